This design comes from an exercise in tuning for small area on the open sky130 flow, not from production work. At most, simulation tests tie the RTL to the original design; equivalence was not proved. The runs stand in the order in which they began. Some may have run side by side, so a run need not build on the results above it, and the first need not be the original design. Not every run is shown, and edits may drop behaviour that the tests do not exercise. Function not checked in runs 4 and 16: the RTL went through the layout flow alone. The flow treats the clock pin as an ideal source, which a real chip does not have. No activity file was given, so power comes from the tool's default toggle rates.

==> config.mk <==
export PLATFORM = sky130hd
export DESIGN_NAME = pe_core
export DESIGN_NICKNAME = pe_core
export VERILOG_FILES = /design/flow/design.v
export SDC_FILE = /design/flow/constraint.sdc
export NUM_CORES = 4
export LEC_CHECK = 0
export CAP_MARGIN = 20
export CORE_MARGIN = 2
export CORE_UTILIZATION = 40
export SLEW_MARGIN = 20
==> constraint.sdc <==
create_clock -name core_clock -period 10.0 [get_ports {clk}]
set_input_delay 2.0000 -clock core_clock [delete_from_list [all_inputs] [get_ports {clk}]]
set_output_delay 2.0000 -clock core_clock [all_outputs]
set_load 0.01 [all_outputs]
==> design.v <==
module pe_lut (
    input  wire [7:0]  idx,
    output reg  [15:0] val
);
    always @(*) begin
        case (idx)
            8'h00: val = 16'h0000;
            8'h01: val = 16'hC0C1;
            8'h02: val = 16'hC181;
            8'h03: val = 16'h0140;
            8'h04: val = 16'hC301;
            8'h05: val = 16'h03C0;
            8'h06: val = 16'h0280;
            8'h07: val = 16'hC241;
            8'h08: val = 16'hC601;
            8'h09: val = 16'h06C0;
            8'h0A: val = 16'h0780;
            8'h0B: val = 16'hC741;
            8'h0C: val = 16'h0500;
            8'h0D: val = 16'hC5C1;
            8'h0E: val = 16'hC481;
            8'h0F: val = 16'h0440;
            8'h10: val = 16'hCC01;
            8'h11: val = 16'h0CC0;
            8'h12: val = 16'h0D80;
            8'h13: val = 16'hCD41;
            8'h14: val = 16'h0F00;
            8'h15: val = 16'hCFC1;
            8'h16: val = 16'hCE81;
            8'h17: val = 16'h0E40;
            8'h18: val = 16'h0A00;
            8'h19: val = 16'hCAC1;
            8'h1A: val = 16'hCB81;
            8'h1B: val = 16'h0B40;
            8'h1C: val = 16'hC901;
            8'h1D: val = 16'h09C0;
            8'h1E: val = 16'h0880;
            8'h1F: val = 16'hC841;
            8'h20: val = 16'hD801;
            8'h21: val = 16'h18C0;
            8'h22: val = 16'h1980;
            8'h23: val = 16'hD941;
            8'h24: val = 16'h1B00;
            8'h25: val = 16'hDBC1;
            8'h26: val = 16'hDA81;
            8'h27: val = 16'h1A40;
            8'h28: val = 16'h1E00;
            8'h29: val = 16'hDEC1;
            8'h2A: val = 16'hDF81;
            8'h2B: val = 16'h1F40;
            8'h2C: val = 16'hDD01;
            8'h2D: val = 16'h1DC0;
            8'h2E: val = 16'h1C80;
            8'h2F: val = 16'hDC41;
            8'h30: val = 16'h1400;
            8'h31: val = 16'hD4C1;
            8'h32: val = 16'hD581;
            8'h33: val = 16'h1540;
            8'h34: val = 16'hD701;
            8'h35: val = 16'h17C0;
            8'h36: val = 16'h1680;
            8'h37: val = 16'hD641;
            8'h38: val = 16'hD201;
            8'h39: val = 16'h12C0;
            8'h3A: val = 16'h1380;
            8'h3B: val = 16'hD341;
            8'h3C: val = 16'h1100;
            8'h3D: val = 16'hD1C1;
            8'h3E: val = 16'hD081;
            8'h3F: val = 16'h1040;
            8'h40: val = 16'hF001;
            8'h41: val = 16'h30C0;
            8'h42: val = 16'h3180;
            8'h43: val = 16'hF141;
            8'h44: val = 16'h3300;
            8'h45: val = 16'hF3C1;
            8'h46: val = 16'hF281;
            8'h47: val = 16'h3240;
            8'h48: val = 16'h3600;
            8'h49: val = 16'hF6C1;
            8'h4A: val = 16'hF781;
            8'h4B: val = 16'h3740;
            8'h4C: val = 16'hF501;
            8'h4D: val = 16'h35C0;
            8'h4E: val = 16'h3480;
            8'h4F: val = 16'hF441;
            8'h50: val = 16'h3C00;
            8'h51: val = 16'hFCC1;
            8'h52: val = 16'hFD81;
            8'h53: val = 16'h3D40;
            8'h54: val = 16'hFF01;
            8'h55: val = 16'h3FC0;
            8'h56: val = 16'h3E80;
            8'h57: val = 16'hFE41;
            8'h58: val = 16'hFA01;
            8'h59: val = 16'h3AC0;
            8'h5A: val = 16'h3B80;
            8'h5B: val = 16'hFB41;
            8'h5C: val = 16'h3900;
            8'h5D: val = 16'hF9C1;
            8'h5E: val = 16'hF881;
            8'h5F: val = 16'h3840;
            8'h60: val = 16'h2800;
            8'h61: val = 16'hE8C1;
            8'h62: val = 16'hE981;
            8'h63: val = 16'h2940;
            8'h64: val = 16'hEB01;
            8'h65: val = 16'h2BC0;
            8'h66: val = 16'h2A80;
            8'h67: val = 16'hEA41;
            8'h68: val = 16'hEE01;
            8'h69: val = 16'h2EC0;
            8'h6A: val = 16'h2F80;
            8'h6B: val = 16'hEF41;
            8'h6C: val = 16'h2D00;
            8'h6D: val = 16'hEDC1;
            8'h6E: val = 16'hEC81;
            8'h6F: val = 16'h2C40;
            8'h70: val = 16'hE401;
            8'h71: val = 16'h24C0;
            8'h72: val = 16'h2580;
            8'h73: val = 16'hE541;
            8'h74: val = 16'h2700;
            8'h75: val = 16'hE7C1;
            8'h76: val = 16'hE681;
            8'h77: val = 16'h2640;
            8'h78: val = 16'h2200;
            8'h79: val = 16'hE2C1;
            8'h7A: val = 16'hE381;
            8'h7B: val = 16'h2340;
            8'h7C: val = 16'hE101;
            8'h7D: val = 16'h21C0;
            8'h7E: val = 16'h2080;
            8'h7F: val = 16'hE041;
            8'h80: val = 16'hA001;
            8'h81: val = 16'h60C0;
            8'h82: val = 16'h6180;
            8'h83: val = 16'hA141;
            8'h84: val = 16'h6300;
            8'h85: val = 16'hA3C1;
            8'h86: val = 16'hA281;
            8'h87: val = 16'h6240;
            8'h88: val = 16'h6600;
            8'h89: val = 16'hA6C1;
            8'h8A: val = 16'hA781;
            8'h8B: val = 16'h6740;
            8'h8C: val = 16'hA501;
            8'h8D: val = 16'h65C0;
            8'h8E: val = 16'h6480;
            8'h8F: val = 16'hA441;
            8'h90: val = 16'h6C00;
            8'h91: val = 16'hACC1;
            8'h92: val = 16'hAD81;
            8'h93: val = 16'h6D40;
            8'h94: val = 16'hAF01;
            8'h95: val = 16'h6FC0;
            8'h96: val = 16'h6E80;
            8'h97: val = 16'hAE41;
            8'h98: val = 16'hAA01;
            8'h99: val = 16'h6AC0;
            8'h9A: val = 16'h6B80;
            8'h9B: val = 16'hAB41;
            8'h9C: val = 16'h6900;
            8'h9D: val = 16'hA9C1;
            8'h9E: val = 16'hA881;
            8'h9F: val = 16'h6840;
            8'hA0: val = 16'h7800;
            8'hA1: val = 16'hB8C1;
            8'hA2: val = 16'hB981;
            8'hA3: val = 16'h7940;
            8'hA4: val = 16'hBB01;
            8'hA5: val = 16'h7BC0;
            8'hA6: val = 16'h7A80;
            8'hA7: val = 16'hBA41;
            8'hA8: val = 16'hBE01;
            8'hA9: val = 16'h7EC0;
            8'hAA: val = 16'h7F80;
            8'hAB: val = 16'hBF41;
            8'hAC: val = 16'h7D00;
            8'hAD: val = 16'hBDC1;
            8'hAE: val = 16'hBC81;
            8'hAF: val = 16'h7C40;
            8'hB0: val = 16'hB401;
            8'hB1: val = 16'h74C0;
            8'hB2: val = 16'h7580;
            8'hB3: val = 16'hB541;
            8'hB4: val = 16'h7700;
            8'hB5: val = 16'hB7C1;
            8'hB6: val = 16'hB681;
            8'hB7: val = 16'h7640;
            8'hB8: val = 16'h7200;
            8'hB9: val = 16'hB2C1;
            8'hBA: val = 16'hB381;
            8'hBB: val = 16'h7340;
            8'hBC: val = 16'hB101;
            8'hBD: val = 16'h71C0;
            8'hBE: val = 16'h7080;
            8'hBF: val = 16'hB041;
            8'hC0: val = 16'h5000;
            8'hC1: val = 16'h90C1;
            8'hC2: val = 16'h9181;
            8'hC3: val = 16'h5140;
            8'hC4: val = 16'h9301;
            8'hC5: val = 16'h53C0;
            8'hC6: val = 16'h5280;
            8'hC7: val = 16'h9241;
            8'hC8: val = 16'h9601;
            8'hC9: val = 16'h56C0;
            8'hCA: val = 16'h5780;
            8'hCB: val = 16'h9741;
            8'hCC: val = 16'h5500;
            8'hCD: val = 16'h95C1;
            8'hCE: val = 16'h9481;
            8'hCF: val = 16'h5440;
            8'hD0: val = 16'h9C01;
            8'hD1: val = 16'h5CC0;
            8'hD2: val = 16'h5D80;
            8'hD3: val = 16'h9D41;
            8'hD4: val = 16'h5F00;
            8'hD5: val = 16'h9FC1;
            8'hD6: val = 16'h9E81;
            8'hD7: val = 16'h5E40;
            8'hD8: val = 16'h5A00;
            8'hD9: val = 16'h9AC1;
            8'hDA: val = 16'h9B81;
            8'hDB: val = 16'h5B40;
            8'hDC: val = 16'h9901;
            8'hDD: val = 16'h59C0;
            8'hDE: val = 16'h5880;
            8'hDF: val = 16'h9841;
            8'hE0: val = 16'h8801;
            8'hE1: val = 16'h48C0;
            8'hE2: val = 16'h4980;
            8'hE3: val = 16'h8941;
            8'hE4: val = 16'h4B00;
            8'hE5: val = 16'h8BC1;
            8'hE6: val = 16'h8A81;
            8'hE7: val = 16'h4A40;
            8'hE8: val = 16'h4E00;
            8'hE9: val = 16'h8EC1;
            8'hEA: val = 16'h8F81;
            8'hEB: val = 16'h4F40;
            8'hEC: val = 16'h8D01;
            8'hED: val = 16'h4DC0;
            8'hEE: val = 16'h4C80;
            8'hEF: val = 16'h8C41;
            8'hF0: val = 16'h4400;
            8'hF1: val = 16'h84C1;
            8'hF2: val = 16'h8581;
            8'hF3: val = 16'h4540;
            8'hF4: val = 16'h8701;
            8'hF5: val = 16'h47C0;
            8'hF6: val = 16'h4680;
            8'hF7: val = 16'h8641;
            8'hF8: val = 16'h8201;
            8'hF9: val = 16'h42C0;
            8'hFA: val = 16'h4380;
            8'hFB: val = 16'h8341;
            8'hFC: val = 16'h4100;
            8'hFD: val = 16'h81C1;
            8'hFE: val = 16'h8081;
            8'hFF: val = 16'h4040;
            default: val = 16'h0000;
        endcase
    end
endmodule
module pe_core (
    input  wire         clk,
    input  wire         rst,         
    input  wire         start,       
    input  wire [7:0]   len,         
    output wire         busy,
    output wire         done,
    output wire [127:0] out_chars,   
    output wire         in_req,      
    output wire [7:0]   in_idx,      
    input  wire [7:0]   in_data,
    input  wire         in_ack
);
    localparam [2:0] PH_IDLE  = 3'd0,
                     PH_MIX   = 3'd1,
                     PH_HSTEP = 3'd2,
                     PH_REWR  = 3'd3,
                     PH_MAP   = 3'd4;
    reg [2:0]  ph;
    reg        done_q;
    reg [2:0]  r;           
    reg [7:0]  jm;          
    reg [2:0]  jp;          
    reg [3:0]  i;           
    reg [3:0]  k;           
    reg [7:0]  len_q;
    reg [15:0] h;
    reg [7:0]  s   [0:15];
    reg [7:0]  out [0:15];
    function [7:0] map_char;
        input [7:0] b;
        reg   [6:0] lower;
        begin
            lower = b[6:0];
            if ((lower >= 7'h41 && lower <= 7'h5A) || (lower >= 7'h61 && lower <= 7'h7A))
                map_char = {1'b0, lower};
            else
                map_char = {4'h0, b[7:4]} + 8'h61;
        end
    endfunction
    wire [15:0] lut_h;
    wire [15:0] lut_s;
    pe_lut u_lut_h (.idx(h[7:0]), .val(lut_h));
    pe_lut u_lut_s (.idx(s[i]),   .val(lut_s));
    wire [15:0] h_next   = {8'h00, h[15:8]} ^ lut_h ^ lut_s;
    wire [3:0]  mix_pos  = 4'd15 - jm[3:0];
    wire [7:0]  len_m1   = len_q - 8'd1;
    integer n;
    always @(posedge clk) begin
        if (rst) begin
            ph     <= PH_IDLE;
            done_q <= 1'b0;
        end else begin
            case (ph)
                PH_IDLE: begin
                    if (start) begin
                        for (n = 0; n < 16; n = n + 1)
                            s[n] <= 8'h00;
                        h      <= 16'h0011;
                        len_q  <= len;
                        done_q <= 1'b0;
                        r      <= 3'd0;
                        if (len == 8'd0) begin
                            ph <= PH_HSTEP;
                            jp <= 3'd0;
                            i  <= 4'd15;
                        end else begin
                            ph <= PH_MIX;
                            jm <= 8'd0;
                        end
                    end
                end
                PH_MIX: begin
                    if (in_ack) begin
                        s[mix_pos] <= s[mix_pos] ^ in_data;
                        if (jm == len_m1) begin
                            ph <= PH_HSTEP;
                            jp <= 3'd0;
                            i  <= 4'd15;
                        end else begin
                            jm <= jm + 8'd1;
                        end
                    end
                end
                PH_HSTEP: begin
                    h <= h_next;
                    if (i == 4'd0)
                        ph <= PH_REWR;
                    else
                        i <= i - 4'd1;
                end
                PH_REWR: begin
                    s[{jp, 1'b0}] <= h[7:0];
                    s[{jp, 1'b1}] <= h[15:8];
                    if (jp != 3'd7) begin
                        jp <= jp + 3'd1;
                        i  <= 4'd15;
                        ph <= PH_HSTEP;
                    end else if (r != 3'd4) begin
                        r <= r + 3'd1;
                        if (len_q != 8'd0) begin
                            ph <= PH_MIX;
                            jm <= 8'd0;
                        end else begin
                            ph <= PH_HSTEP;
                            jp <= 3'd0;
                            i  <= 4'd15;
                        end
                    end else begin
                        ph <= PH_MAP;
                        k  <= 4'd0;
                    end
                end
                PH_MAP: begin
                    out[k] <= map_char(s[k]);
                    if (k == 4'd15) begin
                        ph     <= PH_IDLE;
                        done_q <= 1'b1;
                    end else begin
                        k <= k + 4'd1;
                    end
                end
                default: ph <= ph;    
            endcase
        end
    end
    assign busy   = (ph != PH_IDLE);
    assign done   = done_q;
    assign in_req = (ph == PH_MIX);
    assign in_idx = jm;
    genvar g;
    generate
        for (g = 0; g < 16; g = g + 1) begin : g_out
            assign out_chars[8*g +: 8] = out[g];
        end
    endgenerate
endmodule
==> run.sh <==
#!/bin/bash
# synth_recipe.tcl (not shown) runs the flow's synth.tcl, then flattens the netlist and writes it again
# the make line also repeats each setting of config.mk as NAME=value (left out here)
make -C /OpenROAD-flow-scripts/flow DESIGN_CONFIG=/design/flow/config.mk WORK_HOME=/design/flow/orfs CLKGATE_MAP_FILE= SYNTH_SCRIPT=/design/flow/synth_recipe.tcl finish
==> run notes, run 1 <==
mux share of post-synthesis cell area=0.171; Avg Vias per Cell=5.82; simple-gate share of the synthesized area=0.0932; post-synth cell types=60; routed via count=10838; IO buf count=142; Relative slew margins=0.293; nets@finish=1356; Final setup viols=0; total chip power=4.80 mW; count leader, synth=edfxtp_1; core area=0.0389 mm2; #FFs+latches synth=308; Die ar.=0.0412 mm2; Post-DP HPWL=33.3 mm; initial cell density of the core=0.407; DRC Markers=0; f_max=207 MHz; DRT Pass-1 Iters=8; Routed wire per std cell=25.4 um; Mapped Area=0.0159 mm2; Antenna Violating Nets Remaining=0; period utilization=0.482; min Tclk post-route=4820 ps; CP Launch Type=primary input; XOR/XNOR share of the synthesized area=0.0460; Post-CTS Resized=0; CTS Sinks=308; syn_area_per_cell=13.4 um2; synth-to-layout area growth=19.0%; Seq/Total Area, Yosys=0.569; Pwr per Cell Area=254 mW/mm2; die height=203 um; grt ovf=0; Longest Clk Path Bufs=3; clock latency on the worst-skew pair=530 ps; Leak Pwr=6.46 nW; Synth top area share=0.542; chip width=203 um; internal reg-to-reg setup slack=5770 ps; Final Core Density=0.485; WHS=559 ps; WL final=47.3 mm; crit path DAT=5220 ps; main area contributors after synthesis=edfxtp_1, mux4_2, nand2_1; clk slew on worst S/H paths=60 ps; Layout Skew=18.2 ps; worst vdd ir=105 uV; cts hold-fix bufs=0; dpl cells=1800; post-synthesis cell count=1187; Crit Path Max Fanout=24; Inserted Diodes=0; Hold Crit Class=reg -> reg; first-pass GRT wire length=69.8 mm; Fin. Hold Viols=0; CP startpoint=rst; layout cell share with drive strength beyond 1=0.142; First DRT Iteration DRCs=1169; status=timing/DRC/antenna clean; Total Routing Usage GR=0.230; Post-synth EDFFs=286; H-tree lvl count=2; critical path required time=10400 ps; fin cells=1863; Critical Path End Type=register; pin count of the biggest net entering global routing=39; critical path type=in -> reg; Compound-Gate Fraction of Synth Area=0.0699; Critical R2R Capture=out[15][3]$_DFFE_PP_; Inserted Clock Buffers=34; Routability Congestion=0.932; Max Slew Vio Count=0; slew at the pin closest to its max-slew limit=1060 ps; Synthesis Warnings=2; antenna violations before repair=1; vias in the first global route=10389; Max Cap Violations=0; main combinational cell family by area after synthesis=multiplexers; critical path endpoint=lut_h[0]$_DFF_P_; Post-CTS Setup Inserts=0; R2R depth=11; asr flop ratio synth=0; Cell Rows=72; io pins=159; CTS tree=built; Synth top cells by count=edfxtp_1, nand2_1, o21ai_0; Yosys top cell by area=edfxtp_1; CTS Root Cell=clkbuf_16; Adder-Cell Fraction of Synth Area=0.0134; setup TNS=0 ps; RSZ-0062 raised after global routing=no; ys flop type=edfxtp_1
placed cells by master (no fill, tap or decap), types with 17 or more instances in the layout:
master           instances
inv_1                   21
o21ai_0                141
edfxtp_1               286
clkdlybuf4s50_1        142
dfxtp_1                 20
ha_1                    17
mux4_2                  95
nand2_1                199
nor2_1                  64
mux2i_1                 22
conb_1                  32
xnor2_1                 39
xor2_1                  19
clkbuf_16               34
registers in the layout, indices dropped and copies added (netlist names), named ones only:
name / cells
out: 112
jp: 3
ph: 3
len_q: 8
s: 128
lut_h: 10
r: 3
k: 4
done_q: 1
i: 4
jm: 8
h: 16
metal layers:
| metal | GRT usage | wire length (um) | share of wire | vias up |
|---|---|---|---|---|
| met2 | 0.363 | 21800 | 0.46 | 641 |
| met5 | 0 | 10 | 0.00021 | - |
| met4 | 0.0912 | 2000 | 0.042 | 2 |
| met3 | 0.0640 | 5160 | 0.11 | 129 |
| li1 | - | - | - | 4677 |
| met1 | 0.301 | 18400 | 0.39 | 5389 |
critical path: stages:
cell and delay (ps):
clkdlybuf4s50_1 710, a21o_1 180, or3_1 310, clkinv_1 730
mux2_4 570, xor3_1 420, xnor2_1 160, xnor2_1 140
kinds of logic after synthesis:
logic type               count (synthesis)
flip-flops                             308
AND/OR/NAND/NOR                        344
buffers and inverters                  113
AO/OA/AOI/OAI                          195
adder cells (fa/ha/maj)                 17
other                                    2
multiplexers                           136
XOR/XNOR                                72
layout make-up:
type	count	area [um2]
fill	3392	20100
sequential	308	9030
multi-input combinational	796	6430
timing repair buffer	157	1530
clock buffer	41	887
tap	518	648
clock inverter	21	254
inverter	22	82.6
through the flow:
step	instance area [um2]	worst slack, ps
after global placement	17700	4730
final	18900	5180
after CTS	18900	5180
after global routing	18900	4990
after detailed placement	17700	4650
after floorplan	16000	5590
where the power goes:
group          switching, mW  internal [mW]  leakage, nW
sequential             0.262           1.73         2.86
clock                  0.532          0.747        0.548
combinational          0.886          0.638         3.05
total                   1.68           3.12         6.46
worst min path at each step:
stage | slack (ps) | end | cells after the start | startpoint
finish | 560 | register | 1 | i[1]$_DFFE_PP_
global route | 600 | h[13]$_SDFFCE_PN0P_ | 2 | lut_h[13]$_DFF_P_
CTS | 570 | register | 1 | i[1]$_DFFE_PP_
detailed placement | 550 | register | 1 | i[1]$_DFFE_PP_
global placement | 540 | register | 1 | i[1]$_DFFE_PP_
floorplan | 500 | register | 1 | i[1]$_DFFE_PP_
==> run 2, diff against run 1 <==
==> design.v (replaced) <==
module pe_core (
    input  wire         clk,
    input  wire         rst,
    input  wire         start,
    input  wire [7:0]   len,
    output wire         busy,
    output wire         done,
    output wire [127:0] out_chars,
    output wire         in_req,
    output wire [7:0]   in_idx,
    input  wire [7:0]   in_data,
    input  wire         in_ack
);
    localparam [1:0] PH_MIX = 2'd0, PH_HASH = 2'd1, PH_MAP = 2'd2;
    reg         busy_q, done_q;
    reg [1:0]   ph;
    reg [2:0]   rnd;
    reg [7:0]   j;         
    reg [2:0]   bc;        
    reg [7:0]   len_q;
    reg [15:0]  h;
    reg [127:0] r;
    reg         keep_q, cy_q;
    wire rd      = busy_q & (ph == PH_MIX) & (j < len_q);
    wire en      = busy_q & ~(rd & ~in_ack);
    wire lap_end = (&j[3:0]) & (&bc);
    wire r0      = r[0];
    wire clr     = (rnd == 3'd0) & (j[7:4] == 4'd0);
    wire mix_bit = (r0 & ~clr) ^ (rd & in_data[bc]);
    wire hlap    = ~j[4];
    wire win     = (j[3:1] == ~j[7:5]);
    wire hash_bit = (~hlap & win) ? h[8] : r0;
    wire fb      = (h[0] ^ r0) & hlap;
    wire keep_c  = r[6] & (r[4:0] != 5'd0) & (r[4:0] <= 5'd26);
    wire keep    = (bc == 3'd0) ? keep_c : keep_q;
    wire cin     = (bc == 3'd0) ? 1'b1 : cy_q;
    wire rep_bit = bc[2] ? ((bc[1:0] == 2'd0) ? cin : (bc[1:0] != 2'd3)) : (r[4] ^ cin);
    wire map_bit = keep ? (r0 & (bc != 3'd7)) : rep_bit;
    reg nb;
    always @(*) begin
        case (ph)
            PH_MIX:  nb = mix_bit;
            PH_HASH: nb = hash_bit;
            default: nb = map_bit;
        endcase
    end
    always @(posedge clk) begin
        if (rst) begin
            busy_q <= 1'b0;
            done_q <= 1'b0;
        end else if (!busy_q) begin
            if (start) begin
                busy_q <= 1'b1;
                done_q <= 1'b0;
                ph     <= PH_MIX;
                rnd    <= 3'd0;
                j      <= 8'd0;
                bc     <= 3'd0;
                len_q  <= len;
                h      <= 16'h0011;
            end
        end else if (en) begin
            r      <= {nb, r[127:1]};
            {j, bc} <= {j, bc} + 11'd1;
            keep_q <= keep;
            if (!bc[2]) cy_q <= r[4] & cin;
            case (ph)
                PH_MIX: begin
                    if (lap_end && !rd) begin
                        ph     <= PH_HASH;
                        j[7:4] <= 4'd0;
                    end
                end
                PH_HASH: begin
                    h <= {h[0] ^ (hlap & r0), h[15], h[14] ^ fb, h[13:2], h[1] ^ fb};
                    if (lap_end && (&j[7:4])) begin
                        if (rnd == 3'd4) begin
                            ph <= PH_MAP;
                        end else begin
                            rnd <= rnd + 3'd1;
                            ph  <= PH_MIX;
                        end
                    end
                end
                default: begin
                    if (lap_end) begin
                        busy_q <= 1'b0;
                        done_q <= 1'b1;
                    end
                end
            endcase
        end
    end
    assign busy   = busy_q;
    assign done   = done_q;
    assign in_req = rd;
    assign in_idx = j;
    genvar g;
    generate
        for (g = 0; g < 16; g = g + 1) begin : g_out
            assign out_chars[8*g +: 8] = {1'b0, r[8*(15-g) +: 7]};
        end
    endgenerate
endmodule
==> run 2 against run 1 <==
Net effect:
- sequential share of layout area is 12 points higher
- wire length down 74%
- sequential cell count is 136 lower
- register-to-register slack improved by 650 ps
- cell count is 60% lower
- die area is 54% lower
- still clean
- synthesized cell count down 61%
- critical path type is now reg -> out
- highest routed layer is now met4
- critical endpoint is now in_req
- first-iteration DRC count decreased by 80%
- fmax rose by 6.6%
- clock skew is 8.2 ps lower
- cell area shrank 55%
==> run notes, run 2 <==
synth-to-layout area growth=18.9%; dpl cells=713; most common cell after layout, fill and taps aside=edfxtp_1; Relative slew margins=0.402; CP cell instances=ha_1 > a2111o_1 > a21o_1 > inv_1 > clkdlybuf4s50_1; Net Sw Frac=0.215; met1 WL=5.77 mm; Critical Path End Type=output pin; vias in the first global route=3318; nets@finish=536; Final setup viols=0; Mapped Area=0.00719 mm2; CTS Root Cell=clkbuf_16; CTS tree=built; Post-synth EDFFs=170; Int Pwr=1.19 mW; Pwr per Cell Area=177 mW/mm2; Max Slew Vio Count=0; slew at the pin closest to its max-slew limit=897 ps; First DRT Iteration DRCs=231; Synth top area share=0.710; fin cells=745; count leader, synth=edfxtp_1; Routability Congestion=0.764; Inserted Diodes=0; first-pass GRT wire length=18.9 mm; critical path type=reg -> out; sequential share of power=0.543; top routing layer in use=met4; CP startpoint=j[1]$_SDFFCE_PN0P_; layout cell share with drive strength beyond 1=0.0698; Max Cap Violations=0; pin count of the biggest net entering global routing=73; worst stage delay on the critical path=550 ps; Routed wire per std cell=16.3 um; io pins=159; clk slew on worst S/H paths=60 ps; f_max=221 MHz; H-tree lvl count=4; chip width=138 um; asr flop ratio synth=0; #FFs+latches synth=172; CP Launch Type=register; routed via count=3394; core area=0.0178 mm2; Comb power frac=0.050; most flop-heavy register=r; worst vdd ir=116 uV; critical path required time=8000 ps; Fin. Hold Viols=0; met3 wire len=798 um; DRT Pass-1 Iters=4; Longest Clk Path Bufs=2; Crit Path Max Fanout=7; main area contributors after synthesis=edfxtp_1, buf_4, ha_1; Clk pwr share=0.407; Switch Pwr=0.326 mW; min Tclk post-route=4530 ps; internal reg-to-reg setup slack=6420 ps; Largest register FFs=128; status=timing/DRC/antenna clean; RSZ-0062 raised after global routing=no; ys flop type=edfxtp_1; Inserted Clock Buffers=17; DRC Markers=0; Seq/Total Area, Yosys=0.715; initial cell density of the core=0.405; syn_area_per_cell=15.7 um2; clock latency on the worst-skew pair=420 ps; Layout Skew=9.99 ps; Crit-path slowest cell=clkdlybuf4s50_1; crit path DAT=2530 ps; grt ovf=0; Die ar.=0.0191 mm2; Hold Crit Class=reg -> reg; WL final=12.1 mm; IO buf count=142; multi-input combinational cell area=0.00107 mm2; period utilization=0.453; setup TNS=0 ps; Synth top cells by count=edfxtp_1, buf_4, and2_1; antenna violations before repair=0; post-synth cell types=44; cts hold-fix bufs=0; sequential cell area=0.00514 mm2; largest registers=r x128, h x16; critical path endpoint=in_req; post-synthesis cell count=458; Avg Vias per Cell=4.56; worst r2r src=j[4]$_SDFFCE_PN0P_; Post-CTS Setup Inserts=0; start point of the worst hold path=r[55]$_DFFE_PP_; Cell Rows=49; R2R depth=8; Synthesis Warnings=1; CTS Sinks=172; most frequent cells in the layout=edfxtp_1, clkdlybuf4s50_1, and2_1, clkbuf_16; Critical R2R Capture=r[34]$_DFFE_PP_; Antenna Violating Nets Remaining=0; die height=138 um; metal2 WL=5.41 mm; Yosys top cell by area=edfxtp_1; Post-CTS Resized=0; Total Routing Usage GR=0.130; fill count=1542; Leak Pwr=2.74 nW; Post-DP HPWL=8.09 mm
## run 2: changes by cell type after synthesis, moves of 48 or more
cell,before,now
edfxtp_1,286,170
o21ai_0,141,4
nor2_1,66,15
clkbuf_1,52,4
nand2_1,199,10
buf_4,18,128
mux4_2,95,1
## run 2: worst max-delay path, delay by kind of cell (launching register included)
family | cells | cell delay (ps)
AO/OA/AOI/OAI | 2 | 610
adder cells (fa/ha/maj) | 1 | 340
buffers and inverters | 2 | 640
flip-flops | 1 | 510
## run 2: metal layers
layer  track usage  up-vias
met5             0        -
met4        0.0408        0
met3        0.0530       15
met2         0.187      122
met1         0.180     1679
li1              -     1578
## run 2: cells by family after synthesis
group,synth area share
AO/OA/AOI/OAI,0.0237
flip-flops,0.715
AND/OR/NAND/NOR,0.0626
adder cells (fa/ha/maj),0.0226
buffers and inverters,0.146
other,0.000521
XOR/XNOR,0.0183
multiplexers,0.0110
## run 2: how the worst min path moves through the flow
stage	to	slack [ps]	cells past startpoint
2_1_floorplan	r[102]$_DFFE_PP_	400	0
3_3_place_gp	r[94]$_DFFE_PP_	410	0
3_5_place_dp	r[54]$_DFFE_PP_	400	0
4_1_cts	r[54]$_DFFE_PP_	420	0
5_1_grt	r[54]$_DFFE_PP_	420	0
6_report	r[54]$_DFFE_PP_	420	0
## run 2: power groups by stage
stage | combinational (mW) | sequential (mW) | clock, mW
6_report | 0.0759 | 0.824 | 0.618
5_1_grt | 0.0837 | 0.826 | 0.670
4_1_cts | 0.0772 | 0.825 | 0.636
3_5_place_dp | 0.0768 | 0.840 | 0
3_3_place_gp | 0.0750 | 0.839 | 0
2_1_floorplan | 0.0538 | 0.839 | 0
## run 2: layout make-up
cell class,instances,share of cell area
repair buffers,145,0.169
clock buffers,20,0.0510
flip-flops and latches,172,0.601
inverters,16,0.00702
clock inverters,12,0.0135
well taps,229,0.0335
multi-input cells,151,0.125
## run 2: stage by stage
step           setup WS [ps]  cell area, um2  hold WS, ps  power (mW)  utilization
2_1_floorplan           2420            7260          400       0.893            -
3_3_place_gp            5430            8000          405       0.914        0.450
3_5_place_dp            5330            8000          405       0.917        0.450
4_1_cts                 5450            8550          420        1.54        0.481
5_1_grt                 5260            8550          422        1.58        0.481
6_report                5470            8550          418        1.52        0.481
==> run 3, diff against run 2 <==
--- a/config.mk
+++ b/config.mk
@@ -9,3 +9,4 @@
 export CORE_MARGIN = 2
-export CORE_UTILIZATION = 40
+export CORE_UTILIZATION = 70
+export PLACE_DENSITY = 0.8
 export SLEW_MARGIN = 20
==> run 3 against run 2 <==
Net effect:
- cell count shrank 12%
- fmax shrank 2.8%
- global-route usage grew 10 points
- highest routed layer unchanged
- first-iteration DRC count grew 4.8%
==> run notes, run 3 <==
Inserted Diodes=0; Synth top cells by count=edfxtp_1, buf_4, and2_1; syn_area_per_cell=15.7 um2; Mapped Area=0.00719 mm2; Adder-Cell Fraction of Synth Area=0.0226; layout cell share with drive strength beyond 1=0.0775; WL final=12.2 mm; main area contributors after synthesis=edfxtp_1, buf_4, ha_1; IO buf count=142; routed via count=3513; largest registers=r x128, h x16; worst vdd ir=199 uV; fill count=498; H-tree lvl count=4; Final setup viols=0; CP Launch Type=register; Comb power frac=0.048; Switch Pwr=0.325 mW; Post-CTS Setup Inserts=0; XOR/XNOR share of the synthesized area=0.0183; critical path required time=8000 ps; antenna violations before repair=0; Total Routing Usage GR=0.229; Post-synth EDFFs=170; mux share of post-synthesis cell area=0.0110; Cell Rows=37; Int Pwr=1.25 mW; nets@finish=536; count leader, synth=edfxtp_1; CP cell instances=ha_1 > nor4b_1 > o211ai_1 > a21o_1 > inv_1 > clkdlybuf4s50_1; clock latency on the worst-skew pair=540 ps; initial cell density of the core=0.710; first-pass GRT wire length=18.8 mm; Longest Clk Path Bufs=2; CTS Sinks=172; most frequent cells in the layout=edfxtp_1, clkdlybuf4s50_1, and2_1; Crit Path Max Fanout=6; worst stage delay on the critical path=540 ps; Post-DP HPWL=7.74 mm; grt ovf=0; critical path type=reg -> out; Die ar.=0.0111 mm2; pin count of the biggest net entering global routing=96; Layout Skew=9.51 ps; vias in the first global route=3380; #FFs+latches synth=172; Largest register FFs=128; Seq/Total Area, Yosys=0.715; Clk pwr share=0.429; clk slew on worst S/H paths=70 ps; asr flop ratio synth=0; simple-gate share of the synthesized area=0.0626; First DRT Iteration DRCs=242; Synth top area share=0.710; Max Cap Violations=0; chip width=105 um; Crit-path slowest cell=edfxtp_1; die height=105 um; most common cell after layout, fill and taps aside=edfxtp_1; core area=0.0101 mm2; Relative slew margins=0.459; f_max=215 MHz; Yosys top cell by area=edfxtp_1; Avg Vias per Cell=5.39; main combinational cell family by area after synthesis=buffers and inverters; cts hold-fix bufs=0; synth-to-layout area growth=18.1%; period utilization=0.466; crit path DAT=2660 ps; status=timing/DRC/antenna clean; min Tclk post-route=4660 ps; DRC Markers=0; io pins=159; RSZ-0062 raised after global routing=no; post-synthesis cell count=458; setup TNS=0 ps; Max Slew Vio Count=0; sequential share of power=0.523; slew at the pin closest to its max-slew limit=811 ps; most flop-heavy register=r; CTS Root Cell=clkbuf_8; Compound-Gate Fraction of Synth Area=0.0237; Routed wire per std cell=18.7 um; Fin. Hold Viols=0; Hold Crit Class=reg -> reg; post-synth cell types=44; Inserted Clock Buffers=17; Routability Congestion=0.839; DRT Pass-1 Iters=5; Antenna Violating Nets Remaining=0; ys flop type=edfxtp_1; total chip power=1.58 mW; CTS tree=built; Net Sw Frac=0.206; Leak Pwr=2.78 nW; Pwr per Cell Area=186 mW/mm2; Synthesis Warnings=1; Critical Path End Type=output pin; Post-CTS Resized=0
run 3: cell count changes in the layout (fill, tap and decap cells not counted), moves of 2 or more:
cell,delta
bufinv_16,+3
clkbuf_1,-3
clkinv_2,+3
inv_8,-2
run 3: final cells by class:
type,count,area (um2),share of cell area
inverters,16,60.1,0.00707
clock inverters,15,195,0.0230
clock buffers,17,414,0.0487
multi-input cells,151,1070,0.126
repair buffers,145,1450,0.170
flip-flops and latches,172,5140,0.605
well taps,136,170,0.0200
run 3: worst max-delay path, delay by kind of cell (launching register included):
family | cells | cell delay (ps)
AO/OA/AOI/OAI | 2 | 420
adder cells (fa/ha/maj) | 1 | 270
AND/OR/NAND/NOR | 1 | 260
buffers and inverters | 2 | 630
flip-flops | 1 | 540
run 3: final timing paths:
path,start,endpoint,slack (ps),cells past startpoint
setup reg to reg,j[7]$_SDFFCE_PN0P_,r[64]$_DFFE_PP_,6760,8
setup / recovery,j[7]$_SDFFCE_PN0P_,in_req,5340,6
hold reg to reg,r[47]$_DFFE_PP_,r[46]$_DFFE_PP_,420,0
hold / removal,r[47]$_DFFE_PP_,r[46]$_DFFE_PP_,420,0
run 3: logic make-up (layout without fill, tap and decap cells):
kind of cell / after synthesis / count (layout)
compound gates: 23 / 23
flops: 172 / 172
buf+inv: 150 / 193
xor+xnor: 15 / 15
simple gates: 79 / 79
other cells: 1 / 16
mux: 5 / 5
fa+ha+maj: 13 / 13
run 3: layer usage:
metal,GRT usage,part of all wire,routed length [um]
met5,0,0,0
met3,0.0785,0.069,836
met2,0.351,0.49,5920
met1,0.308,0.42,5100
met4,0.0895,0.025,303
run 3: power by group through the flow:
stage          sequential, mW  combinational (mW)  clock, mW
3_3_place_gp            0.839              0.0732          0
5_1_grt                 0.827              0.0831      0.706
2_1_floorplan           0.839              0.0538          0
3_5_place_dp            0.840              0.0755          0
4_1_cts                 0.825              0.0760      0.685
6_report                0.825              0.0759      0.676
run 3: per-stage QoR:
stage | util | worst slack, ps | instances | cell area [um2] | hold slack [ps]
finish | 0.838 | 5340 | 652 | 8500 | 419
global route | 0.838 | 5240 | 652 | 8500 | 431
CTS | 0.838 | 5340 | 652 | 8490 | 420
detailed placement | 0.778 | 5440 | 620 | 7880 | 405
global placement | 0.778 | 5530 | 620 | 7880 | 403
floorplan | - | 2420 | 473 | 7260 | 400
==> run 4, diff against run 3 <==
--- a/design.v
+++ b/design.v
@@ -32,3 +32,5 @@
     wire hash_bit = (~hlap & win) ? h[8] : r0;
-    wire fb      = (h[0] ^ r0) & hlap;
+    wire crc     = (ph == PH_HASH) & hlap;
+    wire fb      = (h[0] ^ r0) & crc;
+    wire h_in    = (clr & (ph == PH_MIX)) ? (~j[0] & ~bc[1] & ~bc[0]) : (h[0] ^ (crc & r0));
     wire keep_c  = r[6] & (r[4:0] != 5'd0) & (r[4:0] <= 5'd26);
@@ -59,3 +61,2 @@
                 len_q  <= len;
-                h      <= 16'h0011;
             end
@@ -65,2 +66,3 @@
             keep_q <= keep;
+            h      <= {h_in, h[15], h[14] ^ fb, h[13:2], h[1] ^ fb};
             if (!bc[2]) cy_q <= r[4] & cin;
@@ -74,3 +76,2 @@
                 PH_HASH: begin
-                    h <= {h[0] ^ (hlap & r0), h[15], h[14] ^ fb, h[13:2], h[1] ^ fb};
                     if (lap_end && (&j[7:4])) begin
==> flow/run.sh (new file) <==
#!/bin/bash
# Standard synthesis and layout; port buffers use the smallest buffer cell.
set -euo pipefail
export BUFFER_PORTS_ARGS="-buffer_cell sky130_fd_sc_hd__buf_1"
bash standard.sh "BUFFER_PORTS_ARGS=$BUFFER_PORTS_ARGS" finish > standard_flow.log 2>&1
==> standard.sh (new file) <==
#!/bin/bash
# synth_recipe.tcl (not shown) runs the flow's synth.tcl, then flattens the netlist and writes it again
# the make line also repeats each setting of config.mk as NAME=value (left out here)
make -C /OpenROAD-flow-scripts/flow DESIGN_CONFIG=/design/flow/config.mk WORK_HOME=/design/flow/orfs CLKGATE_MAP_FILE= SYNTH_SCRIPT=/design/flow/synth_recipe.tcl "${@:-finish}"
--- a/config.mk
+++ b/config.mk
@@ -9,4 +9,3 @@
 export CORE_MARGIN = 2
-export CORE_UTILIZATION = 70
-export PLACE_DENSITY = 0.8
+export CORE_UTILIZATION = 40
 export SLEW_MARGIN = 20
removed: run.sh
==> run 4 against run 3 <==
Net effect:
- die area grew 70%
- register-to-register slack got worse by 530 ps
- sequential power about the same
- setup slack improved by 460 ps
- combinational power is 28% lower
- first-iteration DRC count up 2.5%
- via count is 4.1% lower
- non-clock buffer count fell by 2
- critical path type unchanged
- critical endpoint unchanged
- largest cell class unchanged
- highest routed layer unchanged
==> run notes, run 4 <==
period utilization=0.420; Critical Path End Type=output pin; DRT Pass-1 Iters=4; routed via count=3370; Post-synth EDFFs=170; most frequent cells in the layout=edfxtp_1, buf_1, nor2_1, nand2_1, clkbuf_16; pin count of the biggest net entering global routing=78; Relative slew margins=0.313; Inserted Clock Buffers=17; Max Slew Vio Count=0; Pwr per Cell Area=196 mW/mm2; grt ovf=0; Total Routing Usage GR=0.120; layout cell share with drive strength beyond 1=0.0650; post-synth cell types=44; CTS tree=built; io pins=159; clk slew on worst S/H paths=70 ps; DRC Markers=0; CTS Root Cell=clkbuf_16; Hold Crit Class=reg -> reg; Seq/Total Area, Yosys=0.725; worst stage delay on the critical path=520 ps; Post-CTS Setup Inserts=0; Post-Place Worst Slack=5460 ps; WL final=11.6 mm; cts hold-fix bufs=0; Cell Rows=48; Inserted Diodes=0; clock latency on the worst-skew pair=420 ps; Crit Path Max Fanout=9; nets@finish=529; asr flop ratio synth=0; crit path DAT=2200 ps; Layout Skew=9.32 ps; Max Cap Violations=0; core area=0.0173 mm2; First DRT Iteration DRCs=248; fill count=1576; most common cell after layout, fill and taps aside=edfxtp_1; Crit-path slowest cell=edfxtp_1; Die ar.=0.0188 mm2; worst vdd ir=118 uV; Final setup viols=0; CP Launch Type=register; Synth top cells by count=edfxtp_1, buf_4, nor2_1; Routability Congestion=0.843; Post-CTS Resized=0; most flop-heavy register=r; initial cell density of the core=0.410; internal reg-to-reg setup slack=6230 ps; Routed wire per std cell=15.8 um; Mapped Area=0.00710 mm2; largest registers=r x128, h x16; min Tclk post-route=4200 ps; IO buf count=142; CTS Sinks=172; chip width=137 um; Leak Pwr=2.25 nW; RSZ-0062 raised after global routing=no; die height=137 um; post-synthesis cell count=451; final worst slack=5800 ps; dpl cells=702; ys flop type=edfxtp_1; Yosys top cell by area=edfxtp_1; vias in the first global route=3052; count leader, synth=edfxtp_1; Final Core Density=0.434; antenna violations before repair=0; Post-DP HPWL=7.81 mm; critical path required time=8000 ps; slew at the pin closest to its max-slew limit=1030 ps; H-tree lvl count=4; Antenna Violating Nets Remaining=0; setup TNS=0 ps; Fin. Hold Viols=0; Largest register FFs=128; synth-to-layout area growth=5.84%; syn_area_per_cell=15.7 um2; fin cells=733; CP cell instances=ha_1 > a211oi_1 > o21ai_1 > a41oi_2 > buf_1; first-pass GRT wire length=16.8 mm; Synth top area share=0.719; Synthesis Warnings=1; f_max=238 MHz; critical path type=reg -> out; main area contributors after synthesis=edfxtp_1, buf_4, ha_1; status=timing/DRC/antenna clean; #FFs+latches synth=172; Avg Vias per Cell=4.60; Longest Clk Path Bufs=2
## run 4: changes by cell type in the layout (fill, tap and decap cells not counted), moves of 3 or more
cell             delta
buf_1             +142
nand2_1             +7
nor3_1              +5
bufinv_16           -4
nor2_1             +11
nor2b_1             +3
nand4_1             -4
o21ai_0             -3
nand2b_1            -3
clkdlybuf4s50_1   -142
and2_1             -19
clkinvlp_4          +3
## run 4: layout make-up
type,count,area [um2],share of cell area
Tap cell,225,282,0.0375
Clock inverter,12,91.3,0.0122
Inverter,14,52.6,0.00700
Sequential cell,172,5140,0.685
Timing Repair Buffer,143,541,0.0720
Clock buffer,19,433,0.0576
Multi-Input combinational cell,148,967,0.129
## run 4: critical path: cells and delay by family, from the launching register on
family | cells | cell delay (ps)
AO/OA/AOI/OAI | 3 | 710
adder cells (fa/ha/maj) | 1 | 360
flip-flops | 1 | 520
buffers and inverters | 1 | 200
## run 4: cells by family after synthesis
family / after synthesis / synth area share
AOI/OAI and AO/OA: 22 / 0.0233
xor gates and xnor gates: 15 / 0.0185
adders and majority gates: 13 / 0.0229
buffers and inverters: 146 / 0.147
DFF: 172 / 0.725
muxes: 3 / 0.00882
other: 1 / 0.000528
and+or+nand+nor: 79 / 0.0540
## run 4: power breakdown
group          internal, mW  switching [mW]  leakage, nW
Combinational        0.0171          0.0379        0.657
Clock                 0.319           0.273        0.249
Sequential            0.809          0.0136         1.34
## run 4: final timing paths
path              cells after the start               to                from
hold / removal                        0   h[5]$_DFFE_PP_      h[6]$_DFFE_PP_
setup reg to reg                      7  r[57]$_DFFE_PP_  j[2]$_SDFFCE_PN0P_
hold reg to reg                       0   h[5]$_DFFE_PP_      h[6]$_DFFE_PP_
setup / recovery                      5           in_req  j[2]$_SDFFCE_PN0P_
## run 4: per-stage QoR
stage          area [um2]  hold slack (ps)  power [mW]
3_5_place_dp         6990              405       0.894
4_1_cts              7510              420        1.49
5_1_grt              7510              426        1.52
3_3_place_gp         6990              400       0.892
2_1_floorplan        7150              400       0.887
6_report             7510              416        1.47
## run 4: routing by layer
layer,wire length [um],vias to the layer above,global-route usage
met5,0,-,0
met1,5230,1651,0.168
met4,157,0,0.0578
met3,1010,11,0.0375
li1,-,1558,-
met2,5190,150,0.171
==> run 5, diff against run 4 <==
==> design.v (replaced) <==
module pe_core (
    input  wire         clk,
    input  wire         rst,
    input  wire         start,
    input  wire [7:0]   len,
    output wire         busy,
    output wire         done,
    output wire [127:0] out_chars,
    output wire         in_req,
    output wire [7:0]   in_idx,
    input  wire [7:0]   in_data,
    input  wire         in_ack
);
    reg         busy_q, done_q;
    reg [3:0]   stage;
    reg [7:0]   j;
    reg [2:0]   bc;
    reg [7:0]   len_q;
    reg [15:0]  h;
    reg [127:0] r;
    reg         keep_q, cy_q;
    wire st_map  = stage[3] & stage[1];           
    wire st_hash = stage[0];
    wire st_mix  = ~stage[0] & ~st_map;
    wire rd      = busy_q & st_mix & (j < len_q);
    wire en      = busy_q & ~(rd & ~in_ack);
    wire r0      = r[0];
    wire clr     = (stage == 4'd0) & (j[7:4] == 4'd0);
    wire mix_bit = (r0 & ~clr) ^ (rd & in_data[bc]);
    wire crc     = st_hash & ~j[4];
    wire win     = st_hash & j[4] & (j[3:1] == ~j[7:5]);
    wire fb      = (h[0] ^ r0) & crc;
    wire h_in    = clr ? (~j[0] & ~bc[1] & ~bc[0]) : (h[0] ^ (crc & r0));
    wire keep_c  = r[6] & (r[4:0] != 5'd0) & (r[4:0] <= 5'd26);
    wire keep    = (bc == 3'd0) ? keep_c : keep_q;
    wire cin     = (bc == 3'd0) ? 1'b1 : cy_q;
    wire rep_bit = bc[2] ? ((bc[1:0] == 2'd0) ? cin : (bc[1:0] != 2'd3)) : (r[4] ^ cin);
    wire map_bit = keep ? (r0 & (bc != 3'd7)) : rep_bit;
    wire nb      = st_map ? map_bit : win ? h[8] : st_mix ? mix_bit : r0;
    always @(posedge clk) begin
        keep_q <= keep;
        cy_q   <= r[4] & cin;
    end
    always @(posedge clk) begin
        if (rst) begin
            busy_q <= 1'b0;
            done_q <= 1'b0;
        end else if (!busy_q) begin
            if (start) begin
                busy_q <= 1'b1;
                done_q <= 1'b0;
                {stage, j, bc} <= 15'd0;
                len_q  <= len;
            end
        end else if (en) begin
            r <= {nb, r[127:1]};
            h <= {h_in, h[15], h[14] ^ fb, h[13:2], h[1] ^ fb};
            {stage, j, bc} <= {stage, j, bc} + 15'd1;
            if (st_map && (&{j, bc})) begin
                busy_q <= 1'b0;
                done_q <= 1'b1;
            end
        end
    end
    assign busy   = busy_q;
    assign done   = done_q;
    assign in_req = rd;
    assign in_idx = j;
    genvar g;
    generate
        for (g = 0; g < 16; g = g + 1) begin : g_out
            assign out_chars[8*g +: 8] = {1'b0, r[8*(15-g) +: 7]};
        end
    endgenerate
endmodule
==> flow/run.sh (replaced) <==
#!/bin/bash
# Standard synthesis and layout; port buffers use the smallest buffer cell;
# clock tree without dummy loads and with larger sink clusters.
set -euo pipefail
export BUFFER_PORTS_ARGS="-buffer_cell sky130_fd_sc_hd__buf_1"
export CTS_ARGS="-sink_clustering_enable -repair_clock_nets -dont_use_dummy_load -sink_clustering_size 30 -sink_clustering_max_diameter 100"
bash standard.sh "BUFFER_PORTS_ARGS=$BUFFER_PORTS_ARGS" "CTS_ARGS=$CTS_ARGS" finish > standard_flow.log 2>&1
==> run 5 against run 4 <==
Net effect:
- still clean
- sequential share of layout area rose by 0.82 points
- global-route usage fell by 0.12 points
- area after synthesis decreased by 1.3%
- synthesized cell count shrank 3.5%
- total power decreased by 5.6%
- critical endpoint unchanged
- largest power group unchanged
==> run notes, run 5 <==
status=timing/DRC/antenna clean; synth-to-layout area growth=4.89%; Inserted Diodes=0; worst vdd ir=112 uV; first-pass GRT wire length=16.4 mm; Max Slew Vio Count=0; initial cell density of the core=0.407; Synth top cells by count=edfxtp_1, buf_4, nand2_1, xnor2_1, and2_1; critical path required time=8000 ps; Hold Crit Class=reg -> reg; crit path DAT=2200 ps; Synthesis Warnings=1; Crit Path Max Fanout=8; asr flop ratio synth=0; nets@finish=512; RSZ-0062 raised after global routing=no; pin count of the biggest net entering global routing=85; Post-CTS Setup Inserts=0; most flop-heavy register=r; core area=0.0172 mm2; Synth top area share=0.716; period utilization=0.420; clk slew on worst S/H paths=70 ps; Fin. Hold Viols=0; Avg Vias per Cell=4.54; antenna violations before repair=0; routed via count=3197; f_max=238 MHz; setup TNS=0 ps; CTS Root Cell=clkbuf_16; Mapped Area=0.00701 mm2; Seq/Total Area, Yosys=0.727; CTS tree=built; count leader, synth=edfxtp_1; DRC Markers=0; Relative slew margins=0.336; slew at the pin closest to its max-slew limit=996 ps; layout cell share with drive strength beyond 1=0.0564; critical path type=reg -> out; most frequent cells in the layout=edfxtp_1, buf_1, clkbuf_16, conb_1; Largest register FFs=128; Yosys top cell by area=edfxtp_1; Antenna Violating Nets Remaining=0; Cell Rows=48; Critical Path End Type=output pin; die height=136 um; cts hold-fix bufs=0; CP startpoint=j[5]$_SDFFCE_PN0P_; syn_area_per_cell=16.1 um2; Inserted Clock Buffers=17; chip width=136 um; Max Cap Violations=0; critical path endpoint=in_req; min Tclk post-route=4200 ps; DRT Pass-1 Iters=4; Leak Pwr=2.17 nW; Layout Skew=16.4 ps; io pins=159; post-synth cell types=44; worst r2r src=j[5]$_SDFFCE_PN0P_; post-synthesis cell count=435; final worst slack=5800 ps; vias in the first global route=3041; #FFs+latches synth=171; Post-Place Worst Slack=5620 ps; WL final=10.9 mm; internal reg-to-reg setup slack=6040 ps; ys flop type=edfxtp_1; grt ovf=0; CTS Sinks=171; First DRT Iteration DRCs=152; largest registers=r x128, h x16; clock latency on the worst-skew pair=420 ps; main area contributors after synthesis=edfxtp_1, buf_4, ha_1; Critical R2R Capture=h[5]$_DFFE_PP_; R2R depth=8; Routed wire per std cell=15.5 um; Pwr per Cell Area=189 mW/mm2; CP Launch Type=register; Post-CTS Resized=0; Longest Clk Path Bufs=2; IO buf count=142; H-tree lvl count=4; Post-DP HPWL=7.22 mm; Routability Congestion=0.782; Final setup viols=0; most common cell after layout, fill and taps aside=edfxtp_1; Post-synth EDFFs=167; Die ar.=0.0186 mm2; Total Routing Usage GR=0.119
==> run 5: per-layer routing <==
metal	GRT usage	wire, um	up-vias
met2	0.173	4960	109
met1	0.159	5130	1584
met5	0	0	-
met3	0.0436	624	14
met4	0.0538	189	0
li1	-	-	1490
==> run 5: report_power, final <==
part	internal, mW	leakage, nW	switching, mW
registers	0.804	1.32	0.0133
logic	0.0191	0.640	0.0351
clock network	0.295	0.209	0.221
total	1.12	2.17	0.269
==> run 5: how the worst min path moves through the flow <==
stage / from / endpoint / slack (ps) / cells past startpoint
global route: r[7]$_DFFE_PP_ / r[6]$_DFFE_PP_ / 420 / 0
finish: r[47]$_DFFE_PP_ / r[46]$_DFFE_PP_ / 410 / 0
detailed placement: h[9]$_DFFE_PP_ / h[8]$_DFFE_PP_ / 400 / 0
global placement: r[111]$_DFFE_PP_ / r[110]$_DFFE_PP_ / 400 / 0
CTS: h[10]$_DFFE_PP_ / h[9]$_DFFE_PP_ / 410 / 0
floorplan: h[11]$_DFFE_PP_ / h[10]$_DFFE_PP_ / 400 / 0
==> run 5: final cells by class <==
cell class | instances | area, um2
Timing Repair Buffer | 145 | 556
Multi-Input combinational cell | 135 | 951
Clock buffer | 17 | 425
Inverter | 11 | 41.3
Fill cell | 1610 | 9890
Sequential cell | 171 | 5090
Tap cell | 225 | 282
==> run 5: kinds of logic (layout without fill, tap and decap cells) <==
group           count (synthesis)  after routing  share of synthesized area
simple gates                   65             65                     0.0493
flops                         171            171                      0.727
mux                             5              5                     0.0120
other cells                     1             16                   0.000535
compound gates                 20             20                     0.0221
buf+inv                       144            173                      0.147
xor+xnor                       18             18                     0.0225
fa+ha+maj                      11             11                     0.0196
==> run 5: per-stage QoR <==
stage	util	instances	power, mW	hold WS [ps]	area (um2)
after floorplan	-	450	0.881	400	7070
after global placement	0.402	687	0.884	404	6920
after detailed placement	0.402	687	0.887	405	6920
after CTS	0.426	704	1.41	414	7350
after global routing	0.426	704	1.45	422	7350
final	0.426	704	1.39	409	7350
==> run 5: critical path: stages (launching register included) <==
cell	delay, ps
edfxtp_1	530
ha_1	370
nand2_1	60
or3_2	470
o21a_1	230
buf_1	140
==> run 6, diff against run 5 <==
==> flow/run.sh (replaced) <==
#!/bin/bash
# Standard synthesis and layout; port buffers use the smallest buffer cell;
# clock tree without dummy loads and with larger sink clusters.
set -euo pipefail
export BUFFER_PORTS_ARGS="-buffer_cell sky130_fd_sc_hd__buf_1"
export CTS_ARGS="-sink_clustering_enable -repair_clock_nets -dont_use_dummy_load -sink_clustering_size 20 -sink_clustering_max_diameter 80 -buf_list sky130_fd_sc_hd__clkbuf_8"
bash standard.sh "BUFFER_PORTS_ARGS=$BUFFER_PORTS_ARGS" "CTS_ARGS=$CTS_ARGS" finish > standard_flow.log 2>&1
==> run 6 against run 5 <==
Net effect:
- highest routed layer unchanged
- largest power group unchanged
- synthesized cell count unchanged
- setup slack got worse by 25 ps
- worst hold slack gained 1.9 ps
- clock power is 32% lower
- count of clock-buffer cells in the layout did not move
- register-to-register slack worse by 20 ps
- wire length shrank 0.72%
- first-iteration DRC count decreased by 6.6%
- sequential power barely moved
- critical path depth stayed put
- total power shrank 12%
- sequential cell count unchanged
==> run notes, run 6 <==
#FFs+latches synth=171; die height=136 um; vias in the first global route=3030; critical path required time=8000 ps; CP Launch Type=register; met1 WL=5.13 mm; CTS Sinks=171; IO buf count=142; worst vdd ir=80.4 uV; CTS Root Cell=clkbuf_8; core area=0.0172 mm2; most frequent cells in the layout=edfxtp_1, buf_1, clkbuf_8, conb_1; Avg Vias per Cell=4.50; crit path DAT=2230 ps; Max Cap Violations=0; Synthesis Warnings=1; status=timing/DRC/antenna clean; Post-DP HPWL=7.22 mm; DRT Pass-1 Iters=6; Final setup viols=0; nets@finish=512; Synth top cells by count=edfxtp_1, buf_4, nand2_1, xnor2_1, and2_1; Hold Crit Class=reg -> reg; Hold Path Cell Cnt=0; post-synthesis cell count=435; first-pass GRT wire length=16.3 mm; Die ar.=0.0186 mm2; Routability Congestion=0.782; grt ovf=0; f_max=237 MHz; H-tree lvl count=4; critical path type=reg -> out; Post-synth EDFFs=167; Pwr per Cell Area=171 mW/mm2; cts hold-fix bufs=0; RSZ-0062 raised after global routing=no; Post-CTS Setup Inserts=0; Antenna Violating Nets Remaining=0; post-synth cell types=44; antenna violations before repair=0; pin count of the biggest net entering global routing=85; WHS=411 ps; Critical Path End Type=output pin; routed via count=3167; CTS tree=built; Synth top area share=0.716; syn_area_per_cell=16.1 um2; Yosys top cell by area=edfxtp_1; largest registers=r x128, h x16; Cell Rows=48; layout cell share with drive strength beyond 1=0.0564; ys flop type=edfxtp_1; main area contributors after synthesis=edfxtp_1, buf_4, ha_1; chip width=136 um; dpl cells=687; Post-DP Area=0.00692 mm2; First DRT Iteration DRCs=142; Post-Place Worst Slack=5620 ps; most common cell after layout, fill and taps aside=edfxtp_1; fin cells=704; Crit Path Max Fanout=8; metal2 WL=4.89 mm; Layout Skew=22.9 ps; WL final=10.8 mm; clk slew on worst S/H paths=80 ps; Total Routing Usage GR=0.117; Longest Clk Path Bufs=2; Finished Cell Area=0.00716 mm2; clock latency on the worst-skew pair=440 ps; synth-to-layout area growth=2.16%; count leader, synth=edfxtp_1; Fin. Hold Viols=0; Final Core Density=0.415; Inserted Clock Buffers=17; Post-CTS Resized=0; setup TNS=0 ps; slew at the pin closest to its max-slew limit=1010 ps; fill count=1629; Routed wire per std cell=15.4 um; R2R depth=8; final worst slack=5770 ps; met3 wire len=637 um; top routing layer in use=met4; Seq/Total Area, Yosys=0.727; initial cell density of the core=0.407; io pins=159; most flop-heavy register=r; Mapped Area=0.00701 mm2; min Tclk post-route=4230 ps; Largest register FFs=128; DRC Markers=0; Leak Pwr=2.08 nW; period utilization=0.423; Inserted Diodes=0; Max Slew Vio Count=0; Relative slew margins=0.324; total chip power=1.22 mW; asr flop ratio synth=0
## run 6: power by group
part | internal (mW) | switching [mW] | total [mW]
logic | 0.0191 | 0.0350 | 0.0541
clock network | 0.150 | 0.202 | 0.353
registers | 0.802 | 0.0133 | 0.816
total | 0.972 | 0.251 | 1.22
## run 6: cells by family (layout without fill, tap and decap cells)
group,count (synthesis),in the layout,synth area share
AOI/OAI and AO/OA,20,20,0.0221
other,1,16,0.000535
adders and majority gates,11,11,0.0196
DFF,171,171,0.727
muxes,5,5,0.0120
and+or+nand+nor,65,65,0.0493
xor gates and xnor gates,18,18,0.0225
buffers and inverters,144,173,0.147
## run 6: metal layers
metal,up-vias,GRT usage
met5,-,0
li1,1484,-
met1,1562,0.161
met4,0,0.0521
met2,108,0.170
met3,13,0.0380
## run 6: final timing paths
check / startpoint / to / slack [ps]
worst min-delay path: h[10]$_DFFE_PP_ / h[9]$_DFFE_PP_ / 410
worst max-delay path: j[5]$_SDFFCE_PN0P_ / in_req / 5770
worst min register to register: h[10]$_DFFE_PP_ / h[9]$_DFFE_PP_ / 410
worst max register to register: j[5]$_SDFFCE_PN0P_ / h[5]$_DFFE_PP_ / 6020
## run 6: area by class of cell
type,count,area (um2),share of cell area
Sequential cell,171,5090,0.712
Multi-Input combinational cell,135,951,0.133
Clock buffer,17,234,0.0327
Inverter,11,41.3,0.00577
Timing Repair Buffer,145,556,0.0776
Tap cell,225,282,0.0393
## run 6: worst max-delay path, cell delays in order (launching register included)
cell and delay (ps):
edfxtp_1 530, ha_1 370, nand2_1 60, or3_2 470, o21a_1 230, buf_1 130
==> run 7, diff against run 6 <==
==> flow/run.sh (replaced) <==
#!/bin/bash
# Standard synthesis and layout; port buffers use the smallest buffer cell;
# clock tree without dummy loads and with larger sink clusters.
set -euo pipefail
export BUFFER_PORTS_ARGS="-buffer_cell sky130_fd_sc_hd__buf_1"
export CTS_ARGS="-sink_clustering_enable -repair_clock_nets -dont_use_dummy_load -buf_list sky130_fd_sc_hd__clkbuf_8 -sink_clustering_size 40 -sink_clustering_max_diameter 300 -sink_buffer_max_cap_derate 2.0"
bash standard.sh "BUFFER_PORTS_ARGS=$BUFFER_PORTS_ARGS" "CTS_ARGS=$CTS_ARGS" finish > standard_flow.log 2>&1
==> run 7 against run 6 <==
Net effect:
- the run now fails in clock tree synthesis
- area after synthesis stayed put
- synthesized cell count stayed put
==> run notes, run 7 <==
asr flop ratio synth=0; count leader, synth=edfxtp_1; Failed at=clock tree synthesis; Cell Rows=48; ys flop type=edfxtp_1; Post-synth EDFFs=167; Synth top cells by count=edfxtp_1, buf_4, nand2_1, xnor2_1, and2_1; #FFs+latches synth=171; main area contributors after synthesis=edfxtp_1, buf_4, ha_1; Post-DP Area=0.00692 mm2; IO buf count=142; Post-DP HPWL=7.22 mm; die height=136 um; Seq/Total Area, Yosys=0.727; post-synth cell types=44; chip width=136 um; Routability Congestion=0.782; Mapped Area=0.00701 mm2; syn_area_per_cell=16.1 um2; post-synthesis cell count=435; Run Error=[ERROR CTS-0109] sink_buffer_max_cap_derate needs to be between 0 and 1.0.; Yosys top cell by area=edfxtp_1; Synth top area share=0.716; Synthesis Warnings=1; io pins=159; status=aborted with a tool error; initial cell density of the core=0.407
==> run 7: worst min path at each step <==
stage,startpoint,endpoint,slack [ps]
2_1_floorplan,h[11]$_DFFE_PP_,h[10]$_DFFE_PP_,400
3_3_place_gp,r[111]$_DFFE_PP_,r[110]$_DFFE_PP_,400
3_5_place_dp,h[9]$_DFFE_PP_,h[8]$_DFFE_PP_,400
==> run 7: through the flow <==
| step | setup slack (ps) | instances |
|---|---|---|
| after floorplan | 1830 | 450 |
| after global placement | 5740 | 687 |
| after detailed placement | 5620 | 687 |
==> run 7: cells by family after synthesis <==
family | count (synthesis) | share of synthesized area
fa+ha+maj | 11 | 0.0196
xor+xnor | 18 | 0.0225
flops | 171 | 0.727
buf+inv | 144 | 0.147
mux | 5 | 0.0120
other cells | 1 | 0.000535
compound gates | 20 | 0.0221
simple gates | 65 | 0.0493
==> run 7: power by group through the flow <==
| stage | registers (mW) | clock network [mW] | logic (mW) |
|---|---|---|---|
| detailed placement | 0.831 | 0 | 0.0554 |
| global placement | 0.831 | 0 | 0.0534 |
| floorplan | 0.831 | 0 | 0.0503 |
==> run 8, diff against run 7 <==
==> flow/run.sh (replaced) <==
#!/bin/bash
# Standard synthesis and layout; port buffers use the smallest buffer cell;
# clock tree without dummy loads and with larger sink clusters.
set -euo pipefail
export BUFFER_PORTS_ARGS="-buffer_cell sky130_fd_sc_hd__buf_1"
export CTS_ARGS="-sink_clustering_enable -repair_clock_nets -dont_use_dummy_load -buf_list sky130_fd_sc_hd__clkbuf_8 -sink_clustering_size 50 -sink_clustering_max_diameter 500 -sink_clustering_levels 1"
bash standard.sh "BUFFER_PORTS_ARGS=$BUFFER_PORTS_ARGS" "CTS_ARGS=$CTS_ARGS" finish > standard_flow.log 2>&1
==> run 8 against run 7 <==
Net effect:
- now clean on timing, DRC and antenna
- area after synthesis unchanged
- synthesized cell count unchanged
==> run notes, run 8 <==
status=timing/DRC/antenna clean; Inserted Diodes=0; First DRT Iteration DRCs=142; Cell Rows=48; simple-gate share of the synthesized area=0.0493; Pwr per Cell Area=171 mW/mm2; die height=136 um; crit path DAT=2230 ps; Largest register FFs=128; grt ovf=0; Layout Skew=22.9 ps; Die ar.=0.0186 mm2; Relative slew margins=0.324; pin count of the biggest net entering global routing=85; setup TNS=0 ps; core area=0.0172 mm2; ys flop type=edfxtp_1; total chip power=1.22 mW; CTS Root Cell=clkbuf_8; period utilization=0.423; antenna violations before repair=0; chip width=136 um; clock latency on the worst-skew pair=440 ps; clk slew on worst S/H paths=80 ps; Crit Path Max Fanout=8; routed via count=3167; initial cell density of the core=0.407; vias in the first global route=3030; Synthesis Warnings=1; Hold Crit Class=reg -> reg; syn_area_per_cell=16.1 um2; most frequent cells in the layout=edfxtp_1, buf_1, clkbuf_8, conb_1; post-synth cell types=44; count leader, synth=edfxtp_1; worst vdd ir=80.4 uV; Max Slew Vio Count=0; Leak Pwr=2.08 nW; DRC Markers=0; DRT Pass-1 Iters=6; RSZ-0062 raised after global routing=no; main area contributors after synthesis=edfxtp_1, buf_4, ha_1; Post-CTS Setup Inserts=0; asr flop ratio synth=0; Yosys top cell by area=edfxtp_1; WL final=10.8 mm; IO buf count=142; Post-CTS Resized=0; worst stage delay on the critical path=530 ps; Avg Vias per Cell=4.50; largest registers=r x128, h x16; Routability Congestion=0.782; first-pass GRT wire length=16.3 mm; Longest Clk Path Bufs=2; CTS Sinks=171; Post-DP Area=0.00692 mm2; Compound-Gate Fraction of Synth Area=0.0221; CP cell instances=ha_1 > nand2_1 > or3_2 > o21a_1 > buf_1; Critical Path End Type=output pin; CP Launch Type=register; Antenna Violating Nets Remaining=0; min Tclk post-route=4230 ps; Synth top cells by count=edfxtp_1, buf_4, nand2_1, xnor2_1, and2_1; f_max=237 MHz; layout cell share with drive strength beyond 1=0.0564; main combinational cell family by area after synthesis=buffers and inverters; io pins=159; Fin. Hold Viols=0; critical path type=reg -> out; Crit-path slowest cell=edfxtp_1; mux share of post-synthesis cell area=0.0120; Total Routing Usage GR=0.117; Post-DP HPWL=7.22 mm; most flop-heavy register=r; slew at the pin closest to its max-slew limit=1010 ps; Adder-Cell Fraction of Synth Area=0.0196; Final setup viols=0; Mapped Area=0.00701 mm2; Routed wire per std cell=15.4 um; #FFs+latches synth=171; Seq/Total Area, Yosys=0.727; Post-synth EDFFs=167; most common cell after layout, fill and taps aside=edfxtp_1; cts hold-fix bufs=0; synth-to-layout area growth=2.16%; CTS tree=built; Synth top area share=0.716; Finished Cell Area=0.00716 mm2; Inserted Clock Buffers=17; post-synthesis cell count=435; critical path required time=8000 ps; H-tree lvl count=4; Max Cap Violations=0; nets@finish=512; XOR/XNOR share of the synthesized area=0.0225; Final Core Density=0.415
[run 8: cell counts after synthesis]
Identical to the previous run, type by type.
[run 8: cells by family (layout without fill, tap and decap cells)]
kind of cell             Yosys count  after routing
AO/OA/AOI/OAI                     20             20
XOR/XNOR                          18             18
adder cells (fa/ha/maj)           11             11
buffers and inverters            144            173
flip-flops                       171            171
multiplexers                       5              5
other                              1             16
AND/OR/NAND/NOR                   65             65
[run 8: worst paths after layout]
kind                           start              to  slack, ps  cells after the start
hold / removal       h[10]$_DFFE_PP_  h[9]$_DFFE_PP_        410                      0
setup / recovery  j[5]$_SDFFCE_PN0P_          in_req       5770                      5
hold reg to reg      h[10]$_DFFE_PP_  h[9]$_DFFE_PP_        410                      0
setup reg to reg  j[5]$_SDFFCE_PN0P_  h[5]$_DFFE_PP_       6020                      8
[run 8: layer usage]
| layer | vias up | global-route usage | share of wire |
|---|---|---|---|
| met5 | - | 0 | 0 |
| met4 | 0 | 0.0521 | 0.016 |
| met3 | 13 | 0.0380 | 0.059 |
| met2 | 108 | 0.170 | 0.45 |
| met1 | 1562 | 0.161 | 0.47 |
| li1 | 1484 | - | - |
[run 8: final cells by class]
class | count | area [um2]
clock buffers | 17 | 234
flip-flops and latches | 171 | 5090
inverters | 11 | 41.3
well taps | 225 | 282
repair buffers | 145 | 556
fillers | 1629 | 10100
multi-input cells | 135 | 951
[run 8: metrics by stage]
step                      hold WS, ps  cells  setup slack [ps]
after floorplan                   400    450              1830
after CTS                         408    704              5740
after global placement            404    687              5740
after detailed placement          405    687              5620
final                             411    704              5770
after global routing              416    704              5660
[run 8: power breakdown]
part	switching, mW	internal (mW)
sequential	0.0133	0.802
combinational	0.0350	0.0191
clock	0.202	0.150
[run 8: critical path: cells and delay by family, from the launching register on]
kind / cells / cell delay (ps)
buffers and inverters: 1 / 130
adders and majority gates: 1 / 370
and+or+nand+nor: 2 / 530
AOI/OAI and AO/OA: 1 / 230
DFF: 1 / 530
==> run 9, diff against run 8 <==
==> flow/run.sh (replaced) <==
#!/bin/bash
# Standard synthesis and layout (standard.sh) with two changes:
# port buffers use the smallest buffer cell, and the clock tree uses
# clkbuf_8 without dummy loads. The make output goes to standard_flow.log;
# each ORFS step keeps its own log under orfs/logs.
set -euo pipefail
export BUFFER_PORTS_ARGS="-buffer_cell sky130_fd_sc_hd__buf_1"
export CTS_ARGS="-sink_clustering_enable -repair_clock_nets -dont_use_dummy_load -buf_list sky130_fd_sc_hd__clkbuf_8"
bash standard.sh "BUFFER_PORTS_ARGS=$BUFFER_PORTS_ARGS" "CTS_ARGS=$CTS_ARGS" finish > standard_flow.log 2>&1
==> run 9 against run 8 <==
Net effect:
- critical path depth unchanged
- still clean
- die area stayed put
- largest power group unchanged
- sequential cell count stayed put
==> run notes, run 9 <==
status=timing/DRC/antenna clean; chip width=136 um; fill count=1629; Longest Clk Path Bufs=2; asr flop ratio synth=0; worst vdd ir=80.4 uV; Worst Path Buf+Inv=1; Synth top cells by count=edfxtp_1, buf_4, nand2_1, xnor2_1, and2_1; Yosys top cell by area=edfxtp_1; H-tree lvl count=4; slew at the pin closest to its max-slew limit=1010 ps; Max Slew Vio Count=0; Post-DP HPWL=7.22 mm; Seq/Total Area, Yosys=0.727; Inserted Diodes=0; core area=0.0172 mm2; RSZ-0062 raised after global routing=no; routed via count=3167; Leak Pwr=2.08 nW; final worst slack=5770 ps; ys flop type=edfxtp_1; CTS Root Cell=clkbuf_8; period utilization=0.423; post-synthesis cell count=435; post-synth cell types=44; most common cell after layout, fill and taps aside=edfxtp_1; syn_area_per_cell=16.1 um2; critical path required time=8000 ps; crit path DAT=2230 ps; setup TNS=0 ps; worst stage delay on the critical path=530 ps; clk slew on worst S/H paths=80 ps; Post-CTS Resized=0; antenna violations before repair=0; first-pass GRT wire length=16.3 mm; initial cell density of the core=0.407; R2R depth=8; io pins=159; Final setup viols=0; largest registers=r x128, h x16; CTS tree=built; main area contributors after synthesis=edfxtp_1, buf_4, ha_1; count leader, synth=edfxtp_1; most flop-heavy register=r; CP Launch Type=register; fin cells=704; Avg Vias per Cell=4.50; First DRT Iteration DRCs=142; f_max=237 MHz; most frequent cells in the layout=edfxtp_1, buf_1, clkbuf_8, conb_1; Pwr per Cell Area=171 mW/mm2; Synth top area share=0.716; Hold Path Sink=h[9]$_DFFE_PP_; Layout Skew=22.9 ps; Hold Crit Class=reg -> reg; vias in the first global route=3030; dpl cells=687; worst r2r src=j[5]$_SDFFCE_PN0P_; DRT Pass-1 Iters=6; Post-CTS Setup Inserts=0; nets@finish=512; Critical R2R Capture=h[5]$_DFFE_PP_; Hold Path Cell Cnt=0; Crit Path Max Fanout=8; Routability Congestion=0.782; synth-to-layout area growth=2.16%; die height=136 um; CTS Sinks=171; Routed wire per std cell=15.4 um; Synthesis Warnings=1; Antenna Violating Nets Remaining=0; layout cell share with drive strength beyond 1=0.0564; Post-synth EDFFs=167; critical path type=reg -> out; WL final=10.8 mm; IO buf count=142; #FFs+latches synth=171; clock latency on the worst-skew pair=440 ps; Inserted Clock Buffers=17; DRC Markers=0; grt ovf=0; Post-Place Worst Slack=5620 ps; Die ar.=0.0186 mm2; Mapped Area=0.00701 mm2; Crit-path slowest cell=edfxtp_1; Cell Rows=48; min Tclk post-route=4230 ps; start point of the worst hold path=h[10]$_DFFE_PP_; CP cell instances=ha_1 > nand2_1 > or3_2 > o21a_1 > buf_1; Total Routing Usage GR=0.117; pin count of the biggest net entering global routing=85; Largest register FFs=128; cts hold-fix bufs=0; Worst path top cell family by delay=flip-flops; internal reg-to-reg setup slack=6020 ps; Max Cap Violations=0; Relative slew margins=0.324; Fin. Hold Viols=0; Critical Path End Type=output pin
[run 9: final cells by class]
cell class / instances / area (um2) / share of cell area
multi-input cells: 135 / 951 / 0.133
well taps: 225 / 282 / 0.0393
inverters: 11 / 41.3 / 0.00577
flip-flops and latches: 171 / 5090 / 0.712
clock buffers: 17 / 234 / 0.0327
repair buffers: 145 / 556 / 0.0776
[run 9: how the worst max path moves through the flow]
stage	start	endpoint	slack [ps]	cells past startpoint
final	j[5]$_SDFFCE_PN0P_	in_req	5770	5
after detailed placement	in_ack	r[16]$_DFFE_PP_	5620	5
after global placement	rst	r[17]$_DFFE_PP_	5740	4
after CTS	j[5]$_SDFFCE_PN0P_	in_req	5740	5
after global routing	j[2]$_SDFFCE_PN0P_	in_req	5660	5
after floorplan	in_ack	h[0]$_DFFE_PP_	1830	2
[run 9: metrics by stage]
step	util	total power [mW]	hold slack [ps]	cell area (um2)
6_report	0.415	1.22	411	7160
5_1_grt	0.415	1.28	416	7160
4_1_cts	0.415	1.25	408	7160
3_5_place_dp	0.402	0.887	405	6920
3_3_place_gp	0.402	0.884	404	6920
2_1_floorplan	-	0.881	400	7070
[run 9: logic make-up after synthesis]
logic type                 count (synthesis)  share of synthesized area
other                                      1                   0.000535
and+or+nand+nor                           65                     0.0493
AOI/OAI and AO/OA                         20                     0.0221
buffers and inverters                    144                      0.147
adders and majority gates                 11                     0.0196
DFF                                      171                      0.727
xor gates and xnor gates                  18                     0.0225
muxes                                      5                     0.0120
[run 9: report_power, final]
group          switching [mW]  leakage, nW  total, mW  internal (mW)
logic                  0.0350        0.640     0.0541         0.0191
clock network           0.202        0.122      0.353          0.150
registers              0.0133         1.32      0.816          0.802
total                   0.251         2.08       1.22          0.972
[run 9: per-layer routing]
| layer | GRT usage | vias to the layer above | part of all wire |
|---|---|---|---|
| li1 | - | 1484 | - |
| met1 | 0.161 | 1562 | 0.47 |
| met2 | 0.170 | 108 | 0.45 |
| met3 | 0.0380 | 13 | 0.059 |
| met4 | 0.0521 | 0 | 0.016 |
| met5 | 0 | - | 0 |
==> run 10, diff against run 9 <==
==> flow/run.sh (replaced) <==
#!/bin/bash
# Standard synthesis and layout (standard.sh) with three changes:
# port buffers use the smallest buffer cell; the clock tree uses clkbuf_8
# without dummy loads; and after CTS, flow/post_cts.tcl shrinks leaf clock
# buffers as far as the clock-pin slew allows. The make output goes to
# standard_flow.log; each ORFS step keeps its own log under orfs/logs.
set -euo pipefail
export BUFFER_PORTS_ARGS="-buffer_cell sky130_fd_sc_hd__buf_1"
export CTS_ARGS="-sink_clustering_enable -repair_clock_nets -dont_use_dummy_load -buf_list sky130_fd_sc_hd__clkbuf_8"
export POST_CTS_TCL="$PWD/flow/post_cts.tcl"
bash standard.sh "BUFFER_PORTS_ARGS=$BUFFER_PORTS_ARGS" "CTS_ARGS=$CTS_ARGS" "POST_CTS_TCL=$POST_CTS_TCL" finish > standard_flow.log 2>&1
==> flow/post_cts.tcl (new file) <==
# Runs at the end of ORFS's CTS step (POST_CTS_TCL): shrink each leaf clock buffer
# to the smallest clkbuf whose flip-flop clock pins still see a slew under the limit
# (estimated from placement), keeping the root buffer as CTS sized it.
proc clk_worst_slew {} {
  set ws 0
  foreach p [get_pins -hierarchical */CLK] {
    set s [get_property $p slew_max]
    if {$s > $ws} {set ws $s}
  }
  return $ws
}
set limit 0.110
set sizes {sky130_fd_sc_hd__clkbuf_1 sky130_fd_sc_hd__clkbuf_2 sky130_fd_sc_hd__clkbuf_4}
estimate_parasitics -placement
puts "post_cts: worst clock-pin slew before [clk_worst_slew]"
foreach inst [[ord::get_db_block] getInsts] {
  set name [$inst getName]
  set orig [[$inst getMaster] getName]
  if {![string match "clkbuf_*_clk" $name] || [string match "clkbuf_0_*" $name]} continue
  foreach sz $sizes {
    replace_cell [get_cells $name] [get_lib_cells */$sz]
    estimate_parasitics -placement
    if {[clk_worst_slew] <= $limit} { puts "post_cts: $name $orig -> $sz"; break }
    replace_cell [get_cells $name] [get_lib_cells */$orig]
    estimate_parasitics -placement
  }
}
estimate_parasitics -placement
puts "post_cts: worst clock-pin slew after [clk_worst_slew]"
report_worst_slack -min
report_worst_slack -max
==> run 10 against run 9 <==
Net effect:
- critical path depth is the same
- sequential share of layout area grew 0.38 points
- area after synthesis is the same
- highest routed layer unchanged
- largest cell class unchanged
- still clean
- critical path type unchanged
- via count grew 0.19%
- worst hold slack gained 1.3 ps
- die area is the same
- global-route usage is essentially flat
- wire length is essentially flat
- combinational power is essentially flat
- setup slack gained 24 ps
- critical endpoint unchanged
- cell count is the same
==> run notes, run 10 <==
Relative slew margins=0.324; most common cell after layout, fill and taps aside=edfxtp_1; syn_area_per_cell=16.1 um2; Total Routing Usage GR=0.117; critical path type=reg -> out; Die ar.=0.0186 mm2; layout cell share with drive strength beyond 1=0.0564; Worst Path Buf+Inv=1; largest registers=r x128, h x16; Final setup viols=0; worst vdd ir=80.4 uV; Synthesis Warnings=1; #FFs+latches synth=171; Max Slew Vio Count=0; Net Sw Frac=0.206; First DRT Iteration DRCs=137; Inserted Diodes=0; core area=0.0172 mm2; critical path required time=8000 ps; Mapped Area=0.00701 mm2; IO buf count=142; Final Core Density=0.413; vias in the first global route=3032; main area contributors after synthesis=edfxtp_1, buf_4, ha_1; Yosys top cell by area=edfxtp_1; total chip power=1.19 mW; sequential share of power=0.683; nets@finish=512; count leader, synth=edfxtp_1; CTS tree=built; synth-to-layout area growth=1.63%; Fin. Hold Viols=0; Largest register FFs=128; sequential cell area=0.00509 mm2; R2R depth=8; asr flop ratio synth=0; Cell Rows=48; most flop-heavy register=r; first-pass GRT wire length=16.3 mm; most frequent cells in the layout=edfxtp_1, buf_1, conb_1, nand2_1, xnor2_1; DRT Pass-1 Iters=5; Avg Vias per Cell=4.51; Worst path top cell family by delay=flip-flops; ys flop type=edfxtp_1; clk slew on worst S/H paths=80 ps; f_max=238 MHz; chip width=136 um; clock latency on the worst-skew pair=440 ps; dpl cells=687; post-synthesis cell count=435; Antenna Violating Nets Remaining=0; Synth top area share=0.716; post-synth cell types=44; setup TNS=0 ps; WL final=10.8 mm; die height=136 um; Int Pwr=0.947 mW; min Tclk post-route=4200 ps; Post-synth EDFFs=167; grt ovf=0; Seq/Total Area, Yosys=0.727; Max Cap Violations=0; Comb power frac=0.045; Clk pwr share=0.271; crit path DAT=2200 ps; CP cell instances=ha_1 > nand2_1 > or3_2 > o21a_1 > buf_1; Layout Skew=34.9 ps; antenna violations before repair=0; RSZ-0062 raised after global routing=no; Leak Pwr=2.07 nW; Synth top cells by count=edfxtp_1, buf_4, nand2_1, xnor2_1, and2_1; Routability Congestion=0.782; Critical Path End Type=output pin; io pins=159; routed via count=3173; slew at the pin closest to its max-slew limit=1010 ps; Worst path depth=5; multi-input combinational cell area=951 um2; period utilization=0.420; Pwr per Cell Area=168 mW/mm2; CTS Sinks=171; status=timing/DRC/antenna clean; Switch Pwr=0.246 mW; fin cells=704; Post-DP Area=0.00692 mm2; fill count=1635; pin count of the biggest net entering global routing=85; initial cell density of the core=0.407; Crit-path slowest cell=edfxtp_1; Post-DP HPWL=7.22 mm; Hold Crit Class=reg -> reg; Crit Path Max Fanout=8; Routed wire per std cell=15.4 um; Finished Cell Area=0.00712 mm2; DRC Markers=0; Hold Path Cell Cnt=0; worst stage delay on the critical path=530 ps; CP Launch Type=register
run 10: power groups by stage:
stage	clock network, mW	registers, mW	logic, mW
2_1_floorplan	0	0.831	0.0503
3_3_place_gp	0	0.831	0.0534
3_5_place_dp	0	0.831	0.0554
5_1_grt	0.369	0.818	0.0609
6_report	0.324	0.815	0.0541
run 10: final cells by class:
type                    instances  share of cell area
clock buffers                  17              0.0276
inverters                      11             0.00580
multi-input cells             135               0.134
flip-flops and latches        171               0.716
well taps                     225              0.0395
repair buffers                145              0.0780
run 10: kinds of logic after synthesis:
group           count (synthesis)  share of synthesized area
fa+ha+maj                      11                     0.0196
buf+inv                       144                      0.147
other cells                     1                   0.000535
xor+xnor                       18                     0.0225
simple gates                   65                     0.0493
compound gates                 20                     0.0221
mux                             5                     0.0120
flops                         171                      0.727
run 10: stage by stage:
step           setup WS [ps]  hold WS [ps]
3_5_place_dp            5620           405
2_1_floorplan           1830           400
6_report                5800           413
3_3_place_gp            5740           404
5_1_grt                 5680           425
run 10: per-layer routing:
layer | vias to the layer above | track usage | wire length [um]
met1 | 1564 | 0.161 | 5110
li1 | 1487 | - | -
met3 | 12 | 0.0369 | 678
met5 | - | 0 | 0
met2 | 110 | 0.170 | 4900
met4 | 0 | 0.0521 | 142
run 10: final timing paths:
path                     end               start  slack, ps
max                   in_req  j[5]$_SDFFCE_PN0P_       5800
max reg2reg  h[15]$_DFFE_PP_  j[5]$_SDFFCE_PN0P_       6040
min          r[94]$_DFFE_PP_     r[95]$_DFFE_PP_        410
min reg2reg  r[94]$_DFFE_PP_     r[95]$_DFFE_PP_        410
run 10: worst reg2reg max path, cell delays in order, from the launching register on:
cell and delay (ps):
edfxtp_1 530, ha_1 370, nand2_1 60, or3_2 470, o21a_1 230, nor2b_1 170
nor3b_4 160, buf_4 590, buf_4 930
==> run 11, diff against run 10 <==
--- a/design.v
+++ b/design.v
@@ -13,3 +13,2 @@
 );
-    reg         busy_q, done_q;
     reg [3:0]   stage;
@@ -21,2 +20,4 @@
     reg         keep_q, cy_q;
+    wire busy_q  = ~stage[3] | (~stage[2] & ~(stage[1] & stage[0]));
+    wire done_q  = stage[3] & stage[1] & stage[0];
     wire st_map  = stage[3] & stage[1];           
@@ -45,8 +46,5 @@
         if (rst) begin
-            busy_q <= 1'b0;
-            done_q <= 1'b0;
+            stage <= 4'd12;
         end else if (!busy_q) begin
             if (start) begin
-                busy_q <= 1'b1;
-                done_q <= 1'b0;
                 {stage, j, bc} <= 15'd0;
@@ -58,6 +56,2 @@
             {stage, j, bc} <= {stage, j, bc} + 15'd1;
-            if (st_map && (&{j, bc})) begin
-                busy_q <= 1'b0;
-                done_q <= 1'b1;
-            end
         end
--- a/flow/post_cts.tcl
+++ b/flow/post_cts.tcl
@@ -2,3 +2,3 @@
 # to the smallest clkbuf whose flip-flop clock pins still see a slew under the limit
-# (estimated from placement), keeping the root buffer as CTS sized it.
+# (estimated from placement); the leaves first, then the root buffer.
 proc clk_worst_slew {} {
@@ -11,3 +11,3 @@
 }
-set limit 0.110
+set limit 0.120
 set sizes {sky130_fd_sc_hd__clkbuf_1 sky130_fd_sc_hd__clkbuf_2 sky130_fd_sc_hd__clkbuf_4}
@@ -15,6 +15,11 @@
 puts "post_cts: worst clock-pin slew before [clk_worst_slew]"
+set bufs {}
+set roots {}
 foreach inst [[ord::get_db_block] getInsts] {
   set name [$inst getName]
-  set orig [[$inst getMaster] getName]
-  if {![string match "clkbuf_*_clk" $name] || [string match "clkbuf_0_*" $name]} continue
+  if {![string match "clkbuf_*_clk" $name]} continue
+  if {[string match "clkbuf_0_*" $name]} { lappend roots $name } else { lappend bufs $name }
+}
+foreach name [concat $bufs $roots] {
+  set orig [get_property [get_cells $name] ref_name]
   foreach sz $sizes {
--- a/config.mk
+++ b/config.mk
@@ -10,2 +10,3 @@
 export CORE_UTILIZATION = 40
+export PLACE_DENSITY = 0.75
 export SLEW_MARGIN = 20
==> run 11 against run 10 <==
Net effect:
- total power grew 8.2%
- register-to-register slack gained 870 ps
- via count grew 3.5%
- critical path depth is the same
- cell count grew 0.57%
- non-clock buffer count grew 1
- sequential power grew 6.7%
- clock power shrank 4%
- combinational power grew 100%
- first-iteration DRC count grew 35%
- cell area shrank 1.3%
- critical endpoint unchanged
- critical path type unchanged
- area after synthesis shrank 1.2%
==> run notes, run 11 <==
Inserted Diodes=0; most frequent cells in the layout=edfxtp_1, buf_1, nor2_1, nand2_1, conb_1; Pwr per Cell Area=184 mW/mm2; total chip power=1.29 mW; First DRT Iteration DRCs=185; largest registers=r x128, h x16; core area=0.0171 mm2; Routability Congestion=0.836; Synthesis Warnings=1; Largest register FFs=128; WHS=417 ps; vias in the first global route=3074; Relative slew margins=0.323; DRC Markers=0; Critical Path End Type=output pin; Antenna Violating Nets Remaining=0; R2R depth=6; IO buf count=142; status=timing/DRC/antenna clean; most flop-heavy register=r; Synth top area share=0.707; Die ar.=0.0184 mm2; Cell Rows=48; Post-synth EDFFs=163; chip width=136 um; nets@finish=516; critical path required time=8000 ps; Final setup viols=0; DRT Pass-1 Iters=4; setup TNS=0 ps; Seq/Total Area, Yosys=0.724; Avg Vias per Cell=4.64; count leader, synth=edfxtp_1; internal reg-to-reg setup slack=6910 ps; Max Slew Vio Count=0; Hold Path Sink=r[62]$_DFFE_PP_; clock latency on the worst-skew pair=430 ps; routed via count=3283; period utilization=0.423; Mapped Area=0.00693 mm2; Leak Pwr=2.28 nW; CP Launch Type=register; worst vdd ir=89.9 uV; fill count=1580; Hold Path Cell Cnt=0; fin cells=708; clk slew on worst S/H paths=110 ps; Yosys top cell by area=edfxtp_1; first-pass GRT wire length=16.8 mm; RSZ-0062 raised after global routing=no; f_max=236 MHz; most common cell after layout, fill and taps aside=edfxtp_1; io pins=159; Total Routing Usage GR=0.122; main area contributors after synthesis=edfxtp_1, buf_4, ha_1; synth-to-layout area growth=1.48%; antenna violations before repair=0; ys flop type=edfxtp_1; pin count of the biggest net entering global routing=85; grt ovf=0; CTS Sinks=169; asr flop ratio synth=0; die height=136 um; post-synthesis cell count=439; Synth top cells by count=edfxtp_1, buf_4, nand2_1, nor2_1; crit path DAT=2230 ps; Fin. Hold Viols=0; start point of the worst hold path=r[63]$_DFFE_PP_; Layout Skew=35.9 ps; WL final=11.3 mm; #FFs+latches synth=169; Post-DP HPWL=7.62 mm; dpl cells=690; layout cell share with drive strength beyond 1=0.0559; syn_area_per_cell=15.8 um2; worst r2r src=j[4]$_SDFFCE_PN0P_; Hold Crit Class=reg -> reg; slew at the pin closest to its max-slew limit=1020 ps; Critical R2R Capture=r[54]$_DFFE_PP_; post-synth cell types=43; min Tclk post-route=4230 ps; initial cell density of the core=0.405; Max Cap Violations=0; Crit Path Max Fanout=8; CTS tree=built; critical path type=reg -> out; Final Core Density=0.411; Routed wire per std cell=15.9 um
-- run 11: routing by layer --
| layer | up-vias | wire length, um | share of wire | GRT usage |
|---|---|---|---|---|
| li1 | 1516 | - | - | - |
| met5 | - | 0 | 0 | 0 |
| met2 | 145 | 5150 | 0.46 | 0.183 |
| met3 | 10 | 843 | 0.075 | 0.0516 |
| met4 | 0 | 140 | 0.012 | 0.0353 |
| met1 | 1612 | 5130 | 0.46 | 0.162 |
-- run 11: per-stage QoR --
step,setup slack (ps),cell area [um2]
floorplan,1810,6990
global placement,5600,6840
detailed placement,5460,6840
global route,5590,7030
finish,5770,7030
-- run 11: kinds of logic after synthesis --
| group | share of synthesized area |
|---|---|
| adder cells (fa/ha/maj) | 0.0199 |
| other | 0.000541 |
| multiplexers | 0.00795 |
| AO/OA/AOI/OAI | 0.0296 |
| buffers and inverters | 0.151 |
| AND/OR/NAND/NOR | 0.0468 |
| XOR/XNOR | 0.0202 |
| flip-flops | 0.724 |
-- run 11: worst max-delay path by stage --
stage                           end  cells after the start  slack, ps          startpoint
floorplan            h[0]$_DFFE_PP_                      2       1810              in_ack
finish                       in_req                      5       5770  j[5]$_SDFFCE_PN0P_
global placement    r[41]$_DFFE_PP_                      3       5600                 rst
detailed placement  r[50]$_DFFE_PP_                      3       5460                 rst
global route                 in_req                      5       5590  j[5]$_SDFFCE_PN0P_
-- run 11: layout make-up --
cell class / count / area, um2 / area share
Multi-Input combinational cell: 139 / 933 / 0.133
Clock buffer: 17 / 178 / 0.0253
Sequential cell: 169 / 5010 / 0.714
Inverter: 12 / 50.0 / 0.00712
Timing Repair Buffer: 146 / 571 / 0.0812
Tap cell: 225 / 282 / 0.0401
-- run 11: power breakdown --
| part | total, mW | internal, mW | switching (mW) |
|---|---|---|---|
| Combinational | 0.110 | 0.0345 | 0.0755 |
| Sequential | 0.870 | 0.837 | 0.0322 |
| Clock | 0.311 | 0.113 | 0.198 |
-- run 11: critical path, cell delays in order, from the launching register on --
cell	delay (ps)
edfxtp_1	530
ha_1	370
a211oi_1	270
o211ai_1	170
a21oi_1	280
buf_1	190
==> run 12, diff against run 11 <==
--- a/config.mk
+++ b/config.mk
@@ -10,3 +10,2 @@
 export CORE_UTILIZATION = 40
-export PLACE_DENSITY = 0.75
 export SLEW_MARGIN = 20
==> run 12 against run 11 <==
Net effect:
- still clean on timing, DRC and antenna
- sequential share of layout area is 0.37 points higher
- worst hold slack worse by 23 ps
- area after synthesis stayed put
- sequential power is essentially flat
- clock skew is 8.9 ps higher
==> run notes, run 12 <==
status=timing/DRC/antenna clean; post-synthesis cell count=439; Critical R2R Capture=h[9]$_DFFE_PP_; pin count of the biggest net entering global routing=87; synth-to-layout area growth=0.958%; Synthesis Warnings=1; Die ar.=0.0184 mm2; Synth top cells by count=edfxtp_1, buf_4, nand2_1, nor2_1; Avg Vias per Cell=4.48; slew at the pin closest to its max-slew limit=1010 ps; fill count=1628; Hold Path Sink=h[10]$_DFFE_PP_; Relative slew margins=0.327; met3 GRT Util=0.0423; Antenna Violating Nets Remaining=0; worst stage delay on the critical path=540 ps; routed via count=3166; Switch Pwr=0.298 mW; ys flop type=edfxtp_1; Final Core Density=0.408; f_max=230 MHz; nets@finish=515; Worst path depth=5; met1 Usage GRT=0.153; Worst path top cell family by delay=compound AO/OA/AOI/OAI gates; Int Pwr=0.968 mW; critical path required time=8000 ps; post-synth cell types=43; Hold Path Cell Cnt=0; syn_area_per_cell=15.8 um2; CP Launch Type=register; most frequent cells in the layout=edfxtp_1, buf_1, nor2_1, nand2_1, conb_1; most flop-heavy register=r; worst r2r src=j[5]$_SDFFCE_PN0P_; Worst Path Buf+Inv=1; CTS Sinks=169; Net Sw Frac=0.235; WL final=10.6 mm; count leader, synth=edfxtp_1; main area contributors after synthesis=edfxtp_1, buf_4, ha_1; min Tclk post-route=4340 ps; internal reg-to-reg setup slack=6480 ps; IO buf count=142; Clk pwr share=0.230; Final setup viols=0; largest registers=r x128, h x16; critical path type=reg -> out; Routed wire per std cell=15.0 um; Crit-path slowest cell=edfxtp_1; Total Routing Usage GR=0.113; Routability Congestion=0.814; antenna violations before repair=0; Inserted Diodes=0; Post-DP HPWL=7.14 mm; Layout Skew=44.8 ps; layout cell share with drive strength beyond 1=0.0539; DRT Pass-1 Iters=4; #FFs+latches synth=169; core area=0.0171 mm2; Post-synth EDFFs=163; clock latency on the worst-skew pair=530 ps; CTS tree=built; start point of the worst hold path=h[11]$_DFFE_PP_; R2R depth=7; sequential share of power=0.686; Crit Path Max Fanout=8; Cell Rows=48; initial cell density of the core=0.405; RSZ-0062 raised after global routing=no; CP cell instances=ha_1 > a211oi_1 > o211ai_1 > a21oi_1 > buf_1; Leak Pwr=2.26 nW; io pins=159; Max Slew Vio Count=0; Fin. Hold Viols=0; DRC Markers=0; clk slew on worst S/H paths=100 ps; Critical Path End Type=output pin; Seq/Total Area, Yosys=0.724; asr flop ratio synth=0; Comb power frac=0.085; met2 usage=0.166; Synth top area share=0.707; most common cell after layout, fill and taps aside=edfxtp_1; Largest register FFs=128; Mapped Area=0.00693 mm2; period utilization=0.434; setup TNS=0 ps; grt ovf=0; First DRT Iteration DRCs=136; first-pass GRT wire length=15.7 mm; Pwr per Cell Area=181 mW/mm2; crit path DAT=2340 ps; vias in the first global route=2963; Max Cap Violations=0; chip width=136 um; die height=136 um; Yosys top cell by area=edfxtp_1; gr busiest metal=met2; worst vdd ir=91.2 uV; Hold Crit Class=reg -> reg
## run 12: cell counts after synthesis
No cell type changed its count.
## run 12: cell type report
type,count,area [um2],share of cell area
clock buffers,17,156,0.0224
inverters,12,50.0,0.00716
well taps,225,282,0.0403
multi-input cells,139,933,0.134
repair buffers,145,556,0.0795
flip-flops and latches,169,5010,0.717
## run 12: logic make-up (layout without fill, tap and decap cells)
family | after synthesis | count (layout) | share of synthesized area
AOI/OAI and AO/OA | 29 | 29 | 0.0296
xor gates and xnor gates | 16 | 16 | 0.0202
adders and majority gates | 11 | 11 | 0.0199
buffers and inverters | 146 | 174 | 0.151
DFF | 169 | 169 | 0.724
muxes | 3 | 3 | 0.00795
other | 1 | 16 | 0.000541
and+or+nand+nor | 64 | 64 | 0.0468
## run 12: stage by stage
stage                     hold slack (ps)  instance area, um2  power [mW]  setup slack (ps)  std cells
after floorplan                       400                6990       0.991              1810        454
after global placement                404                6840       0.990              5680        690
after detailed placement              406                6840       0.995              5570        690
after global routing                  408                6990        1.33              5480        707
final                                 394                6990        1.27              5660        707
## run 12: how the worst max path moves through the flow
stage / startpoint / end / slack, ps
2_1_floorplan: in_ack / h[0]$_DFFE_PP_ / 1810
3_3_place_gp: rst / r[6]$_DFFE_PP_ / 5680
3_5_place_dp: rst / r[6]$_DFFE_PP_ / 5570
5_1_grt: j[5]$_SDFFCE_PN0P_ / in_req / 5480
6_report: j[5]$_SDFFCE_PN0P_ / in_req / 5660
## run 12: worst register-to-register path, cell delays in order (launching register included)
cell and delay [ps]:
edfxtp_1 540, ha_1 370, a211oi_1 80, o211ai_1 240
a211oi_1 150, nor3_4 140, buf_4 580, buf_4 960
## run 12: metal layers
| layer | vias to the layer above | share of wire |
|---|---|---|
| met4 | 0 | 0.012 |
| li1 | 1511 | - |
| met1 | 1533 | 0.47 |
| met2 | 115 | 0.45 |
| met5 | - | 0 |
| met3 | 7 | 0.071 |
## run 12: power groups by stage
stage                     clock network, mW  registers [mW]  logic [mW]
after floorplan                           0           0.880       0.111
after global placement                    0           0.883       0.108
after detailed placement                  0           0.885       0.110
after global routing                  0.336           0.875       0.121
final                                 0.291           0.868       0.107
==> run 13, diff against run 12 <==
==> flow/run.sh (replaced) <==
#!/bin/bash
# Layout flow: the standard synthesis and ORFS layout (standard.sh), with
#  - the combinational logic of the standard netlist re-mapped for area by
#    flow/resyn.sh (Yosys + ABC); every flip-flop instance is kept as the
#    standard synthesis made it (name, cell type and connections);
#  - port buffers of the smallest buffer cell;
#  - a clock tree of clkbuf_8 without dummy loads, whose buffers
#    flow/post_cts.tcl then shrinks as far as the clock-pin slew allows.
# Each tool's output goes to a log file of its own in this folder (and ORFS's
# step logs under orfs/logs).
set -euo pipefail
R=orfs/results/sky130hd/pe_core/base
LIB=$FLOW_HOME/platforms/sky130hd/lib/sky130_fd_sc_hd__tt_025C_1v80.lib
YOSYS=$(command -v yosys || echo "$FLOW_HOME/../tools/install/yosys/bin/yosys")
export BUFFER_PORTS_ARGS="-buffer_cell sky130_fd_sc_hd__buf_1"
export CTS_ARGS="-sink_clustering_enable -repair_clock_nets -dont_use_dummy_load -buf_list sky130_fd_sc_hd__clkbuf_8"
export POST_CTS_TCL="$PWD/flow/post_cts.tcl"
ARGS=("BUFFER_PORTS_ARGS=$BUFFER_PORTS_ARGS" "CTS_ARGS=$CTS_ARGS" "POST_CTS_TCL=$POST_CTS_TCL")

bash standard.sh "${ARGS[@]}" synth > standard_synth.log 2>&1
cp $R/1_2_yosys.v standard_netlist.v
bash flow/resyn.sh "$PWD/standard_netlist.v" "$PWD/resyn_netlist.v" "$LIB" "$PWD/resyn" "$YOSYS"
cp resyn_netlist.v $R/1_2_yosys.v
rm -f $R/1_synth.odb $R/1_synth.sdc
bash standard.sh "${ARGS[@]}" finish > standard_flow.log 2>&1
==> flow/mkcells.py (new file) <==
# Write Verilog models of the combinational cells that a netlist uses, from the
# liberty's pin functions, and blackbox stubs for its sequential cells.
#   mkcells.py LIB NETLIST COMB_OUT SEQ_OUT
import re, sys
lib = open(sys.argv[1]).read()

def group_body(text, start):
    i = start; depth = 1
    while depth:
        if text[i] == '{': depth += 1
        elif text[i] == '}': depth -= 1
        i += 1
    return text[start:i - 1]

def pins(body):
    res = []
    for m in re.finditer(r'\bpin\s*\(\s*"?(\w+)"?\s*\)\s*\{', body):
        pb = group_body(body, m.end())
        d = re.search(r'direction\s*:\s*"?(\w+)', pb)
        f = re.search(r'\bfunction\s*:\s*"([^"]*)"', pb)
        if d: res.append((m.group(1), d.group(1), f.group(1) if f else None))
    return res

used = set(re.findall(r'^\s*(sky130_fd_sc_hd__\w+)\s+\S+\s*\(', open(sys.argv[2]).read(), re.M))
comb, seq = [], []
for c in sorted(used):
    m = re.search(r'cell\s*\(\s*"?%s"?\s*\)\s*\{' % c, lib)
    body = group_body(lib, m.end())
    ps = pins(body)
    ins = [p for p, d, _ in ps if d == 'input']
    outs = [(p, f) for p, d, f in ps if d == 'output']
    ports = ', '.join(ins + [o for o, _ in outs])
    if re.search(r'\b(ff|latch|statetable)\s*\(', body):
        s = '(* blackbox *)\nmodule %s(%s);\n' % (c, ports)
        s += ''.join('  input %s;\n' % p for p in ins)
        s += ''.join('  output %s;\n' % o for o, _ in outs)
        seq.append(s + 'endmodule\n')
        continue
    s = 'module %s(%s);\n' % (c, ports)
    s += ''.join('  input %s;\n' % p for p in ins)
    for o, f in outs:
        if f is None:
            f = "1'b0" if o == 'LO' else "1'b1"
        else:
            f = f.replace('!', '~').replace('+', '|').replace('*', '&')
            f = re.sub(r'([\w)])\s+([\w(~])', r'\1&\2', f)
        s += '  output %s;\n  assign %s = %s;\n' % (o, o, f)
    comb.append(s + 'endmodule\n')
open(sys.argv[3], 'w').write('\n'.join(comb))
open(sys.argv[4], 'w').write('\n'.join(seq))
==> flow/resyn.sh (new file) <==
#!/bin/bash
# Re-map the combinational logic of a synthesized netlist for area, keeping every
# flip-flop instance (name, cell type, connections) as it is.
#   resyn.sh IN.v OUT.v LIB WORKDIR YOSYS
set -euo pipefail
IN=$1; OUT=$2; LIB=$3; W=$4; YOSYS=$5
HERE=$(cd "$(dirname "$0")" && pwd)
mkdir -p "$W"
python3 "$HERE/mkcells.py" "$LIB" "$IN" "$W/cells.v" "$W/seq.v"
cat > "$W/resyn.abc" <<'EOF'
strash
dch -f
amap
mfs2
strash
dch -f
map -a
mfs2
strash
dch -f
map -a
topo
EOF
printf 'set_driving_cell sky130_fd_sc_hd__buf_1\nset_load 5\n' > "$W/abc.constr"
cat > "$W/resyn.ys" <<EOF
read_verilog -lib $W/seq.v
read_verilog $W/cells.v
read_verilog $IN
hierarchy -top pe_core
flatten
opt_clean -purge
techmap
opt -fast
abc -script $W/resyn.abc -liberty $LIB -dont_use *probe* -dont_use *lpflow* -constr $W/abc.constr
opt_clean -purge
splitnets
opt_clean -purge
hilomap -singleton -hicell sky130_fd_sc_hd__conb_1 HI -locell sky130_fd_sc_hd__conb_1 LO
insbuf -buf sky130_fd_sc_hd__buf_4 A X
tee -o $W/resyn_stat.txt stat -liberty $LIB
write_verilog -noattr -nohex -nodec $OUT
EOF
"$YOSYS" -s "$W/resyn.ys" > "$W/resyn_yosys.log" 2>&1
==> run 13 against run 12 <==
Net effect:
- fmax rose by 4.8%
- non-clock buffer count fell by 1
- first-iteration DRC count rose by 40%
- wire length fell by 0.79%
- largest power group unchanged
==> run notes, run 13 <==
first-pass GRT wire length=16.3 mm; Critical Path End Type=output pin; largest registers=r x128, h x16; Relative slew margins=0.342; CP startpoint=j[2]$_SDFFCE_PN0P_; WHS=393 ps; clk slew on worst S/H paths=100 ps; post-synthesis cell count=448; Routed wire per std cell=14.8 um; WL final=10.5 mm; Antenna Violating Nets Remaining=0; Hold Path Cell Cnt=0; Layout Skew=34.1 ps; start point of the worst hold path=r[63]$_DFFE_PP_; CP Launch Type=register; critical path type=reg -> out; Mapped Area=0.00673 mm2; Largest register FFs=128; Synthesis Warnings=1; First DRT Iteration DRCs=190; Inserted Diodes=0; period utilization=0.414; antenna violations before repair=0; Avg Vias per Cell=4.45; Hold Crit Class=reg -> reg; io pins=159; R2R depth=9; slew at the pin closest to its max-slew limit=987 ps; Routability Congestion=0.822; Pwr per Cell Area=191 mW/mm2; met3 GRT Util=0.0441; status=timing/DRC/antenna clean; worst r2r src=stage[3]$_SDFFE_PP1P_; Fin. Hold Viols=0; crit path DAT=2140 ps; syn_area_per_cell=15.0 um2; met1 Usage GRT=0.166; met2 usage=0.172; Die ar.=0.0179 mm2; Post-DP HPWL=7.01 mm; setup TNS=0 ps; initial cell density of the core=0.408; Cell Rows=47; critical path required time=8000 ps; IO buf count=142; Total Routing Usage GR=0.121; worst vdd ir=94.5 uV; Final setup viols=0; Max Slew Vio Count=0; most frequent cells in the layout=edfxtp_1, buf_1, clkinv_1, nor2_1, o21ai_0; gr busiest metal=met2; CTS Sinks=169; Max Cap Violations=0; RSZ-0062 raised after global routing=no; synth-to-layout area growth=0.557%; Leak Pwr=2.12 nW; pin count of the biggest net entering global routing=84; die height=134 um; Crit Path Max Fanout=4; internal reg-to-reg setup slack=6100 ps; DRC Markers=0; grt ovf=0; chip width=134 um; f_max=241 MHz; min Tclk post-route=4140 ps; core area=0.0165 mm2; DRT Pass-1 Iters=4; CTS tree=built; Hold Path Sink=r[62]$_DFFE_PP_; nets@finish=510; vias in the first global route=2944; clock latency on the worst-skew pair=710 ps; most common cell after layout, fill and taps aside=edfxtp_1; layout cell share with drive strength beyond 1=0.0574; most flop-heavy register=r; Critical R2R Capture=r[42]$_DFFE_PP_; routed via count=3150; total chip power=1.29 mW
run 13: cell types whose count changed in the layout (fill, tap and decap cells not counted), sizes merged, moves of 4 or more:
cell | previous run | this run
nand2 | 18 | 14
a21oi | 4 | 13
nor2 | 18 | 30
a211oi | 5 | 1
and4 | 4 | 0
xor2 | 8 | 2
inv | 11 | 0
o22ai | 0 | 6
o21ai | 7 | 17
nor3 | 2 | 9
clkinv | 1 | 30
ha | 11 | 0
xnor2 | 8 | 0
run 13: worst max path at each step:
stage	to	slack, ps
2_1_floorplan	h[0]$_DFFE_PP_	1210
3_3_place_gp	r[10]$_DFFE_PP_	5630
3_5_place_dp	r[13]$_DFFE_PP_	5520
5_1_grt	in_req	5440
6_report	in_req	5860
run 13: where the power goes:
| group | switching [mW] | internal [mW] |
|---|---|---|
| combinational | 0.0849 | 0.0313 |
| clock | 0.195 | 0.101 |
| sequential | 0.0312 | 0.849 |
| total | 0.311 | 0.981 |
run 13: critical path, cell delays in order (launching register included):
cell and delay (ps):
edfxtp_1 430, clkinv_1 160, nand2_1 80, o21ai_0 80, o21bai_1 150, a21oi_1 80, o22ai_1 110, nand2_1 70
nand2_1 120, clkinv_1 70, buf_1 130
run 13: cell type report:
class | count | area, um2
Tap cell | 220 | 275
Multi-Input combinational cell | 128 | 658
Sequential cell | 169 | 5010
Timing Repair Buffer | 144 | 548
Inverter | 30 | 113
Fill cell | 1529 | 9750
Clock buffer | 17 | 163
run 13: layer usage:
| metal | vias to the layer above | part of all wire |
|---|---|---|
| li1 | 1513 | - |
| met1 | 1497 | 0.46 |
| met2 | 126 | 0.44 |
| met3 | 14 | 0.075 |
| met4 | 0 | 0.018 |
| met5 | - | 0 |
run 13: metrics by stage:
step | area [um2] | utilization | instances | setup slack [ps]
3_5_place_dp | 6600 | 0.399 | 691 | 5520
5_1_grt | 6770 | 0.410 | 708 | 5440
2_1_floorplan | 6790 | - | 463 | 1210
6_report | 6770 | 0.410 | 708 | 5860
3_3_place_gp | 6600 | 0.399 | 691 | 5630
==> run 14, diff against run 13 <==
--- a/design.v
+++ b/design.v
@@ -44,14 +44,18 @@
     end
+    wire [11:0] cnt_inc = {1'b0, j, bc} + {11'd0, en};
     always @(posedge clk) begin
-        if (rst) begin
+        {j, bc} <= busy_q ? cnt_inc[10:0] : 11'd0;
+        if (rst)
             stage <= 4'd12;
-        end else if (!busy_q) begin
-            if (start) begin
-                {stage, j, bc} <= 15'd0;
-                len_q  <= len;
-            end
-        end else if (en) begin
+        else if (!busy_q)
+            stage <= start ? 4'd0 : stage;
+        else
+            stage <= stage + {3'd0, cnt_inc[11]};
+    end
+    always @(posedge clk) begin
+        if (!busy_q && start)
+            len_q <= len;
+        if (en) begin
             r <= {nb, r[127:1]};
             h <= {h_in, h[15], h[14] ^ fb, h[13:2], h[1] ^ fb};
-            {stage, j, bc} <= {stage, j, bc} + 15'd1;
         end
==> run 14 against run 13 <==
Net effect:
- synthesized cell count up 0.89%
- still clean on timing, DRC and antenna
- fmax shrank 6.4%
- non-clock buffer count decreased by 1
- register-to-register slack lost 380 ps
- die area decreased by 1.5%
- cell area decreased by 1.7%
- critical endpoint is now stage[3]$_SDFFE_PP1P_
- sequential share of layout area is 0.40 points lower
- area after synthesis shrank 1.5%
- critical path depth increased by 5
==> run notes, run 14 <==
R2R depth=19; crit path DAT=4910 ps; Max Slew Vio Count=0; most common cell after layout, fill and taps aside=edfxtp_1; clk slew on worst S/H paths=100 ps; Pwr per Cell Area=190 mW/mm2; die height=133 um; DRC Markers=0; first-pass GRT wire length=15.9 mm; setup TNS=0 ps; largest registers=r x128, h x16; IO buf count=142; CTS Sinks=169; Net Sw Frac=0.238; RSZ-0062 raised after global routing=no; most flop-heavy register=r; CP Launch Type=primary input; nets@finish=513; f_max=226 MHz; clock latency on the worst-skew pair=550 ps; antenna violations before repair=0; post-synthesis cell count=452; CP most frequent cell=nand2_1; worst vdd ir=73.8 uV; Crit-path slowest cell=inv_6; critical path required time=10480 ps; vias in the first global route=2984; critical path type=in -> reg; grt ovf=0; Critical Path End Type=register; Routability Congestion=0.742; Layout Skew=31.7 ps; internal reg-to-reg setup slack=5720 ps; First DRT Iteration DRCs=244; worst r2r src=stage[1]$_SDFFE_PP0P_; period utilization=0.443; start point of the worst hold path=r[95]$_DFFE_PN_; chip width=133 um; Switch Pwr=0.302 mW; Avg Vias per Cell=4.49; status=timing/DRC/antenna clean; Hold Crit Class=reg -> reg; sequential share of power=0.675; Inserted Diodes=0; Total Routing Usage GR=0.119; Comb power frac=0.082; Crit Path Max Fanout=60; io pins=159; synth-to-layout area growth=0.415%; Routed wire per std cell=14.6 um; pin count of the biggest net entering global routing=87; min Tclk post-route=4430 ps; most frequent cells in the layout=edfxtp_1, buf_1, clkinv_1, nand2_1, nor2_1; Clk pwr share=0.243; Hold Path Cell Cnt=0; Leak Pwr=1.88 nW; DRT Pass-1 Iters=5; Final setup viols=0; Post-DP HPWL=6.76 mm; core area=0.0164 mm2; initial cell density of the core=0.404; Die ar.=0.0176 mm2; Critical R2R Capture=stage[3]$_SDFFE_PP1P_; Int Pwr=0.963 mW; Max Cap Violations=0; worst stage delay on the critical path=500 ps; Hold Path Sink=r[94]$_DFFE_PN_; CTS tree=built; Cell Rows=47; routed via count=3193; layout cell share with drive strength beyond 1=0.0407; Antenna Violating Nets Remaining=0; WL final=10.4 mm; syn_area_per_cell=14.7 um2; Fin. Hold Viols=0; fill count=1507; Relative slew margins=0.307; CP cell instances=buf_1 > o21ai_0 > inv_6 > nand2_1 > nor3_1 > nand2_1 > nor3_1 > nand2_1 > nor2_1 > nand3_1 > nor2_1 > nand2_1 > nor2_1 > o21ai_0 > nand2_1; Largest register FFs=128; Mapped Area=0.00663 mm2; Final Core Density=0.406; final worst slack=5570 ps; Synthesis Warnings=1; Post-Place Worst Slack=4980 ps; slew at the pin closest to its max-slew limit=1040 ps
[run 14: worst max path at each step]
| stage | startpoint | end | slack (ps) |
|---|---|---|---|
| detailed placement | in_ack | stage[2]$_SDFFE_PP1P_ | 4980 |
| floorplan | in_ack | stage[2]$_SDFFE_PP1P_ | 3070 |
| finish | in_ack | stage[3]$_SDFFE_PP1P_ | 5570 |
| global placement | in_ack | stage[2]$_SDFFE_PP1P_ | 5200 |
| global route | stage[1]$_SDFFE_PP0P_ | stage[2]$_SDFFE_PP1P_ | 4940 |
[run 14: metal layers]
metal  up-vias  wire, um  track usage
li1       1517         -            -
met5         -         0            0
met4         0       126       0.0430
met1      1550      4810        0.159
met2       115      4730        0.175
met3        11       695       0.0498
[run 14: worst max-delay path: cells and delay by family]
kind	cells	cell delay (ps)
buffers and inverters	2	560
and+or+nand+nor	11	2030
AOI/OAI and AO/OA	2	320
[run 14: area by class of cell]
type,instances,area [um2],area share
Multi-Input combinational cell,133,653,0.0981
Tap cell,220,275,0.0413
Clock buffer,17,171,0.0257
Sequential cell,169,4900,0.737
Inverter,29,114,0.0171
Timing Repair Buffer,143,541,0.0812
[run 14: metrics by stage]
step	std cells	power (mW)	cell area, um2	hold WS [ps]
3_3_place_gp	694	0.972	6490	402
6_report	711	1.27	6660	414
3_5_place_dp	694	0.976	6490	406
2_1_floorplan	467	0.971	6690	400
5_1_grt	711	1.33	6660	435
[run 14: power groups by stage]
stage | Sequential [mW] | Clock [mW] | Combinational, mW
floorplan | 0.872 | 0 | 0.0996
global placement | 0.869 | 0 | 0.102
detailed placement | 0.870 | 0 | 0.106
global route | 0.860 | 0.356 | 0.115
finish | 0.854 | 0.308 | 0.103
==> run 15, diff against run 14 <==
--- a/flow/resyn.sh
+++ b/flow/resyn.sh
@@ -11,2 +11,5 @@
 strash
+&get -n
+&deepsyn -T 20
+&put
 dch -f
@@ -15,2 +18,3 @@
 strash
+dc2
 dch -f
==> run 15 against run 14 <==
Net effect:
- critical path type is now reg -> out
- highest routed layer unchanged
- sequential cell count is the same
- via count fell by 2.4%
- worst hold slack got worse by 24 ps
- clock power fell by 6.5%
- first-iteration DRC count fell by 27%
- still clean
- critical endpoint is now in_req
- count of clock-buffer cells in the layout is the same
- sequential share of layout area rose by 0.52 points
- largest power group unchanged
- core utilization up 0.74 points
==> run notes, run 15 <==
Critical Path End Type=output pin; CTS Sinks=169; most flop-heavy register=r; Routed wire per std cell=13.8 um; worst r2r src=stage[1]$_SDFFE_PP0P_; Total Routing Usage GR=0.114; Crit-path slowest cell=dfxtp_1; period utilization=0.404; CP startpoint=j[1]$_SDFF_PN0_; DRC Markers=0; min Tclk post-route=4040 ps; Leak Pwr=2.12 nW; RSZ-0062 raised after global routing=no; routed via count=3115; most common cell after layout, fill and taps aside=edfxtp_1; syn_area_per_cell=14.9 um2; DRT Pass-1 Iters=4; Avg Vias per Cell=4.46; clk slew on worst S/H paths=110 ps; critical path required time=8000 ps; worst vdd ir=102 uV; fill count=1515; status=timing/DRC/antenna clean; Hold Crit Class=reg -> reg; Max Slew Vio Count=0; Inserted Diodes=0; Pwr per Cell Area=206 mW/mm2; die height=132 um; Cell Rows=46; Antenna Violating Nets Remaining=0; critical path endpoint=in_req; Routability Congestion=0.779; Synthesis Warnings=1; First DRT Iteration DRCs=177; WHS=391 ps; f_max=247 MHz; Finished Cell Area=0.00661 mm2; slew at the pin closest to its max-slew limit=1010 ps; clock latency on the worst-skew pair=420 ps; internal reg-to-reg setup slack=6140 ps; Largest register FFs=128; worst stage delay on the critical path=400 ps; crit path DAT=2040 ps; Critical R2R Capture=bc[1]$_SDFF_PN0_; WL final=9.61 mm; Fin. Hold Viols=0; Mapped Area=0.00660 mm2; core area=0.0160 mm2; Max Cap Violations=0; io pins=159; grt ovf=0; largest registers=r x128, h x16; CP most frequent cell=clkinv_1; Post-DP Area=0.00646 mm2; synth-to-layout area growth=0.266%; layout cell share with drive strength beyond 1=0.0436; CP Launch Type=register; nets@finish=504; chip width=132 um; most frequent cells in the layout=edfxtp_1, buf_1, clkinv_1, nor2_1, nand2_1; Final setup viols=0; R2R depth=12; pin count of the biggest net entering global routing=87; critical path type=reg -> out; Die ar.=0.0175 mm2; post-synthesis cell count=442; first-pass GRT wire length=15.4 mm; setup TNS=0 ps; Relative slew margins=0.330; vias in the first global route=2967; initial cell density of the core=0.412; antenna violations before repair=0; Post-DP HPWL=6.43 mm; CTS tree=built; IO buf count=142; CP cell instances=clkinv_1 > a22o_2 > o221ai_1 > a21oi_1 > a221oi_1 > o21ai_0 > nand2_1 > clkinv_1 > buf_1; Layout Skew=44.4 ps; Crit Path Max Fanout=4
run 15: worst min path at each step:
stage / startpoint / endpoint / slack (ps) / depth (start not counted)
final: h[5]$_DFFE_PN_ / h[4]$_DFFE_PN_ / 390 / 0
after global routing: h[5]$_DFFE_PN_ / h[4]$_DFFE_PN_ / 400 / 0
after detailed placement: h[11]$_DFFE_PN_ / h[10]$_DFFE_PN_ / 410 / 0
after global placement: r[103]$_DFFE_PN_ / r[102]$_DFFE_PN_ / 400 / 0
after floorplan: h[11]$_DFFE_PN_ / h[10]$_DFFE_PN_ / 400 / 0
run 15: final cells by class:
type	count	area, um2	area share
Multi-Input combinational cell	127	639	0.0967
Tap cell	216	270	0.0409
Inverter	25	93.8	0.0142
Sequential cell	169	4900	0.742
Timing Repair Buffer	144	548	0.0829
Clock buffer	17	156	0.0237
run 15: power breakdown:
group	leakage [nW]	internal, mW	switching (mW)
registers	1.58	0.887	0.0421
logic	0.443	0.0367	0.108
clock network	0.0907	0.0986	0.189
run 15: layer usage:
| metal | track usage | vias up | share of wire |
|---|---|---|---|
| li1 | - | 1492 | - |
| met1 | 0.150 | 1503 | 0.46 |
| met2 | 0.166 | 113 | 0.46 |
| met3 | 0.0511 | 7 | 0.074 |
| met4 | 0.0448 | 0 | 0.0080 |
| met5 | 0 | - | 0 |
run 15: metrics by stage:
step                worst slack [ps]   util  instances  total power, mW
floorplan                       1990      -        457             1.10
global placement                5680  0.404        681             1.09
detailed placement              5560  0.404        681             1.09
global route                    5630  0.413        698             1.44
finish                          5960  0.413        698             1.36
run 15: worst max-delay path, delay by kind of cell, from the launching register on:
| kind | cells | cell delay (ps) |
|---|---|---|
| AOI/OAI and AO/OA | 5 | 750 |
| buffers and inverters | 3 | 360 |
| and+or+nand+nor | 1 | 110 |
| DFF | 1 | 400 |
==> run 16, diff against run 15 <==
--- a/design.v
+++ b/design.v
@@ -19,3 +19,3 @@
     reg [127:0] r;
-    reg         keep_q, cy_q;
+    reg         keep_q;
     wire busy_q  = ~stage[3] | (~stage[2] & ~(stage[1] & stage[0]));
@@ -36,4 +36,4 @@
     wire keep    = (bc == 3'd0) ? keep_c : keep_q;
-    wire cin     = (bc == 3'd0) ? 1'b1 : cy_q;
-    wire rep_bit = bc[2] ? ((bc[1:0] == 2'd0) ? cin : (bc[1:0] != 2'd3)) : (r[4] ^ cin);
+    wire cin     = (r[3] | (bc[1:0] == 2'd0)) & (r[2] | ~bc[1]) & (r[1] | (bc[1:0] != 2'd3));
+    wire rep_bit = bc[2] ? ((bc[1:0] == 2'd0) ? (&r[3:0]) : (bc[1:0] != 2'd3)) : (r[4] ^ cin);
     wire map_bit = keep ? (r0 & (bc != 3'd7)) : rep_bit;
@@ -42,3 +42,2 @@
         keep_q <= keep;
-        cy_q   <= r[4] & cin;
     end
--- a/flow/post_cts.tcl
+++ b/flow/post_cts.tcl
@@ -11,3 +11,3 @@
 }
-set limit 0.120
+set limit 0.127
 set sizes {sky130_fd_sc_hd__clkbuf_1 sky130_fd_sc_hd__clkbuf_2 sky130_fd_sc_hd__clkbuf_4}
==> run 16 against run 15 <==
Net effect:
- sequential power up 0.4%
- clock power is essentially flat
- critical path depth increased by 1
- clock skew shrank 1.6 ps
- cell count up 1.1%
- die area is essentially flat
- count of clock-buffer cells in the layout did not move
- sequential share of layout area fell by 0.32 points
- area after synthesis is essentially flat
- core utilization barely moved
- first-iteration DRC count increased by 5.1%
- critical endpoint unchanged
- largest cell class unchanged
==> run notes, run 16 <==
Inserted Diodes=0; syn_area_per_cell=14.7 um2; synth-to-layout area growth=0.266%; Post-DP HPWL=7.22 mm; Antenna Violating Nets Remaining=0; Routability Congestion=0.798; CP Launch Type=register; Hold Path Sink=h[6]$_DFFE_PN_; critical path type=reg -> out; nets@finish=512; Avg Vias per Cell=4.55; Worst path top cell family by delay=compound AO/OA/AOI/OAI gates; Fin. Hold Viols=0; RSZ-0062 raised after global routing=no; CTS Sinks=168; worst vdd ir=90.0 uV; core area=0.0160 mm2; grt ovf=0; First DRT Iteration DRCs=186; Relative slew margins=0.389; fill count=1502; Post-DP Area=0.00646 mm2; io pins=159; most frequent cells in the layout=edfxtp_1, buf_1, nor2_1, clkinv_1, nand2_1; clk slew on worst S/H paths=120 ps; Die ar.=0.0175 mm2; clock latency on the worst-skew pair=430 ps; Critical R2R Capture=stage[2]$_SDFFE_PP1P_; pin count of the biggest net entering global routing=74; WL final=10.5 mm; layout cell share with drive strength beyond 1=0.0408; Pwr per Cell Area=210 mW/mm2; Cell Rows=46; largest registers=r x128, h x16; IO buf count=142; start point of the worst hold path=h[7]$_DFFE_PN_; vias in the first global route=3086; min Tclk post-route=4220 ps; DRT Pass-1 Iters=6; die height=132 um; most common cell after layout, fill and taps aside=edfxtp_1; initial cell density of the core=0.412; Largest register FFs=128; DRC Markers=0; f_max=237 MHz; CP cell instances=clkinv_1 > o22ai_1 > nor2_1 > a221oi_1 > nor2_1 > a221oi_1 > o21ai_0 > nand2_1 > clkinv_1 > buf_1; Final Core Density=0.413; critical path required time=8000 ps; CTS tree=built; slew at the pin closest to its max-slew limit=917 ps; Finished Cell Area=0.00661 mm2; Crit-path slowest cell=dfxtp_1; Synthesis Warnings=1; crit path DAT=2220 ps; Max Cap Violations=0; most flop-heavy register=r; worst r2r src=j[2]$_SDFF_PN0_; internal reg-to-reg setup slack=6300 ps; Final setup viols=0; Max Slew Vio Count=0; Layout Skew=42.8 ps; Crit Path Max Fanout=5; Routed wire per std cell=14.9 um; R2R depth=23; Hold Crit Class=reg -> reg; antenna violations before repair=0; Hold Path Cell Cnt=0; Worst Path Buf+Inv=3; total chip power=1.39 mW; Leak Pwr=2.10 nW; routed via count=3213; chip width=132 um; worst stage delay on the critical path=420 ps; Critical Path End Type=output pin; first-pass GRT wire length=16.5 mm; setup TNS=0 ps; period utilization=0.422; Total Routing Usage GR=0.122; Mapped Area=0.00660 mm2; post-synthesis cell count=450; status=timing/DRC/antenna clean
==> run 16: through the flow <==
stage               cells  setup slack, ps  hold slack (ps)
global route          706             5420              410
global placement      689             5780              403
finish                706             5780              410
detailed placement    689             5700              405
floorplan             465             1260              400
==> run 16: layout make-up <==
| class | count | area, um2 | share of cell area |
|---|---|---|---|
| inverters | 27 | 101 | 0.0153 |
| clock buffers | 17 | 156 | 0.0236 |
| flip-flops and latches | 168 | 4880 | 0.739 |
| repair buffers | 144 | 548 | 0.0829 |
| multi-input cells | 134 | 653 | 0.0988 |
| well taps | 216 | 270 | 0.0409 |
==> run 16: worst max path at each step <==
stage / from / endpoint / slack [ps] / cells past startpoint
floorplan: in_ack / h[0]$_DFFE_PN_ / 1260 / 2
global placement: in_ack / r[105]$_DFFE_PN_ / 5780 / 5
detailed placement: in_ack / r[112]$_DFFE_PN_ / 5700 / 5
global route: j[1]$_SDFF_PN0_ / in_req / 5420 / 10
finish: j[2]$_SDFF_PN0_ / in_req / 5780 / 10
==> run 16: per-layer routing <==
metal | global-route usage | share of wire | up-vias
li1 | - | - | 1501
met1 | 0.169 | 0.47 | 1562
met2 | 0.177 | 0.45 | 143
met3 | 0.0475 | 0.076 | 7
met4 | 0.0412 | 0.0090 | 0
met5 | 0 | 0 | -
==> run 16: worst register-to-register path, cell delays in order (launching register included) <==
cell and delay [ps]:
dfxtp_1 420, clkinv_1 160, o22ai_1 170, nor2_1 60, a221oi_1 200, nor2_1 60, a221oi_1 210, o21ai_0 110
nand2_1 90, nor2_1 110, nor2_1 180, nand2_1 100, nor2_1 160, nand2_1 100, nor2_1 170, nand2_1 100
nor2_1 200, nand2_1 130, nor4_1 290, nand2_1 120, nor2_1 180, nand2_1 90, o21ai_0 80, nand2_1 80
==> run 16: report_power, final <==
part / internal (mW) / switching [mW]
sequential: 0.885 / 0.0478
combinational: 0.0458 / 0.123
clock: 0.0986 / 0.188
total: 1.03 / 0.359
==> run 17, diff against run 16 <==
--- a/design.v
+++ b/design.v
@@ -19,3 +19,3 @@
     reg [127:0] r;
-    reg         keep_q;
+    reg         keep_q, cy_q;
     wire busy_q  = ~stage[3] | (~stage[2] & ~(stage[1] & stage[0]));
@@ -36,4 +36,4 @@
     wire keep    = (bc == 3'd0) ? keep_c : keep_q;
-    wire cin     = (r[3] | (bc[1:0] == 2'd0)) & (r[2] | ~bc[1]) & (r[1] | (bc[1:0] != 2'd3));
-    wire rep_bit = bc[2] ? ((bc[1:0] == 2'd0) ? (&r[3:0]) : (bc[1:0] != 2'd3)) : (r[4] ^ cin);
+    wire cin     = (bc == 3'd0) ? 1'b1 : cy_q;
+    wire rep_bit = bc[2] ? ((bc[1:0] == 2'd0) ? cin : (bc[1:0] != 2'd3)) : (r[4] ^ cin);
     wire map_bit = keep ? (r0 & (bc != 3'd7)) : rep_bit;
@@ -42,2 +42,3 @@
         keep_q <= keep;
+        cy_q   <= r[4] & cin;
     end
--- a/config.mk
+++ b/config.mk
@@ -9,3 +9,3 @@
 export CORE_MARGIN = 2
-export CORE_UTILIZATION = 40
+export CORE_UTILIZATION = 55
 export SLEW_MARGIN = 20
==> run 17 against run 16 <==
Net effect:
- still clean
- sequential share of layout area increased by 1.4 points
- total power down 2.4%
- non-clock buffer count is the same
- core utilization up 15 points
- critical path depth down 1
- worst hold slack worse by 5.3 ps
- via count fell by 2.5%
- die area shrank 27%
- sequential cell count increased by 1
- combinational power fell by 15%
==> run notes, run 17 <==
status=timing/DRC/antenna clean; min Tclk post-route=4220 ps; f_max=237 MHz; WL final=9.43 mm; Clk pwr share=0.209; routed via count=3132; Largest register FFs=128; start point of the worst hold path=h[5]$_DFFE_PN_; chip width=114 um; antenna violations before repair=0; CP most frequent cell=clkinv_1; CP cell instances=clkinv_1 > a22o_2 > o221ai_1 > a21oi_1 > a221oi_1 > o21ai_0 > nand2_1 > clkinv_1 > buf_1; CTS tree=built; vias in the first global route=2776; worst r2r src=stage[1]$_SDFFE_PP0P_; clk slew on worst S/H paths=110 ps; Int Pwr=1.02 mW; Routability Congestion=0.818; nets@finish=504; Fin. Hold Viols=0; Synthesis Warnings=1; Final setup viols=0; Critical Path End Type=output pin; Pwr per Cell Area=208 mW/mm2; largest registers=r x128, h x16; Relative slew margins=0.466; IO buf count=142; most flop-heavy register=r; Crit Path Max Fanout=4; R2R depth=17; Finished Cell Area=0.00652 mm2; Hold Path Sink=h[4]$_DFFE_PN_; synth-to-layout area growth=-1.12%; critical path type=reg -> out; Leak Pwr=2.12 nW; pin count of the biggest net entering global routing=94; Mapped Area=0.00660 mm2; post-synthesis cell count=442; CP Launch Type=register; RSZ-0062 raised after global routing=no; most frequent cells in the layout=edfxtp_1, buf_1, clkinv_1, nor2_1, nand2_1; CTS Sinks=169; Post-Place Worst Slack=5780 ps; Inserted Diodes=0; setup TNS=0 ps; First DRT Iteration DRCs=312; Post-DP Area=0.00636 mm2; Layout Skew=39.9 ps; period utilization=0.422; Comb power frac=0.106; WHS=404 ps; Antenna Violating Nets Remaining=0; crit path DAT=2220 ps; most common cell after layout, fill and taps aside=edfxtp_1; first-pass GRT wire length=14.1 mm; DRC Markers=0; core area=0.0116 mm2; final worst slack=5780 ps; Max Slew Vio Count=0; worst vdd ir=118 uV; Hold Path Cell Cnt=0; internal reg-to-reg setup slack=6380 ps; layout cell share with drive strength beyond 1=0.0436; syn_area_per_cell=14.9 um2; Avg Vias per Cell=5.01; Critical R2R Capture=stage[2]$_SDFFE_PP1P_; total chip power=1.36 mW; Net Sw Frac=0.250; sequential share of power=0.685; initial cell density of the core=0.570; Hold Crit Class=reg -> reg; grt ovf=0; Routed wire per std cell=15.1 um; DRT Pass-1 Iters=4; Cell Rows=39; Max Cap Violations=0; worst stage delay on the critical path=400 ps; slew at the pin closest to its max-slew limit=801 ps; io pins=159; Post-DP HPWL=6.23 mm; critical path required time=8000 ps; Total Routing Usage GR=0.149; Die ar.=0.0129 mm2; Switch Pwr=0.339 mW; Crit-path slowest cell=dfxtp_1; clock latency on the worst-skew pair=550 ps; die height=114 um
-- run 17: cell types whose count changed in the layout (fill, tap and decap cells not counted), sizes merged, moves of 2 or more --
cell / before / now
nand4: 3 / 1
a22oi: 2 / 4
nand3: 5 / 7
o22ai: 6 / 4
a21oi: 7 / 12
clkinv: 27 / 25
nor2: 38 / 26
o21ai: 15 / 12
nor3: 5 / 7
o221ai: 0 / 3
-- run 17: critical path, delay by kind of cell, from the launching register on --
family,cells,cell delay (ps)
simple gates,1,130
compound gates,5,780
flops,1,400
buf+inv,3,370
-- run 17: metrics by stage --
step,instances,util
finish,625,0.564
global route,625,0.564
detailed placement,608,0.550
global placement,608,0.550
floorplan,457,-
-- run 17: worst max-delay path by stage --
stage	startpoint	to	slack, ps	cells past startpoint
2_1_floorplan	in_ack	stage[2]$_SDFFE_PP1P_	1990	11
3_3_place_gp	in_ack	r[79]$_DFFE_PN_	5840	5
3_5_place_dp	in_ack	stage[2]$_SDFFE_PP1P_	5780	13
5_1_grt	j[1]$_SDFF_PN0_	in_req	5610	9
6_report	j[1]$_SDFF_PN0_	in_req	5780	9
-- run 17: per-layer routing --
metal	GRT usage	wire length [um]	vias up
met1	0.216	4430	1519
met2	0.200	4140	122
met3	0.0616	735	11
li1	-	-	1480
met5	0	0	-
met4	0.0585	129	0
-- run 17: power groups by stage --
stage	sequential, mW	clock (mW)	combinational (mW)
detailed placement	0.945	0	0.146
global route	0.940	0.324	0.160
finish	0.928	0.284	0.144
floorplan	0.936	0	0.164
global placement	0.943	0	0.145
-- run 17: cell type report --
class / count / area [um2]
Multi-Input combinational cell: 127 / 639
Tap cell: 143 / 179
Inverter: 25 / 93.8
Sequential cell: 169 / 4900
Timing Repair Buffer: 144 / 552
Clock buffer: 17 / 153
Fill cell: 949 / 5040
==> run 18, diff against run 17 <==
--- a/config.mk
+++ b/config.mk
@@ -9,3 +9,3 @@
 export CORE_MARGIN = 2
-export CORE_UTILIZATION = 55
+export CORE_UTILIZATION = 40
 export SLEW_MARGIN = 20
==> run 18 against run 17 <==
Net effect:
- cell count grew 12%
- cell area increased by 1.2%
- via count decreased by 0.54%
- clock power down 2%
- setup slack improved by 57 ps
- sequential power about the same
- sequential cell count did not move
- first-iteration DRC count is 52% lower
- largest cell class unchanged
- largest power group unchanged
- highest routed layer unchanged
==> run notes, run 18 <==
Fin. Hold Viols=0; Routed wire per std cell=13.8 um; DRC Markers=0; min Tclk post-route=4160 ps; most common cell after layout, fill and taps aside=edfxtp_1; WHS=408 ps; Leak Pwr=2.11 nW; Inserted Diodes=0; Synthesis Warnings=1; multi-input combinational cell area=639 um2; WL final=9.64 mm; Cell Rows=46; Antenna Violating Nets Remaining=0; Hold Crit Class=reg -> reg; internal reg-to-reg setup slack=6150 ps; CP startpoint=j[1]$_SDFF_PN0_; First DRT Iteration DRCs=151; Crit Path Max Fanout=4; Relative slew margins=0.324; Max Cap Violations=0; DRT Pass-1 Iters=4; Layout Skew=54.2 ps; CTS tree=built; Final setup viols=0; Post-Place Worst Slack=5560 ps; Mapped Area=0.00660 mm2; io pins=159; CTS Sinks=169; worst r2r src=stage[1]$_SDFFE_PP0P_; nets@finish=504; layout cell share with drive strength beyond 1=0.0436; status=timing/DRC/antenna clean; antenna violations before repair=0; syn_area_per_cell=14.9 um2; most flop-heavy register=r; vias in the first global route=2968; final worst slack=5840 ps; total chip power=1.35 mW; Total Routing Usage GR=0.114; Routability Congestion=0.779; synth-to-layout area growth=0.0759%; start point of the worst hold path=h[11]$_DFFE_PN_; Post-DP HPWL=6.43 mm; worst vdd ir=102 uV; first-pass GRT wire length=15.4 mm; Final Core Density=0.412; Largest register FFs=128; largest registers=r x128, h x16; clock latency on the worst-skew pair=540 ps; die height=132 um; post-synthesis cell count=442; initial cell density of the core=0.412; pin count of the biggest net entering global routing=87; critical path required time=8000 ps; Critical R2R Capture=bc[1]$_SDFF_PN0_; IO buf count=142; R2R depth=12; period utilization=0.416; routed via count=3115; critical path type=reg -> out; crit path DAT=2160 ps; setup TNS=0 ps; sequential cell area=0.00490 mm2; most frequent cells in the layout=edfxtp_1, buf_1, clkinv_1, nor2_1, nand2_1; Pwr per Cell Area=205 mW/mm2; f_max=241 MHz; clk slew on worst S/H paths=110 ps; chip width=132 um; Avg Vias per Cell=4.46; critical path endpoint=in_req; grt ovf=0; core area=0.0160 mm2; fill count=1516; RSZ-0062 raised after global routing=no; Die ar.=0.0175 mm2; slew at the pin closest to its max-slew limit=1010 ps; Max Slew Vio Count=0; Critical Path End Type=output pin; CP Launch Type=register
## run 18: worst min-delay path by stage
stage | endpoint | cells past startpoint
2_1_floorplan | h[10]$_DFFE_PN_ | 0
3_5_place_dp | h[10]$_DFFE_PN_ | 0
5_1_grt | h[10]$_DFFE_PN_ | 0
6_report | h[10]$_DFFE_PN_ | 0
3_3_place_gp | r[102]$_DFFE_PN_ | 0
## run 18: report_power, final
group	total (mW)	leakage, nW	switching, mW	internal (mW)
Combinational	0.145	0.443	0.108	0.0367
Sequential	0.929	1.58	0.0422	0.887
Clock	0.278	0.0855	0.189	0.0884
## run 18: worst max-delay path, stage by stage (launching register included)
cell      delay [ps]
dfxtp_1          400
clkinv_1         150
a22o_2           260
o221ai_1          70
a21oi_1           90
a221oi_1         200
o21ai_0          130
nand2_1          110
clkinv_1          80
buf_1            130
## run 18: layer usage
layer,global-route usage,up-vias,share of wire
met5,0,-,0
met4,0.0412,0,0.012
met3,0.0534,11,0.073
met2,0.166,116,0.45
met1,0.150,1495,0.46
li1,-,1493,-
## run 18: metrics by stage
stage | instances | instance area [um2]
6_report | 698 | 6600
3_3_place_gp | 681 | 6460
5_1_grt | 698 | 6600
3_5_place_dp | 681 | 6460
2_1_floorplan | 457 | 6650
## run 18: cell type report
type	count	share of cell area
timing repair buffer	144	0.0830
inverter	25	0.0142
sequential	169	0.743
tap	216	0.0409
clock buffer	17	0.0218
multi-input combinational	127	0.0969

[static timing again, ports no longer ideal]
The flow's constraints put no driver on any port. The routed layouts listed below were extracted and timed again, unchanged, in two steps. Step 1 (the two cells are an assumption about what drives the block):
set clk [get_ports {clk}]
set_driving_cell -lib_cell sky130_fd_sc_hd__clkbuf_16 $clk
set_driving_cell -lib_cell sky130_fd_sc_hd__buf_2 [delete_from_list [all_inputs] $clk]
Step 2 times the ports against the registers' clock, not the clock port: input delays grow and output delays shrink by t, the midpoint of the rising clock arrivals with the driver on. a / b / c = ideal / step 1 / step 2; a / b = the first two.
run	shift t [ns]	setup slack, ns	worst hold slack (ns)	slew at the worst register clock pin (ns)	worst data-port slew with drivers (ns)
run 1	0.581	5.176 / 5.193 / 4.612	0.559 / 0.559 / 0.559	0.07 / 0.07	0.06
run 2	0.461	5.474 / 5.433 / 5.361	0.418 / 0.418 / 0.418	0.07 / 0.07	0.04
run 3	0.572	5.345 / 5.310 / 5.707	0.419 / 0.419 / 0.419	0.07 / 0.07	0.05
run 4	0.452	5.804 / 5.764 / 5.516	0.416 / 0.416 / 0.416	0.07 / 0.07	0.03
run 5	0.450	5.797 / 5.755 / 5.681	0.409 / 0.409 / 0.409	0.07 / 0.07	0.03
run 6	0.462	5.772 / 5.735 / 5.669	0.411 / 0.411 / 0.411	0.09 / 0.09	0.03
run 8	0.462	5.772 / 5.735 / 5.669	0.411 / 0.411 / 0.411	0.09 / 0.09	0.03
run 9	0.462	5.772 / 5.735 / 5.669	0.411 / 0.411 / 0.411	0.09 / 0.09	0.03
run 10	0.456	5.796 / 5.759 / 5.664	0.413 / 0.413 / 0.413	0.10 / 0.10	0.03
run 11	0.441	5.772 / 5.740 / 6.045	0.417 / 0.417 / 0.417	0.11 / 0.11	0.04
run 12	0.540	5.655 / 5.624 / 5.616	0.394 / 0.394 / 0.394	0.11 / 0.11	0.04
run 13	0.723	5.856 / 5.826 / 5.519	0.393 / 0.393 / 0.393	0.11 / 0.11	0.04
run 14	0.572	5.572 / 5.581 / 5.010	0.414 / 0.414 / 0.414	0.11 / 0.11	0.03
run 15	0.436	5.960 / 5.927 / 5.637	0.391 / 0.391 / 0.391	0.11 / 0.11	0.04
run 16	0.441	5.778 / 5.744 / 5.708	0.410 / 0.410 / 0.410	0.12 / 0.12	0.04
run 17	0.566	5.785 / 5.751 / 5.784	0.404 / 0.404 / 0.404	0.12 / 0.12	0.03
run 18	0.548	5.842 / 5.810 / 5.637	0.408 / 0.408 / 0.408	0.11 / 0.11	0.04
After both steps every run listed still meets setup and hold. The setup slack of run 1, which loses most, moves by +0.017 ns with the drivers and by -0.564 ns with both steps.
